This is an optimization exercise on Yosys and OpenROAD, whose aim is small area, a short achievable clock period and few clock cycles per item, not a production implementation.
At most, simulation tests tie the RTL to the original design; equivalence was not proved.
Order is by start time. A run may have started before the one above it ended, and the first run may already hold edits.
Not every run is shown, and edits may drop behaviour that the tests do not exercise.
Function not checked in runs 3 to 6, 9, 10 and 13: the RTL went through the layout flow alone.
Power and IR drop assume default switching activity.

## flow/config.mk

```make
export PLATFORM = sky130hd
export DESIGN_NAME = ptouch_rle
export DESIGN_NICKNAME = ptouch_rle
export VERILOG_FILES = /design/flow/design.v
export SDC_FILE = /design/flow/constraint.sdc
export NUM_CORES = 4
export LEC_CHECK = 0
export CAP_MARGIN = 20
export CORE_MARGIN = 2
export CORE_UTILIZATION = 40
export SLEW_MARGIN = 20
```

## flow/constraint.sdc

```tcl
create_clock -name core_clock -period 8.0 [get_ports {clk}]
set_input_delay 1.6000 -clock core_clock [delete_from_list [all_inputs] [get_ports {clk}]]
set_output_delay 1.6000 -clock core_clock [all_outputs]
set_load 0.01 [all_outputs]
```

## flow/design.v

```verilog
module ptouch_rle (
    input  wire       clk,
    input  wire       rst,         
    input  wire       in_valid,
    output wire       in_ready,
    input  wire [7:0] in_data,
    input  wire       in_last,
    output reg        out_valid,
    input  wire       out_ready,
    output reg  [7:0] out_data,
    output reg        out_last
);
    localparam [7:0] RUN_MAX = 8'd255;
    localparam [6:0] LIT_MAX = 7'd127;
    localparam [1:0] M_EMPTY = 2'd0,    
                     M_PEND  = 2'd1,    
                     M_RUN   = 2'd2;    
    localparam [2:0] S_IN    = 3'd0,    
                     S_FINAL = 3'd1,    
                     S_LCTL  = 3'd2,    
                     S_LDAT  = 3'd3,    
                     S_RCTL  = 3'd4,    
                     S_RVAL  = 3'd5;    
    reg [2:0] state;
    reg [1:0] mode;
    reg [7:0] p;             
    reg [6:0] k;             
    reg [7:0] run_v;
    reg [7:0] run_l;
    reg       fin;           
    reg [6:0] ek;            
    reg [6:0] idx;           
    reg [7:0] er_v;          
    reg [7:0] er_l;          
    reg       efinal;        
    reg [7:0] lit [0:126];
    assign in_ready = (state == S_IN);
    wire in_fire  = in_valid && in_ready;
    wire out_fire = out_valid && out_ready;
    always @(*) begin
        out_valid = 1'b0;
        out_data  = 8'd0;
        out_last  = 1'b0;
        case (state)
            S_LCTL: begin
                out_valid = 1'b1;
                out_data  = {1'b0, ek - 7'd1};
            end
            S_LDAT: begin
                out_valid = 1'b1;
                out_data  = lit[idx];
                out_last  = efinal && (idx == ek - 7'd1);
            end
            S_RCTL: begin
                out_valid = 1'b1;
                out_data  = 8'd1 - er_l;
            end
            S_RVAL: begin
                out_valid = 1'b1;
                out_data  = er_v;
                out_last  = efinal;
            end
            default: ;
        endcase
    end
    wire [2:0] after_record = (!efinal && fin) ? S_FINAL : S_IN;
    always @(posedge clk) begin
        if (rst) begin
            state  <= S_IN;
            mode   <= M_EMPTY;
            p      <= 8'd0;
            k      <= 7'd0;
            run_v  <= 8'd0;
            run_l  <= 8'd0;
            fin    <= 1'b0;
            ek     <= 7'd0;
            idx    <= 7'd0;
            er_v   <= 8'd0;
            er_l   <= 8'd0;
            efinal <= 1'b0;
        end else begin
            case (state)
                S_IN: if (in_fire) begin
                    fin <= in_last;
                    case (mode)
                        M_EMPTY: begin
                            p     <= in_data;
                            mode  <= M_PEND;
                            state <= in_last ? S_FINAL : S_IN;
                        end
                        M_PEND: begin
                            if (in_data == p) begin
                                mode  <= M_RUN;
                                run_v <= p;
                                run_l <= 8'd2;
                                if (k != 7'd0) begin
                                    ek     <= k;
                                    k      <= 7'd0;
                                    efinal <= 1'b0;
                                    state  <= S_LCTL;
                                end else begin
                                    state <= in_last ? S_FINAL : S_IN;
                                end
                            end else begin
                                lit[k] <= p;
                                p      <= in_data;
                                if (k == LIT_MAX - 7'd1) begin
                                    ek     <= LIT_MAX;
                                    k      <= 7'd0;
                                    efinal <= 1'b0;
                                    state  <= S_LCTL;
                                end else begin
                                    k     <= k + 7'd1;
                                    state <= in_last ? S_FINAL : S_IN;
                                end
                            end
                        end
                        default: begin  
                            if (in_data == run_v && run_l != RUN_MAX) begin
                                run_l <= run_l + 8'd1;
                                state <= in_last ? S_FINAL : S_IN;
                            end else begin
                                er_v   <= run_v;
                                er_l   <= run_l;
                                efinal <= 1'b0;
                                mode   <= M_PEND;
                                p      <= in_data;
                                k      <= 7'd0;
                                state  <= S_RCTL;
                            end
                        end
                    endcase
                end
                S_FINAL: begin
                    fin    <= 1'b0;
                    efinal <= 1'b1;
                    mode   <= M_EMPTY;
                    if (mode == M_RUN) begin
                        er_v  <= run_v;
                        er_l  <= run_l;
                        state <= S_RCTL;
                    end else begin
                        lit[k] <= p;
                        ek     <= k + 7'd1;
                        k      <= 7'd0;
                        state  <= S_LCTL;
                    end
                end
                S_LCTL: if (out_fire) begin
                    idx   <= 7'd0;
                    state <= S_LDAT;
                end
                S_LDAT: if (out_fire) begin
                    if (idx == ek - 7'd1)
                        state <= after_record;
                    else
                        idx <= idx + 7'd1;
                end
                S_RCTL: if (out_fire) state <= S_RVAL;
                S_RVAL: if (out_fire) state <= after_record;
                default: state <= S_IN;
            endcase
        end
    end
endmodule
```

## flow/run.sh

```bash
#!/bin/bash
# synth_recipe.tcl (not shown) runs the flow's synth.tcl, then flattens the netlist and writes it again
# the make line also repeats each setting of config.mk as NAME=value (left out here)
make -C /OpenROAD-flow-scripts/flow DESIGN_CONFIG=/design/flow/config.mk WORK_HOME=/design/flow/orfs CLKGATE_MAP_FILE= SYNTH_SCRIPT=/design/flow/synth_recipe.tcl finish
```

==> metrics.yaml, run 1 <==
core_um2: 109000
ys_types: 91
post_cts_resized: 0
multi_input_area_um2: 11400
grt_max_degree: 96
cp_max_fo: 49
worstPathArrival_ns: 5.40
gp_congestion: 0.868
cts_max_level: 3
cts_root_buf: "clkbuf_16"
wl_met1_um: 47300
dieWidth_um: 336
endpoint_kind: "output pin"
setup_tns_ns: 0
grt_pass1_vias: 23954
portBuffers: 23
syn_inst: 2459
num-nets-final: 2516
max_freq_mhz: 143
finalClockSkew_ns: 0.0134
first_iter_violations: 2973
postSynthAreaPerCell_um2: 18.0
crit_top_cell: "a22oi_1"
antenna_found_initial: 3
setup_ws_ns: 1.00
wl_per_cell_um: 28.4
relSlewSlack_pct: 19.2
cts_tree: "built"
worstMarginPinSlew_ns: 1.21
synth_fp_nets: 2480
ys_ff_latch: 1091
fp.dieArea_um2: 113000
track_usage_pct: 20.5
io-pin-count: 24
max_stage_delay_ns: 0.92
setup_violations: 0
wl_met3_um: 10700
ir_drop_mv: 0.151
crit_chain: "buf_12 -> nor2b_1 -> a22oi_1 -> a22oi_1 -> o221ai_1 -> a211oi_1 -> o22ai_1 -> clkdlybuf4s50_1"
clkSinkCount: 1091
synth_edf_count: 1016
cts_setup_buffers: 0
antenna_left: 0
ys_seq_area_share_pct: 72.5
p_per_area_nw_per_um2: 259
detailed_place_hpwl_um: 71600
num_vias: 23819
final.fill_count: 9240
initial_utilization_pct: 40.5
grt_pass1_wl_um: 169000
row_count: 121
die_h_um: 336
status: "no timing/DRC/antenna violations"
critPathLaunchType: "flip-flop"
ctsHoldBuffers: 0
drc: 0
hold_viol_final: 0
cts_buffers: 107
maxSlewViolCount: 0
first_pass_iters: 5
drt_wl_total_um: 115000
place_ws_ns: 1.77
gr-total-overflow: 0
syn-cell-area_um2: 44200
required_ns: 6.40
regArea_um2: 32100
insertion_delay_ns: 0.68
max_cap_viol_count: 0
topRoutingLayerUsed: "met5"
viasPerCell: 5.86
clockBufferDepth: 3
clk_pin_slew_ns: 0.06
layout-drive-gt1-share_pct: 18.3
period_share_pct: 87.5
yosys_warnings: 1
grt_setup_unrepaired: "false"
area_growth_pct: 11.5
hold_class: "reg2reg"
synth-main-ff-cell: "edfxtp_1"
worst_path_max_delay_cell: "nor2b_1"
p_leak_nw: 15.1
critical_path_class: "reg2out"
dr_wl_met2_um: 53800
async_flop_share_pct: 0
fin_crit_ns: 7.00
-- critical path: cells and delay by family, from the launching register on --
family / cells / cell delay (ns)
buffers and inverters: 2 / 0.96
AND/OR/NAND/NOR: 1 / 0.92
AO/OA/AOI/OAI: 5 / 1.85
flip-flops: 1 / 0.91
-- synth_stat cells (all sizes together), types with 5 or more instances --
| cell | instances | area share [%] |
|---|---|---|
| a2111oi | 6 | 0.12 |
| nand4 | 19 | 0.27 |
| nor4 | 12 | 0.18 |
| o22ai | 29 | 0.41 |
| o211ai | 13 | 0.45 |
| o21ai | 42 | 0.48 |
| nand2 | 89 | 0.76 |
| mux2 | 19 | 0.48 |
| and3 | 11 | 0.16 |
| nand3 | 54 | 0.62 |
| a22oi | 27 | 0.46 |
| and2 | 12 | 0.17 |
| mux2i | 131 | 3.0 |
| o31ai | 12 | 0.22 |
| a221oi | 7 | 0.14 |
| a21oi | 54 | 0.61 |
| nor2b | 19 | 0.27 |
| nand2b | 15 | 0.21 |
| o221ai | 17 | 0.34 |
| a31oi | 10 | 0.14 |
| a22o | 5 | 0.099 |
| or3 | 5 | 0.071 |
| edfxtp | 1016 | 69 |
| nor2 | 222 | 2.0 |
| xor2 | 10 | 0.20 |
| buf | 75 | 1.1 |
| a211oi | 24 | 0.41 |
| mux4 | 209 | 11 |
| ha | 8 | 0.23 |
| xnor2 | 23 | 0.46 |
| clkbuf | 60 | 0.51 |
| inv | 19 | 0.16 |
| nor3 | 27 | 0.31 |
| dfxtp | 75 | 3.4 |
| o41ai | 6 | 0.12 |
-- cell usage in the layout (no fill, tap or decap), types with 11 or more instances in the layout --
| master | count |
|---|---|
| nor3_1 | 27 |
| a21oi_1 | 54 |
| o221ai_1 | 17 |
| mux4_2 | 209 |
| nand4_1 | 19 |
| xnor2_1 | 23 |
| nor2_2 | 13 |
| nand2b_1 | 15 |
| and2_1 | 12 |
| clkinv_1 | 30 |
| clkdlybuf4s50_1 | 22 |
| and3_1 | 11 |
| a211oi_1 | 23 |
| o31ai_1 | 11 |
| inv_1 | 16 |
| mux2_2 | 18 |
| edfxtp_1 | 1016 |
| buf_4 | 34 |
| a22oi_1 | 27 |
| clkinv_2 | 21 |
| nand3_1 | 53 |
| clkbuf_1 | 22 |
| clkbuf_16 | 111 |
| nor2b_1 | 17 |
| nor4_1 | 11 |
| dfxtp_1 | 63 |
| nor2_1 | 208 |
| dfxtp_4 | 11 |
| o21ai_0 | 39 |
| o22ai_1 | 29 |
| nand2_1 | 89 |
| mux2i_1 | 131 |
-- final cells by class --
type / instances / area share, %
Timing Repair Buffer: 62 / 1.17
Tap cell: 1476 / 3.75
Clock inverter: 65 / 0.909
Inverter: 20 / 0.152
Clock buffer: 134 / 5.84
Antenna cell: 2 / 0.0102
Sequential cell: 1091 / 65.1
Multi-Input combinational cell: 1213 / 23.1
-- metal layers --
layer / GRT usage, % / vias up
li1: - / 10037
met1: 28.4 / 12454
met2: 32.0 / 1110
met3: 4.65 / 212
met4: 6.92 / 6
met5: 0 / -
-- kinds of logic (layout without fill, tap and decap cells) --
| group | after synthesis | after routing | share of synthesized area (%) |
|---|---|---|---|
| and+or+nand+nor | 510 | 510 | 5.48 |
| DFF | 1091 | 1091 | 72.5 |
| muxes | 359 | 359 | 14.1 |
| AOI/OAI and AO/OA | 299 | 299 | 5.03 |
| other | 0 | 2 | 0 |
| adders and majority gates | 8 | 8 | 0.227 |
| buffers and inverters | 155 | 281 | 1.82 |
| xor gates and xnor gates | 37 | 37 | 0.858 |
-- state kept, by name, indices dropped and copies added, names as in the netlist, named ones only --
signal / cells
lit: 1016
er_l: 8
er_v: 8
p: 8
run_l: 8
run_v: 8
ek: 7
idx: 7
k: 7
state: 3
mode: 2
efinal: 1
fin: 1
-- final timing paths --
| kind | start | to | slack, ns | depth (start not counted) |
|---|---|---|---|---|
| worst max-delay path | flip-flop | out_data[1] | 1.00 | 8 |
| worst min-delay path | ek[1] | ek[1] | 0.49 | 2 |
| worst max register to register | state[0] | lit[101][2] | 3.67 | 4 |
| worst min register to register | ek[1] | ek[1] | 0.49 | 2 |
-- power breakdown --
part           switching, mW  leakage (nW)  internal, mW
Combinational          0.732          3.51         0.365
Clock                   2.13          1.63          2.70
Sequential             0.263          9.96          6.57
Total                   3.13          15.1          9.64
-- stage by stage --
stage / power (mW) / hold WS, ns / util (%) / instances / instance area, um^2
2_1_floorplan: 7.60 / 0.448 / - / 2459 / 44200
3_3_place_gp: 8.01 / 0.464 / 42.1 / 3861 / 45900
3_5_place_dp: 8.05 / 0.484 / 42.1 / 3862 / 45900
4_1_cts: 12.8 / 0.493 / 45.1 / 4061 / 49200
5_1_grt: 13.2 / 0.531 / 45.1 / 4061 / 49200
6_report: 12.8 / 0.487 / 45.1 / 4063 / 49300
Testbench counts, summed over its fixed seeds: cycles 217,280, items 176,050.
==> run 2: changes to the inputs <==
==> flow/design.v (replaced) <==
module ptouch_rle (
    input  wire       clk,
    input  wire       rst,         
    input  wire       in_valid,
    output reg        in_ready,
    input  wire [7:0] in_data,
    input  wire       in_last,
    output reg        out_valid,
    input  wire       out_ready,
    output reg  [7:0] out_data,
    output reg        out_last
);
    localparam       QD = 8;          
    localparam       QW = 3;          
    wire in_fire = in_valid && in_ready;
    reg [1023:0] ring;
    always @(posedge clk)
        ring <= {ring[1015:0], in_fire ? in_data : ring[1023:1016]};
    reg  [6:0] T;           
    reg  [8:0] E;           
    reg       n_v, n_l, c_v, c_l;
    reg [7:0] n_b, c_b;
    reg       run;           
    reg [7:0] rl;
    reg [6:0] k;             
    reg [9:0]    q [0:QD-1];
    reg [QW-1:0] q_wp, q_rp;
    reg [QW:0]   q_cnt;
    wire cls  = c_v && (c_l || n_v) && (q_cnt != QD);
    wire eqx  = !c_l && (n_b == c_b);    
    reg       push;
    reg [9:0] push_d;
    always @(*) begin
        push   = 1'b0;
        push_d = 10'd0;
        if (cls) begin
            if (run) begin
                if (c_l || !eqx || rl == 8'd254) begin
                    push   = 1'b1;
                    push_d = {1'b1, rl, c_l};            
                end
            end else if (eqx) begin
                if (k != 7'd0) begin
                    push   = 1'b1;
                    push_d = {1'b0, 1'b0, k - 7'd1, 1'b0};
                end
            end else if (c_l || k == 7'd126) begin
                push   = 1'b1;
                push_d = {1'b0, 1'b0, k, c_l};           
            end
        end
    end
    reg       busy, b_run, b_last;
    reg [7:0] rm;            
    reg [8:0] ridx;          
    reg [6:0] sel;           
    wire       oload = !out_valid || out_ready;
    wire       q_ne  = (q_cnt != 0);
    wire [9:0] head  = q[q_rp];
    wire       pop   = oload && !busy && q_ne;
    wire [7:0] rdat  = ring[{sel, 3'b000} +: 8];
    reg [8:0] nidx;
    always @(*) begin
        if (pop)
            nidx = head[9] ? ridx + {1'b0, head[8:1]} : ridx;
        else if (busy && !b_run && oload)
            nidx = ridx + 9'd1;
        else
            nidx = (busy && b_run) ? ridx + {1'b0, rm} : ridx;
    end
    wire [8:0] needed = (busy || q_ne || !run) ? ridx : E - 9'd2;
    wire [8:0] occ    = E + {8'd0, in_fire} - needed;
    wire resync = !c_v && !n_v && !busy && !q_ne && (run || k == 7'd0);
    wire lock_next = in_fire || resync || (T + 7'd1 == E[6:0]);
    wire [QW:0] q_cnt_next = q_cnt + {{QW{1'b0}}, push} - {{QW{1'b0}}, pop};
    integer j;
    always @(posedge clk) begin
        if (rst) begin
            T <= 7'd0;
            E <= 9'd0;
            in_ready <= 1'b0;
            n_v <= 1'b0; c_v <= 1'b0; n_l <= 1'b0; c_l <= 1'b0;
            run <= 1'b0; rl <= 8'd0; k <= 7'd0;
            q_wp <= 0; q_rp <= 0; q_cnt <= 0;
            busy <= 1'b0; b_run <= 1'b0; b_last <= 1'b0; rm <= 8'd0;
            ridx <= 9'd0; sel <= 7'd0;
            out_valid <= 1'b0; out_data <= 8'd0; out_last <= 1'b0;
        end else begin
            T <= (in_fire || !resync) ? T + 7'd1 : E[6:0];
            if (in_fire) E <= E + 9'd1;
            in_ready <= lock_next && (occ < 9'd128) && (q_cnt_next < QD);
            if (cls || !c_v) begin
                c_v <= n_v; c_b <= n_b; c_l <= n_l;
                n_v <= in_fire;
            end else if (in_fire) begin
                n_v <= 1'b1;
            end
            if (in_fire) begin
                n_b <= in_data; n_l <= in_last;
            end
            if (cls) begin
                if (run) begin
                    if (c_l || !eqx || rl == 8'd254) run <= 1'b0;
                    rl <= rl + 8'd1;
                end else if (eqx) begin
                    run <= 1'b1;
                    rl  <= 8'd1;
                    k   <= 7'd0;
                end else begin
                    k <= (c_l || k == 7'd126) ? 7'd0 : k + 7'd1;
                end
            end
            if (push) begin
                q[q_wp] <= push_d;
                q_wp <= q_wp + 1'b1;
            end
            if (pop) q_rp <= q_rp + 1'b1;
            q_cnt <= q_cnt_next;
            sel <= T - nidx[6:0];
            if (oload) begin
                if (busy) begin
                    out_valid <= 1'b1;
                    out_data  <= rdat;
                    if (b_run) begin
                        out_last <= b_last;
                        busy     <= 1'b0;
                        ridx     <= ridx + {1'b0, rm} + 9'd1;
                    end else begin
                        out_last <= b_last && (rm == 8'd0);
                        ridx     <= ridx + 9'd1;
                        if (rm == 8'd0) busy <= 1'b0;
                        rm <= rm - 8'd1;
                    end
                end else if (q_ne) begin
                    out_valid <= 1'b1;
                    out_data  <= head[9] ? 8'd0 - head[8:1] : {1'b0, head[7:1]};
                    out_last  <= 1'b0;
                    busy      <= 1'b1;
                    b_run     <= head[9];
                    b_last    <= head[0];
                    rm        <= head[8:1];
                end else begin
                    out_valid <= 1'b0;
                end
            end
        end
    end
endmodule
==> metrics.yaml, run 2 <==
cts_root_buf: "clkbuf_16"
fin_crit_ns: 5.11  # -1.89 ns
grt_pass1_wl_um: 134000  # -21%
relSlewSlack_pct: 29.0  # +9.7 points
final_common_cell: "dfxtp_1"
num_vias: 21445  # -10%
syn-cell-area_um2: 38900  # -12%
crit_buf_inv: 2  # unchanged
max_stage_delay_ns: 0.70  # -0.22 ns
gp_congestion: 0.823  # -5.2%
grt_max_degree: 111  # +16%
io-pin-count: 24  # unchanged
holdWs_ns: 0.315  # -0.172 ns
max_cap_viol_count: 0  # unchanged
largest_register: "ring"
async_flop_share_pct: 0  # unchanged
row_count: 114  # -5.8%
ys_ff_latch: 1207  # +11%
num-nets-final: 2793  # +11%
hold_class: "reg2reg"
endpoint_kind: "flip-flop"
synth-main-ff-cell: "dfxtp_1"
antenna_found_initial: 0  # -3
cts_setup_buffers: 0  # unchanged
grt_pass1_vias: 22828  # -4.7%
largest_reg_flops: 1024  # +0.79%
postSynthAreaPerCell_um2: 14.5  # -19%
clockBufferDepth: 3  # unchanged
first_iter_violations: 1325  # -55%
track_usage_pct: 17.1  # -3.4 points
worstPathArrival_ns: 5.68  # +0.28 ns
synth_top_area_cell: "dfxtp_1"
wl_per_cell_um: 20.6  # -27%
period_share_pct: 63.8  # -24 points
largest_registers: "ring x1024, q x80"
core_um2: 96600  # -12%
antenna_left: 0  # unchanged
required_ns: 8.57  # +2.17 ns
gr-total-overflow: 0  # unchanged
max_freq_mhz: 196  # +37%
worstMarginPinSlew_ns: 1.06  # -0.144 ns
crit_top_cell: "o21ai_0"
insertion_delay_ns: 0.69  # about the same
initial_utilization_pct: 40.3  # -0.19 points
p_per_area_nw_per_um2: 341  # +31%
clk_pin_slew_ns: 0.06  # about the same
first_pass_iters: 5  # unchanged
status: "no timing/DRC/antenna violations"
setup_tns_ns: 0  # unchanged
critPathLaunchType: "primary input"
cts_tree: "built"
portBuffers: 23  # unchanged
yosysMostFrequentCell: "dfxtp_1"
synth_edf_count: 96  # -91%
cts_max_level: 3  # unchanged
drt_wl_total_um: 84300  # -27%
finalClockSkew_ns: 0.0493  # +0.0359 ns
yosysTopAreaCellShare_pct: 57.2  # -12 points
syn_inst: 2687  # +9.3%
critical_path_class: "in2reg"
yosys_warnings: 1  # unchanged
ys_seq_area_share_pct: 64.6  # -7.9 points
cp_top_family: "simple AND/OR/NAND/NOR gates"
clkSinkCount: 1207  # +11%
hold_viol_final: 0  # unchanged
fp.dieArea_um2: 99700  # -12%
maxSlewViolCount: 0  # unchanged
worst_path_max_delay_cell: "inv_1"
netlist_top_cells_area: "dfxtp_1 (57%), mux4_2 (15%), edfxtp_1 (7.4%)"
die_h_um: 316  # -6.1%
p_leak_nw: 16.2  # +7.1%
viasPerCell: 5.25  # -10%
grt_setup_unrepaired: "false"
synth_commonest_cells: "dfxtp_1 (1111), mux4_2 (251), nor2_1 (149), nand2_1 (112), edfxtp_1 (96)"
ir_drop_mv: 0.240  # +59%
dieWidth_um: 316  # -6.1%
synth_fp_nets: 2762  # +11%
detailed_place_hpwl_um: 54800  # -23%
crit_chain: "clkdlybuf4s50_1 -> and2b_1 -> nor2_1 -> nand2_1 -> inv_1 -> o211ai_1 -> o21ai_0 -> ha_1 -> o21ai_0 -> a21boi_0 -> o21ai_0 -> a21boi_0 -> or3_1 -> mux2i_1"
area_growth_pct: 13.4
post_cts_resized: 0  # unchanged
cts_buffers: 114  # +6.5%
cp_max_fo: 21  # -57%
antenna_cells: 0  # -2
layout-drive-gt1-share_pct: 18.1  # -0.18 points
ys_types: 80  # -12%
setup_violations: 0  # unchanged
drc: 0  # unchanged
ctsHoldBuffers: 0  # unchanged
layout_common_cells: "dfxtp_1 (1107), mux4_2 (251), nor2_1 (147), clkbuf_16 (116), nand2_1 (112)"
run 2: cell count changes after synthesis, moves of 33 or more:
cell,previous run,this run
a21oi_1,54,87
dfxtp_1,75,1111
edfxtp_1,1016,96
ha_1,8,58
mux2i_1,131,60
mux4_2,209,251
nor2_1,209,149
run 2: final timing paths:
kind	startpoint	end	slack, ns	cells past startpoint
max	out_ready	sel[6]	2.89	14
min	ring[916]	ring[924]	0.32	0
max reg2reg	flip-flop	sel[6]	3.29	16
min reg2reg	ring[916]	ring[924]	0.32	0
run 2: metrics by stage:
stage | cell area (um^2) | cells | setup WS, ns | power (mW) | utilization, %
finish | 44100 | 4086 | 2.89 | 15.0 | 45.7
global route | 44100 | 4086 | 2.48 | 15.7 | 45.7
CTS | 44100 | 4084 | 2.97 | 15.2 | 45.7
detailed placement | 40300 | 3876 | 2.31 | 9.78 | 41.7
global placement | 40200 | 3875 | 2.52 | 9.73 | 41.7
floorplan | 38900 | 2687 | 3.50 | 8.84 | -
run 2: layer usage:
metal  track usage (%)  up-vias  share of wire [%]
met1              23.8    10953                 46
met3              2.58      147                3.9
met5                 0        -                  0
li1                  -     9947                  -
met4              5.57        0                2.6
met2              27.6      398                 47
run 2: layout make-up:
class                   instances  area, um^2
fillers                      8346       52500
flip-flops and latches       1207       25100
multi-input cells            1297       12900
clock buffers                 166        3360
well taps                    1276        1600
repair buffers                 54         515
clock inverters                42         468
inverters                      44         165
run 2: report_power, final:
| part | switching (mW) | internal (mW) | total [mW] |
|---|---|---|---|
| Combinational | 1.89 | 1.22 | 3.11 |
| Sequential | 0.269 | 6.26 | 6.53 |
| Clock | 2.28 | 3.11 | 5.39 |
run 2: cells by family (layout without fill, tap and decap cells):
kind of cell    count (synthesis)  after routing  synth area share (%)
xor+xnor                       72             72                  1.62
buf+inv                       183            306                  2.39
flops                        1207           1207                  64.6
compound gates                367            367                  6.42
simple gates                  458            458                  5.59
fa+ha+maj                      62             62                  2.07
mux                           338            338                  17.3
Testbench counts for the RTL of run 2, summed over its fixed seeds: cycles 176,218, items 176,050.
==> run 3: changes to the inputs <==
--- a/flow/design.v
+++ b/flow/design.v
@@ -16,5 +16,5 @@
     reg [1023:0] ring;
     always @(posedge clk)
-        ring <= {ring[1015:0], in_fire ? in_data : ring[1023:1016]};
+        ring <= {ring[1015:0], in_ready ? in_data : ring[1023:1016]};
     reg  [6:0] T;           
     reg  [8:0] E;           
@@ -55,14 +55,19 @@
     reg [8:0] ridx;          
     reg [6:0] sel;           
-    wire       oload = !out_valid || out_ready;
+    reg       s_v, s_l;      
+    reg [7:0] s_d;
     wire       q_ne  = (q_cnt != 0);
     wire [9:0] head  = q[q_rp];
-    wire       pop   = oload && !busy && q_ne;
-    wire [7:0] rdat  = ring[{sel, 3'b000} +: 8];
+    wire       pop   = !s_v && !busy && q_ne;
+    wire       dok   = !s_v && busy && !sel[6];       
+    wire [7:0] rdat  = ring[{sel[5:0], 3'b000} +: 8];
+    wire       p_v = pop || dok;
+    wire [7:0] p_d = pop ? (head[9] ? 8'd0 - head[8:1] : {1'b0, head[7:1]}) : rdat;
+    wire       p_l = dok && b_last && (b_run || rm == 8'd0);
     reg [8:0] nidx;
     always @(*) begin
         if (pop)
             nidx = head[9] ? ridx + {1'b0, head[8:1]} : ridx;
-        else if (busy && !b_run && oload)
+        else if (dok && !b_run)
             nidx = ridx + 9'd1;
         else
@@ -74,4 +79,5 @@
     wire lock_next = in_fire || resync || (T + 7'd1 == E[6:0]);
     wire [QW:0] q_cnt_next = q_cnt + {{QW{1'b0}}, push} - {{QW{1'b0}}, pop};
+    wire oload = !out_valid || out_ready;
     integer j;
     always @(posedge clk) begin
@@ -84,5 +90,5 @@
             q_wp <= 0; q_rp <= 0; q_cnt <= 0;
             busy <= 1'b0; b_run <= 1'b0; b_last <= 1'b0; rm <= 8'd0;
-            ridx <= 9'd0; sel <= 7'd0;
+            ridx <= 9'd0; sel <= 7'd0; s_v <= 1'b0;
             out_valid <= 1'b0; out_data <= 8'd0; out_last <= 1'b0;
         end else begin
@@ -96,5 +102,5 @@
                 n_v <= 1'b1;
             end
-            if (in_fire) begin
+            if (in_ready) begin
                 n_b <= in_data; n_l <= in_last;
             end
@@ -118,29 +124,28 @@
             q_cnt <= q_cnt_next;
             sel <= T - nidx[6:0];
+            if (pop) begin
+                busy   <= 1'b1;
+                b_run  <= head[9];
+                b_last <= head[0];
+                rm     <= head[8:1];
+            end else if (dok) begin
+                if (b_run) begin
+                    busy <= 1'b0;
+                    ridx <= ridx + {1'b0, rm} + 9'd1;
+                end else begin
+                    ridx <= ridx + 9'd1;
+                    if (rm == 8'd0) busy <= 1'b0;
+                    rm <= rm - 8'd1;
+                end
+            end
             if (oload) begin
-                if (busy) begin
-                    out_valid <= 1'b1;
-                    out_data  <= rdat;
-                    if (b_run) begin
-                        out_last <= b_last;
-                        busy     <= 1'b0;
-                        ridx     <= ridx + {1'b0, rm} + 9'd1;
-                    end else begin
-                        out_last <= b_last && (rm == 8'd0);
-                        ridx     <= ridx + 9'd1;
-                        if (rm == 8'd0) busy <= 1'b0;
-                        rm <= rm - 8'd1;
-                    end
-                end else if (q_ne) begin
-                    out_valid <= 1'b1;
-                    out_data  <= head[9] ? 8'd0 - head[8:1] : {1'b0, head[7:1]};
-                    out_last  <= 1'b0;
-                    busy      <= 1'b1;
-                    b_run     <= head[9];
-                    b_last    <= head[0];
-                    rm        <= head[8:1];
+                if (s_v) begin
+                    out_valid <= 1'b1; out_data <= s_d; out_last <= s_l;
+                    s_v <= 1'b0;
                 end else begin
-                    out_valid <= 1'b0;
+                    out_valid <= p_v; out_data <= p_d; out_last <= p_l;
                 end
+            end else if (p_v) begin
+                s_v <= 1'b1; s_d <= p_d; s_l <= p_l;
             end
         end
--- a/flow/config.mk
+++ b/flow/config.mk
@@ -6,6 +6,8 @@
 export NUM_CORES = 4
 export LEC_CHECK = 0
+export ABC_CLOCK_PERIOD_IN_PS = 2500
 export CAP_MARGIN = 20
 export CORE_MARGIN = 2
 export CORE_UTILIZATION = 40
+export SETUP_SLACK_MARGIN = 5
 export SLEW_MARGIN = 20
==> metrics.yaml, run 3 <==
status: "no timing/DRC/antenna violations"
track_usage_pct: 14.5  # -2.6 points
first_pass_iters: 5  # unchanged
gr-total-overflow: 0  # unchanged
setup_violations: 0  # unchanged
yosysTopAreaCellShare_pct: 63.8  # +6.6 points
synth-main-ff-cell: "dfxtp_1"
dieWidth_um: 299  # -5.2%
ys_ff_latch: 1217  # +0.83%
ctsHoldBuffers: 0  # unchanged
syn_inst: 2282  # -15%
synth_commonest_cells: "dfxtp_1 (1112), mux4_2 (163), nor2_1 (117), edfxtp_1 (105), nand2_1 (79)"
grt_pass1_vias: 18445  # -19%
grt_max_degree: 61  # -45%
postSynthAreaPerCell_um2: 15.3  # +5.7%
gp_congestion: 0.807  # -1.9%
p_leak_nw: 15.7  # -3.2%
period_share_pct: 44.4  # -19 points
fin_total_pwr_mw: 15.7  # +4.7%
max_freq_mhz: 282  # +44%
cts_tree: "built"
crit_chain: "mux4_2 -> mux2i_4 -> inv_2 -> ha_4 -> a21o_1 -> a21oi_2 -> xnor2_1 -> o211ai_1 -> o21ai_1 -> ha_1 -> o21ai_4 -> a21boi_4 -> o21ai_2 -> nor3b_2 -> or3_1 -> mux2i_1"
critical_path_class: "reg2reg"
holdWs_ns: 0.317  # +0.00118 ns
cts_buffers: 108  # -5.3%
synth_fp_nets: 2357  # -15%
largest_registers: "ring x1024, q x80"
drc: 0  # unchanged
ys_seq_area_share_pct: 72.8  # +8.2 points
layout-drive-gt1-share_pct: 22.4  # +4.3 points
largest_reg_flops: 1024  # unchanged
setup_tns_ns: 0  # unchanged
area_growth_pct: 18.9
hold_class: "reg2reg"
finalClockSkew_ns: 0.0195  # -0.0298 ns
multi_input_area_um2: 9450  # -27%
clk_pin_slew_ns: 0.06  # about the same
grt_pass1_wl_um: 103000  # -23%
relSlewSlack_pct: 44.6  # +16 points
grt_setup_unrepaired: "true"
required_ns: 8.59  # +0.02 ns
crit_buf_inv: 1  # -1
detailed_place_hpwl_um: 38200  # -30%
async_flop_share_pct: 0  # unchanged
antenna_cells: 0  # unchanged
worst_path_max_delay_cell: "mux4_2"
hold_viol_final: 0  # unchanged
io-pin-count: 24  # unchanged
maxSlewViolCount: 0  # unchanged
synth_fa_ha_area_share_pct: 2.31  # +0.24 points
portBuffers: 23  # unchanged
viasPerCell: 4.89  # -6.8%
wl_per_cell_um: 17.8  # -14%
yosysMostFrequentCell: "dfxtp_1"
yosys.area_share.xor_xnor_pct: 1.91  # +0.29 points
core_um2: 86600  # -10%
synth_comb_area_leader: "multiplexers"
ir_drop_mv: 0.199  # -17%
row_count: 108  # -5.3%
synth_edf_count: 105  # +9.4%
num-nets-final: 2490  # -11%
max_stage_delay_ns: 0.54  # -0.16 ns
final_common_cell: "dfxtp_1"
fin_crit_ns: 3.55  # -1.56 ns
initial_utilization_pct: 40.3  # about the same
synth_top_area_cell: "dfxtp_1"
netlist_top_cells_area: "dfxtp_1 (64%), mux4_2 (11%), edfxtp_1 (9.0%)"
worstMarginPinSlew_ns: 0.824  # -0.238 ns
p_per_area_nw_per_um2: 379  # +11%
first_iter_violations: 1132  # -15%
max_cap_viol_count: 0  # unchanged
cp_max_fo: 6  # -71%
insertion_delay_ns: 0.67  # -0.02 ns
syn-cell-area_um2: 34900  # -10%
clockBufferDepth: 3  # unchanged
synthSimpleGateAreaFrac_pct: 4.73  # -0.86 points
antenna_found_initial: 1  # +1
cts_root_buf: "clkbuf_16"
regArea_um2: 25500  # +1.3%
synth_compound_area_share_pct: 4.48  # -1.9 points
antenna_left: 0  # unchanged
die_h_um: 299  # -5.2%
endpoint_kind: "flip-flop"
worstPathArrival_ns: 4.15  # -1.53 ns
ys_types: 78  # -2.5%
yosys_warnings: 1  # unchanged
synthMuxAreaShare_pct: 12.0  # -5.3 points
fp.dieArea_um2: 89600  # -10%
num_vias: 17882  # -17%
clkSinkCount: 1217  # +0.83%
drt_wl_total_um: 64900  # -23%
cp_top_family: "compound AO/OA/AOI/OAI gates"
critPathLaunchType: "flip-flop"
final.fill_count: 7218  # -14%
cts_max_level: 3  # unchanged
layout_common_cells: "dfxtp_1 (1091), mux4_2 (164), clkbuf_16 (113), nor2_1 (110), edfxtp_1 (105)"
largest_register: "ring"
==> run 3: per-stage QoR <==
step / worst slack (ns) / instance area [um^2] / cells / util (%)
floorplan: 4.54 / 35100 / 2282 / -
global placement: 3.84 / 36400 / 3380 / 42.0
detailed placement: 3.78 / 36400 / 3382 / 42.1
CTS: 4.48 / 40900 / 3626 / 47.2
global route: 4.30 / 41500 / 3657 / 47.9
finish: 4.45 / 41500 / 3657 / 47.9
==> run 3: timing repair <==
item | in CTS | in global routing
setup buffers | 44 | 28
gates resized for setup | 100 | 63
cloned | 3 | 3
pin swaps | 35 | 46
hold endpoints to repair | 0 | 0
setup endpoints to repair | 137 | 64
==> run 3: power by group <==
part	total [mW]	internal, mW	switching (mW)
sequential	7.19	6.76	0.435
clock	5.20	3.00	2.20
combinational	3.33	1.66	1.68
total	15.7	11.4	4.31
==> run 3: routing by layer <==
metal / vias to the layer above / wire [um] / global-route usage [%]
met5: - / 0 / 0
met4: 0 / 1670 / 5.04
met3: 133 / 2650 / 2.41
met2: 401 / 30500 / 23.2
met1: 8953 / 30100 / 20.0
li1: 8395 / - / -
==> run 3: layout make-up <==
cell class | count | area share (%)
tap | 1155 | 3.48
sequential | 1217 | 61.4
timing repair buffer | 116 | 3.08
clock buffer | 155 | 7.62
multi-input combinational | 930 | 22.8
clock inverter | 42 | 1.27
inverter | 42 | 0.401
==> run 3: logic make-up after synthesis <==
family                   after synthesis
AO/OA/AOI/OAI                        239
XOR/XNOR                              76
flip-flops                          1217
multiplexers                         212
buffers and inverters                135
AND/OR/NAND/NOR                      341
adder cells (fa/ha/maj)               62
==> run 3: worst register-to-register path, stage by stage, from the launching register on <==
cell      delay [ns]
dfxtp_4         0.42
mux4_2          0.54
mux2i_4         0.22
inv_2           0.10
ha_4            0.22
a21o_1          0.16
a21oi_2         0.17
xnor2_1         0.09
o211ai_1        0.18
o21ai_1         0.09
ha_1            0.35
o21ai_4         0.09
a21boi_4        0.17
o21ai_2         0.07
nor3b_2         0.16
or3_1           0.31
mux2i_1         0.13
==> run 3: worst paths after layout <==
kind | from | slack (ns) | depth (start not counted) | endpoint
min | ring[889] | 0.32 | 0 | ring[897]
min reg2reg | ring[889] | 0.32 | 0 | ring[897]
max reg2reg | flip-flop | 4.45 | 16 | sel[6]
max | flip-flop | 4.45 | 16 | sel[6]
==> run 4: changes to the inputs <==
==> flow/design.v (replaced) <==
module ptouch_rle (
    input  wire       clk,
    input  wire       rst,         
    input  wire       in_valid,
    output reg        in_ready,
    input  wire [7:0] in_data,
    input  wire       in_last,
    output reg        out_valid,
    input  wire       out_ready,
    output reg  [7:0] out_data,
    output reg        out_last
);
    localparam QD = 8;          
    localparam QW = 3;          
    wire in_fire = in_valid && in_ready;
    reg [1023:0] ring;
    always @(posedge clk)
        ring <= {ring[1015:0], in_ready ? in_data : ring[1023:1016]};
    reg  [6:0] ph;          
    reg  [8:0] dst;        
    reg       n_v, n_l, c_v, c_l;
    reg [7:0] n_b, c_b;
    reg       run;
    reg [7:0] cnt;
    reg [9:0]    q [0:QD-1];
    reg [QW-1:0] q_wp, q_rp;
    reg [QW:0]   q_cnt;
    wire       cls  = c_v && (c_l || n_v) && (q_cnt != QD);
    wire       eqx  = !c_l && (n_b == c_b);    
    wire [7:0] cinc = cnt + 8'd1;
    wire [7:0] cdec = cnt - 8'd1;
    reg       push;
    reg [9:0] push_d;
    always @(*) begin
        push   = 1'b0;
        push_d = {run, cdec, c_l};
        if (cls) begin
            if (run) begin
                push   = c_l || !eqx || cdec == 8'd2;        
                push_d = {1'b1, cdec, c_l};
            end else if (eqx) begin
                push   = (cnt != 8'hff);                     
                push_d = {1'b0, cnt, 1'b0};
            end else begin
                push   = c_l || cinc == 8'd126;              
                push_d = {1'b0, cinc, c_l};
            end
        end
    end
    reg       busy, b_run, b_last;
    reg [7:0] rm;            
    reg [6:0] sel;           
    reg       s_v, s_l;
    reg [7:0] s_d;
    wire       q_ne = (q_cnt != 0);
    wire [9:0] head = q[q_rp];
    wire       pop  = !s_v && !busy && q_ne;
    wire       dok  = !s_v && busy && !sel[6];
    wire [7:0] rdat = ring[{sel[5:0], 3'b000} +: 8];
    wire       p_v = pop || dok;
    wire [7:0] p_d = pop ? head[8:1] : rdat;
    wire       p_l = dok && b_last && (b_run || rm[6:0] == 7'd0);
    wire [8:0] radj = !dok ? 9'd0 : b_run ? {1'b0, rm} + 9'd255 : 9'h1ff;
    wire open_run_only = run && !busy && !q_ne;
    wire resync = !c_v && !n_v && !busy && !q_ne && (run || cnt == 8'hff);
    wire [QW:0] q_cnt_next = q_cnt + {{QW{1'b0}}, push} - {{QW{1'b0}}, pop};
    always @(posedge clk) begin
        if (rst) begin
            ph <= 7'd0;
            dst <= 9'd0;
            in_ready <= 1'b0;
            n_v <= 1'b0; c_v <= 1'b0; n_l <= 1'b0; c_l <= 1'b0;
            run <= 1'b0; cnt <= 8'hff;
            q_wp <= 0; q_rp <= 0; q_cnt <= 0;
            busy <= 1'b0; b_run <= 1'b0; b_last <= 1'b0; rm <= 8'd0;
            sel <= 7'd0; s_v <= 1'b0;
            out_valid <= 1'b0; out_data <= 8'd0; out_last <= 1'b0;
        end else begin
            if (in_fire)     ph <= ph;
            else if (resync) ph <= 7'd0;
            else             ph <= ph + 7'd1;
            dst <= dst + {8'd0, in_fire} + radj;
            in_ready <= (in_fire || resync || ph == 7'd127)
                     && (open_run_only || (in_fire ? dst < 9'd127 : dst < 9'd128))
                     && (q_cnt_next < QD);
            if (cls || !c_v) begin
                c_v <= n_v; c_b <= n_b; c_l <= n_l;
                n_v <= in_fire;
            end else if (in_fire) begin
                n_v <= 1'b1;
            end
            if (in_ready) begin
                n_b <= in_data; n_l <= in_last;
            end
            if (cls) begin
                if (run) begin
                    if (push) begin run <= 1'b0; cnt <= 8'hff; end
                    else cnt <= cdec;
                end else if (eqx) begin
                    run <= 1'b1;
                    cnt <= 8'd0;
                end else begin
                    cnt <= push ? 8'hff : cinc;
                end
            end
            if (push) begin
                q[q_wp] <= push_d;
                q_wp <= (q_wp == QD - 1) ? {QW{1'b0}} : q_wp + 1'b1;
            end
            if (pop) q_rp <= (q_rp == QD - 1) ? {QW{1'b0}} : q_rp + 1'b1;
            q_cnt <= q_cnt_next;
            if (resync && !in_fire) sel <= dst[6:0] - 7'd1;
            else if (dok)          sel <= sel;
            else if (pop && head[9]) sel <= sel + 7'd1 + head[7:1];
            else                   sel <= sel + 7'd1;
            if (pop) begin
                busy   <= 1'b1;
                b_run  <= head[9];
                b_last <= head[0];
                rm     <= head[8:1];
            end else if (dok) begin
                if (b_run || rm[6:0] == 7'd0) busy <= 1'b0;
                rm <= rm - 8'd1;
            end
            if (!out_valid || out_ready) begin
                if (s_v) begin
                    out_valid <= 1'b1; out_data <= s_d; out_last <= s_l;
                    s_v <= 1'b0;
                end else begin
                    out_valid <= p_v; out_data <= p_d; out_last <= p_l;
                end
            end else if (p_v) begin
                s_v <= 1'b1; s_d <= p_d; s_l <= p_l;
            end
        end
    end
endmodule
==> metrics.yaml, run 4 <==
status: "no timing/DRC/antenna violations"
finalClockSkew_ns: 0.0350  # +0.0155 ns
setup_tns_ns: 0  # unchanged
antenna_left: 0  # unchanged
setup_violations: 0  # unchanged
ys_seq_area_share_pct: 75.6  # +2.8 points
gp_congestion: 0.787  # -2.5%
maxSlewViolCount: 0  # unchanged
grt_max_degree: 69  # +13%
layout_common_cells: "dfxtp_1 (1081), mux4_2 (134), clkbuf_16 (115), edfxtp_1 (105), a21oi_1 (80)"
p_per_area_nw_per_um2: 367  # -3.2%
hold_viol_final: 0  # unchanged
cp_max_fo: 7  # +1
grt_pass1_vias: 16934  # -8.2%
synth_commonest_cells: "dfxtp_1 (1096), mux4_2 (134), edfxtp_1 (105), a21oi_1 (85), nor2_1 (76)"
p_leak_nw: 14.6  # -6.9%
core_um2: 82100  # -5.2%
detailed_place_hpwl_um: 34300  # -10%
fin_crit_ns: 3.11  # -0.442 ns
final.fill_count: 6941  # -3.8%
endpoint_kind: "flip-flop"
die_h_um: 292  # -2.5%
async_flop_share_pct: 0  # unchanged
row_count: 105  # -2.8%
viasPerCell: 4.79  # -2.0%
period_share_pct: 38.9  # -5.5 points
wl_per_cell_um: 17.2  # -3.3%
clk_pin_slew_ns: 0.06  # about the same
ys_types: 69  # -12%
fin_total_pwr_mw: 14.3  # -9.1%
ff2ff_setup_slack_ns: 4.89  # +0.44 ns
dieWidth_um: 292  # -2.5%
first_pass_iters: 5  # unchanged
synth_top_area_cell: "dfxtp_1"
drc: 0  # unchanged
hold_class: "reg2reg"
cts_root_buf: "clkbuf_16"
synth_fp_nets: 2170  # -7.9%
grt_pass1_wl_um: 92800  # -10%
critical_path_class: "reg2reg"
max_freq_mhz: 322  # +14%
insertion_delay_ns: 0.67  # about the same
largest_register: "ring"
num_vias: 16204  # -9.4%
yosys_warnings: 1  # unchanged
synth-main-ff-cell: "dfxtp_1"
drt_wl_total_um: 58100  # -11%
hp-start: "ring[720]"
initial_utilization_pct: 40.4  # +0.12 points
synth_edf_count: 105  # unchanged
gr-total-overflow: 0  # unchanged
layout-drive-gt1-share_pct: 19.4  # -3.0 points
antenna_cells: 0  # unchanged
ir_drop_mv: 0.181  # -9.2%
worstMarginPinSlew_ns: 0.840  # +0.0168 ns
yosysMostFrequentCell: "dfxtp_1"
cts_buffers: 110  # +1.9%
fp.dieArea_um2: 85300  # -4.8%
antenna_found_initial: 0  # -1
area_growth_pct: 17.4
cts_max_level: 3  # unchanged
clkSinkCount: 1201  # -1.3%
cts_tree: "built"
max_cap_viol_count: 0  # unchanged
num-nets-final: 2265  # -9.0%
clockBufferDepth: 3  # unchanged
postSynthAreaPerCell_um2: 15.6  # +2.3%
grt_setup_unrepaired: "true"
track_usage_pct: 13.6  # -0.87 points
ys_ff_latch: 1201  # -1.3%
largest_registers: "ring x1024, q x80, dst x9"
syn-cell-area_um2: 33200  # -4.9%
netlist_top_cells_area: "dfxtp_1 (66%), edfxtp_1 (9.5%), mux4_2 (9.1%)"
io-pin-count: 24  # unchanged
critPathLaunchType: "flip-flop"
portBuffers: 23  # unchanged
required_ns: 8.57  # -0.02 ns
final_common_cell: "dfxtp_1"
syn_inst: 2122  # -7.0%
largest_reg_flops: 1024  # unchanged
first_iter_violations: 911  # -20%
relSlewSlack_pct: 43.5  # -1.1 points
worstPathArrival_ns: 3.68  # -0.47 ns
yosysTopAreaCellShare_pct: 66.1  # +2.3 points
## run 4: final cells by class
type                    count  area, um^2  area share [%]
repair buffers             71         748            1.92
multi-input cells         804        7890            20.3
clock inverters            44         499            1.28
flip-flops and latches   1201       25100            64.5
inverters                  29         116           0.299
well taps                1070        1340            3.44
clock buffers             161        3220            8.26
## run 4: worst paths after layout
kind | to | depth (start not counted)
setup / recovery | sel[6] | 12
setup reg to reg | sel[6] | 12
hold reg to reg | ring[728] | 0
hold / removal | ring[728] | 0
## run 4: timing repair
item                                    4_1_cts  5_1_grt
gates cloned                                  0        2
pin swaps                                    13        8
endpoints found under the setup margin      182      128
gates resized for setup                      67       24
setup buffers                                24       13
hold buffers                                  0        0
## run 4: kinds of logic (layout without fill, tap and decap cells)
group,after synthesis,in the layout,share of synthesized area [%]
fa+ha+maj,35,35,1.41
compound gates,250,250,5.10
simple gates,276,276,4.13
xor+xnor,55,55,1.45
buf+inv,117,305,1.52
flops,1201,1201,75.6
mux,188,188,10.8
## run 4: per-layer routing
layer	vias to the layer above	wire length (um)	track usage [%]
met1	8073	27900	18.9
met3	113	2270	2.85
met5	-	0	0
met4	0	1580	5.07
li1	7725	-	-
met2	293	26300	21.1
## run 4: stage by stage
step                      cells  instance area (um^2)  util [%]  hold WS [ns]  setup slack (ns)
after floorplan            2122                 33400         -         0.310              4.37
after global placement     3136                 34600      42.1         0.310              3.63
after detailed placement   3136                 34600      42.1         0.312              3.67
after CTS                  3365                 38700      47.1         0.310              4.74
after global routing       3380                 38900      47.4         0.317              4.72
final                      3380                 38900      47.4         0.314              4.89
## run 4: report_power, final
group	switching (mW)	total, mW	leakage (nW)	internal [mW]
sequential	0.323	6.80	9.73	6.48
combinational	1.27	2.30	3.03	1.03
clock	2.19	5.19	1.83	3.01
## run 4: critical path, stage by stage, from the launching register on
cell      delay (ns)
dfxtp_4         0.40
mux4_2          0.51
mux2_2          0.34
ha_1            0.21
inv_1           0.07
fa_1            0.18
nor2b_1         0.07
o31a_1          0.26
o21ai_1         0.17
a21o_1          0.15
a31oi_1         0.09
or3b_4          0.40
a211oi_2        0.17
==> run 5: changes to the inputs <==
--- a/flow/design.v
+++ b/flow/design.v
@@ -11,23 +11,26 @@
     output reg        out_last
 );
-    localparam QD = 8;          
+    localparam QA = 7;          
     localparam QW = 3;          
+    localparam W0 = 4;          
     wire in_fire = in_valid && in_ready;
     reg [1023:0] ring;
     always @(posedge clk)
         ring <= {ring[1015:0], in_ready ? in_data : ring[1023:1016]};
-    reg  [6:0] ph;          
-    reg  [8:0] dst;        
-    reg       n_v, n_l, c_v, c_l;
+    reg  [6:0] ph;           
+    reg  [8:0] dst;          
+    reg       n_v, n_l, c_v, c_l, eq;
     reg [7:0] n_b, c_b;
     reg       run;
     reg [7:0] cnt;
-    reg [9:0]    q [0:QD-1];
+    reg [9:0]    q [0:QA-1];
+    reg [9:0]    hq;
     reg [QW-1:0] q_wp, q_rp;
     reg [QW:0]   q_cnt;
-    wire       cls  = c_v && (c_l || n_v) && (q_cnt != QD);
-    wire       eqx  = !c_l && (n_b == c_b);    
-    wire [7:0] cinc = cnt + 8'd1;
-    wire [7:0] cdec = cnt - 8'd1;
+    wire       cls   = c_v && (c_l || n_v) && (q_cnt != QA + 1);
+    wire       shift = cls || !c_v;
+    wire       eqx   = !c_l && eq;           
+    wire [7:0] cinc  = cnt + 8'd1;
+    wire [7:0] cdec  = cnt - 8'd1;
     reg       push;
     reg [9:0] push_d;
@@ -54,15 +57,21 @@
     reg [7:0] s_d;
     wire       q_ne = (q_cnt != 0);
-    wire [9:0] head = q[q_rp];
+    wire       a_ne = (q_cnt > 1);
     wire       pop  = !s_v && !busy && q_ne;
-    wire       dok  = !s_v && busy && !sel[6];
-    wire [7:0] rdat = ring[{sel[5:0], 3'b000} +: 8];
+    wire       dok  = !s_v && busy && sel[6:5] == 2'b00;
+    wire [255:0] win  = ring[8*W0 +: 256];
+    wire [7:0]   rdat = win[{sel[4:0], 3'b000} +: 8];
     wire       p_v = pop || dok;
-    wire [7:0] p_d = pop ? head[8:1] : rdat;
+    wire [7:0] p_d = pop ? hq[8:1] : rdat;
     wire       p_l = dok && b_last && (b_run || rm[6:0] == 7'd0);
     wire [8:0] radj = !dok ? 9'd0 : b_run ? {1'b0, rm} + 9'd255 : 9'h1ff;
+    wire [8:0] dst0 = dst + radj;
+    wire [8:0] dst1 = dst + radj + 9'd1;
     wire open_run_only = run && !busy && !q_ne;
     wire resync = !c_v && !n_v && !busy && !q_ne && (run || cnt == 8'hff);
-    wire [QW:0] q_cnt_next = q_cnt + {{QW{1'b0}}, push} - {{QW{1'b0}}, pop};
+    wire q_ok   = (q_cnt < QA) || (q_cnt == QA && (!push || pop))
+                               || (pop && !push);
+    wire rdy0   = (resync || ph == 7'd127) && (open_run_only || !dst[8] && !dst[7]) && q_ok;
+    wire rdy1   = (open_run_only || !dst[8] && (!dst[7] && dst[6:0] != 7'h7f)) && q_ok;
     always @(posedge clk) begin
         if (rst) begin
@@ -80,9 +89,7 @@
             else if (resync) ph <= 7'd0;
             else             ph <= ph + 7'd1;
-            dst <= dst + {8'd0, in_fire} + radj;
-            in_ready <= (in_fire || resync || ph == 7'd127)
-                     && (open_run_only || (in_fire ? dst < 9'd127 : dst < 9'd128))
-                     && (q_cnt_next < QD);
-            if (cls || !c_v) begin
+            dst      <= in_fire ? dst1 : dst0;
+            in_ready <= in_fire ? rdy1 : rdy0;
+            if (shift) begin
                 c_v <= n_v; c_b <= n_b; c_l <= n_l;
                 n_v <= in_fire;
@@ -92,4 +99,5 @@
             if (in_ready) begin
                 n_b <= in_data; n_l <= in_last;
+                eq  <= (in_data == (shift ? n_b : c_b));
             end
             if (cls) begin
@@ -104,19 +112,28 @@
                 end
             end
-            if (push) begin
+            if (pop) begin
+                if (a_ne) begin
+                    hq   <= q[q_rp];
+                    q_rp <= (q_rp == QA - 1) ? {QW{1'b0}} : q_rp + 1'b1;
+                end else if (push) begin
+                    hq   <= push_d;
+                end
+            end else if (push && !q_ne) begin
+                hq <= push_d;
+            end
+            if (push && q_ne && (a_ne || !pop)) begin
                 q[q_wp] <= push_d;
-                q_wp <= (q_wp == QD - 1) ? {QW{1'b0}} : q_wp + 1'b1;
+                q_wp    <= (q_wp == QA - 1) ? {QW{1'b0}} : q_wp + 1'b1;
             end
-            if (pop) q_rp <= (q_rp == QD - 1) ? {QW{1'b0}} : q_rp + 1'b1;
-            q_cnt <= q_cnt_next;
-            if (resync && !in_fire) sel <= dst[6:0] - 7'd1;
-            else if (dok)          sel <= sel;
-            else if (pop && head[9]) sel <= sel + 7'd1 + head[7:1];
-            else                   sel <= sel + 7'd1;
+            q_cnt <= q_cnt + {{QW{1'b0}}, push} - {{QW{1'b0}}, pop};
+            if (resync && !in_fire)  sel <= dst[6:0] - 7'd1 - W0;
+            else if (dok)            sel <= sel;
+            else if (pop && hq[9])   sel <= sel + 7'd1 + hq[7:1];
+            else                     sel <= sel + 7'd1;
             if (pop) begin
                 busy   <= 1'b1;
-                b_run  <= head[9];
-                b_last <= head[0];
-                rm     <= head[8:1];
+                b_run  <= hq[9];
+                b_last <= hq[0];
+                rm     <= hq[8:1];
             end else if (dok) begin
                 if (b_run || rm[6:0] == 7'd0) busy <= 1'b0;
==> metrics.yaml, run 5 <==
yosysMostFrequentCell: "dfxtp_1"
r2r-start: "s_v"
max_cap_viol_count: 0  # unchanged
dieWidth_um: 287  # -1.8%
gp_congestion: 0.799  # +1.5%
io-pin-count: 24  # unchanged
synth-main-ff-cell: "dfxtp_1"
setup_violations: 0  # unchanged
critical_path_class: "reg2reg"
final.fill_count: 6702  # -3.4%
max_freq_mhz: 334  # +4.0%
r2r_cells: 11  # -1
p_per_area_nw_per_um2: 381  # +3.9%
track_usage_pct: 13.4  # -0.26 points
ir_drop_mv: 0.189  # +4.3%
wl_per_cell_um: 16.5  # -4.0%
maxSlewViolCount: 0  # unchanged
final_common_cell: "dfxtp_1"
p_clk_share_pct: 36.5  # +0.2 points
drc: 0  # unchanged
yosysTopAreaCellShare_pct: 68.6  # +2.5 points
ys_types: 86  # +25%
antenna_found_initial: 2  # +2
cts_root_buf: "clkbuf_16"
synth_edf_count: 106  # +0.95%
whs_endpoint: "ring[739]"
holdWs_ns: 0.307  # -0.00693 ns
place_ws_ns: 4.07  # +0.399 ns
first_iter_violations: 786  # -14%
num_vias: 15583  # -3.8%
syn_inst: 2070  # -2.5%
portBuffers: 23  # unchanged
hold_depth: 0  # unchanged
postSynthAreaPerCell_um2: 15.5  # -1.2%
setup_ws_ns: 5.01  # +0.119 ns
finalClockSkew_ns: 0.0200  # -0.0150 ns
clkSinkCount: 1202  # +0.083%
fin_crit_ns: 2.99  # -0.119 ns
grt.met3_usage_pct: 2.95  # +0.098 points
status: "no timing/DRC/antenna violations"
grt_max_degree: 61  # -12%
hold_viol_final: 0  # unchanged
p_comb_share_pct: 16.4  # +0.3 points
initial_utilization_pct: 40.4  # about the same
drt_wl_total_um: 55000  # -5.2%
cp_max_fo: 4  # -3
grt_busiest_layer: "met2"
netlist_top_cells_area: "dfxtp_1 (69%), edfxtp_1 (9.9%), mux4_2 (4.3%)"
synth_commonest_cells: "dfxtp_1 (1096), edfxtp_1 (106), nand2_1 (75), nor2_1 (68), mux2i_1 (66)"
use_met1_pct: 18.3  # -0.65 points
cts_buffers: 109  # -0.91%
synth_top_area_cell: "dfxtp_1"
cts_max_level: 3  # unchanged
yosys_warnings: 1  # unchanged
sw_frac_of_total_pct: 26.4  # -0.077 points
period_share_pct: 37.4  # -1.5 points
fin_util_pct: 48.2  # +0.79 points
clk_pin_slew_ns: 0.06  # about the same
hold_class: "reg2reg"
ys_seq_area_share_pct: 78.5  # +2.9 points
layout_common_cells: "dfxtp_1 (1078), clkbuf_16 (113), edfxtp_1 (106), nand2_1 (72)"
critPathLaunchType: "flip-flop"
cts_tree: "built"
antenna_cells: 0  # unchanged
grt_setup_unrepaired: "true"
insertion_delay_ns: 0.67  # about the same
p_leak_nw: 14.4  # -1.0%
detailed_place_hpwl_um: 32100  # -6.5%
area_growth_pct: 19.2
synth_fp_nets: 2119  # -2.4%
grt_pass1_vias: 16157  # -4.6%
setup_tns_ns: 0  # unchanged
syn-cell-area_um2: 32000  # -3.6%
viasPerCell: 4.67  # -2.5%
gr-total-overflow: 0  # unchanged
clockBufferDepth: 3  # unchanged
hp-start: "ring[731]"
largest_reg_flops: 1024  # unchanged
first_pass_iters: 5  # unchanged
required_ns: 8.60  # +0.03 ns
ys_ff_latch: 1202  # +0.083%
regArea_um2: 25200  # +0.15%
grt_pass1_wl_um: 87400  # -5.8%
largest_registers: "ring x1024, q x70, hq x10"
r2r_end: "dst[6]"
ff2ff_setup_slack_ns: 5.01  # +0.12 ns
fp.dieArea_um2: 82300  # -3.5%
worstMarginPinSlew_ns: 1.10  # +0.257 ns
async_flop_share_pct: 0  # unchanged
p_int_mw: 10.7  # +1.9%
p_seq_share_pct: 47.1  # -0.5 points
row_count: 103  # -1.9%
largest_register: "ring"
worstPathArrival_ns: 3.59  # -0.09 ns
num-nets-final: 2243  # -0.97%
grt_use_met2_pct: 20.3  # -0.75 points
endpoint_kind: "flip-flop"
multi_input_area_um2: 6950  # -12%
relSlewSlack_pct: 26.3  # -17 points
core_um2: 79100  # -3.6%
layout-drive-gt1-share_pct: 19.7  # +0.30 points
die_h_um: 287  # -1.8%
antenna_left: 0  # unchanged
p_sw_mw: 3.84  # +1.5%
run 5: final cells by class:
cell class	count	area share [%]
clock inverters	40	1.52
clock buffers	162	8.47
inverters	29	0.321
multi-input cells	771	18.2
well taps	1050	3.44
flip-flops and latches	1202	66.0
repair buffers	81	2.06
run 5: worst max-delay path by stage:
stage,start,end,slack [ns],depth (start not counted)
floorplan,sel[6],dst[8],4.98,13
global placement,rst,q[2][6],4.09,5
detailed placement,rst,q[6][4],4.07,5
CTS,cnt[0],q_cnt[2],4.92,14
global route,in_valid,sel[4],4.85,6
finish,s_v,dst[6],5.01,11
run 5: cell families after synthesis:
group	count (synthesis)	synth area share (%)
buffers and inverters	97	1.41
flip-flops	1202	78.5
AO/OA/AOI/OAI	228	4.81
adder cells (fa/ha/maj)	36	1.48
XOR/XNOR	64	1.75
multiplexers	153	7.27
AND/OR/NAND/NOR	290	4.77
run 5: power by group through the flow:
stage,logic [mW],clock network [mW],registers [mW]
4_1_cts,2.17,5.46,6.85
6_report,2.39,5.31,6.85
3_5_place_dp,2.01,0,6.98
5_1_grt,2.60,5.71,6.90
3_3_place_gp,1.98,0,6.97
2_1_floorplan,1.62,0,6.79
run 5: worst max-delay path: stages, from the launching register on:
cell and delay, ns:
dfxtp_4 0.36, or4b_4 0.54, a21oi_4 0.16, ha_4 0.15, inv_2 0.04, fa_2 0.41, nor2b_4 0.15, o2111ai_2 0.15
and3b_2 0.28, xnor2_2 0.16, or3_1 0.39, a21oi_2 0.13
run 5: metrics by stage:
step	std cells	area [um^2]	power, mW
2_1_floorplan	2070	32100	8.42
3_3_place_gp	3085	33400	8.95
3_5_place_dp	3086	33400	9.00
4_1_cts	3303	37600	14.5
5_1_grt	3335	38200	15.2
6_report	3335	38200	14.6
run 5: timing repair:
action / in CTS / in global routing
cloned: 1 / 1
setup endpoints to repair: 131 / 89
hold buffers: 0 / 0
pin swaps: 14 / 36
gates resized for setup: 68 / 58
setup buffers: 14 / 31
run 5: layer usage:
metal  vias up  wire, um
met5         -         0
met4         0      1800
met3       132      2790
met2       349     24700
met1      7666     25800
li1       7436         -
==> run 6: changes to the inputs <==
--- a/flow/design.v
+++ b/flow/design.v
@@ -20,6 +20,5 @@
     reg  [6:0] ph;           
     reg  [8:0] dst;          
-    reg       n_v, n_l, c_v, c_l, eq;
-    reg [7:0] n_b, c_b;
+    reg       n_v, n_l, n_e, c_v, c_l;
     reg       run;
     reg [7:0] cnt;
@@ -30,5 +29,5 @@
     wire       cls   = c_v && (c_l || n_v) && (q_cnt != QA + 1);
     wire       shift = cls || !c_v;
-    wire       eqx   = !c_l && eq;           
+    wire       eqx   = !c_l && n_e;          
     wire [7:0] cinc  = cnt + 8'd1;
     wire [7:0] cdec  = cnt - 8'd1;
@@ -54,10 +53,9 @@
     reg [7:0] rm;            
     reg [6:0] sel;           
-    reg       s_v, s_l;
-    reg [7:0] s_d;
     wire       q_ne = (q_cnt != 0);
     wire       a_ne = (q_cnt > 1);
-    wire       pop  = !s_v && !busy && q_ne;
-    wire       dok  = !s_v && busy && sel[6:5] == 2'b00;
+    wire       oload = !out_valid || out_ready;
+    wire       pop  = oload && !busy && q_ne;
+    wire       dok  = oload && busy && sel[6:5] == 2'b00;
     wire [255:0] win  = ring[8*W0 +: 256];
     wire [7:0]   rdat = win[{sel[4:0], 3'b000} +: 8];
@@ -83,5 +81,5 @@
             q_wp <= 0; q_rp <= 0; q_cnt <= 0;
             busy <= 1'b0; b_run <= 1'b0; b_last <= 1'b0; rm <= 8'd0;
-            sel <= 7'd0; s_v <= 1'b0;
+            sel <= 7'd0;
             out_valid <= 1'b0; out_data <= 8'd0; out_last <= 1'b0;
         end else begin
@@ -92,5 +90,5 @@
             in_ready <= in_fire ? rdy1 : rdy0;
             if (shift) begin
-                c_v <= n_v; c_b <= n_b; c_l <= n_l;
+                c_v <= n_v; c_l <= n_l;
                 n_v <= in_fire;
             end else if (in_fire) begin
@@ -98,6 +96,6 @@
             end
             if (in_ready) begin
-                n_b <= in_data; n_l <= in_last;
-                eq  <= (in_data == (shift ? n_b : c_b));
+                n_l <= in_last;
+                n_e <= (in_data == ring[7:0]);
             end
             if (cls) begin
@@ -140,13 +138,6 @@
                 rm <= rm - 8'd1;
             end
-            if (!out_valid || out_ready) begin
-                if (s_v) begin
-                    out_valid <= 1'b1; out_data <= s_d; out_last <= s_l;
-                    s_v <= 1'b0;
-                end else begin
-                    out_valid <= p_v; out_data <= p_d; out_last <= p_l;
-                end
-            end else if (p_v) begin
-                s_v <= 1'b1; s_d <= p_d; s_l <= p_l;
+            if (oload) begin
+                out_valid <= p_v; out_data <= p_d; out_last <= p_l;
             end
         end
--- a/flow/config.mk
+++ b/flow/config.mk
@@ -9,5 +9,7 @@
 export CAP_MARGIN = 20
 export CORE_MARGIN = 2
-export CORE_UTILIZATION = 40
+export CORE_UTILIZATION = 65
+export CTS_CLUSTER_DIAMETER = 100
+export CTS_CLUSTER_SIZE = 30
 export SETUP_SLACK_MARGIN = 5
 export SLEW_MARGIN = 20
==> metrics.yaml, run 6 <==
status: "no timing/DRC/antenna violations"
drt_wl_total_um: 45400  # -17%
first_pass_iters: 5  # unchanged
hold_viol_final: 0  # unchanged
initial_utilization_pct: 65.8  # +25 points
antenna_found_initial: 1  # -1
synth_edf_count: 81  # -24%
ff2ff_setup_slack_ns: 4.79  # -0.22 ns
max_freq_mhz: 302  # -9.8%
cp_top_family: "simple AND/OR/NAND/NOR gates"
cts_tree: "built"
largest_register: "ring"
drc: 0  # unchanged
antenna_left: 0  # unchanged
worstPathArrival_ns: 3.80  # +0.21 ns
crit_buf_inv: 3  # +2
final.fill_count: 2999  # -55%
cp_max_fo: 6  # +2
viasPerCell: 5.26  # +12%
synthMuxAreaShare_pct: 7.90  # +0.63 points
async_flop_share_pct: 0  # unchanged
syn-cell-area_um2: 30600  # -4.3%
cts_root_buf: "clkbuf_16"
hold_depth: 0  # unchanged
yosys.area_share.xor_xnor_pct: 1.80  # +0.050 points
syn_inst: 1937  # -6.4%
whs_endpoint: "ring[413]"
required_ns: 8.49  # -0.11 ns
dieWidth_um: 221  # -23%
antenna_cells: 0  # unchanged
worst_path_max_delay_cell: "a211oi_4"
postSynthAreaPerCell_um2: 15.8  # +2.3%
finalClockSkew_ns: 0.0215  # +0.00151 ns
dr_wl_met2_um: 19700  # -20%
synth_fp_nets: 1986  # -6.3%
max_cap_viol_count: 0  # unchanged
r2r-start: "busy"
relSlewSlack_pct: 37.3  # +11 points
synth_comb_area_leader: "multiplexers"
largest_registers: "ring x1024, q x70, hq x10"
setup_violations: 0  # unchanged
wl_met3_um: 1790  # -36%
clk_pin_slew_ns: 0.12  # +0.06 ns
synth_fa_ha_area_share_pct: 1.54  # +0.066 points
wl_per_cell_um: 17.3  # +4.9%
r2r_cells: 13  # +2
portBuffers: 23  # unchanged
final_common_cell: "dfxtp_1"
topRoutingLayerUsed: "met4"
synthSimpleGateAreaFrac_pct: 4.38  # -0.39 points
synth-main-ff-cell: "dfxtp_1"
yosysMostFrequentCell: "dfxtp_1"
netlist_top_cells_area: "dfxtp_1 (72%), edfxtp_1 (7.9%), mux4_2 (6.2%)"
gp_congestion: 0.832  # +4.1%
hp-start: "ring[405]"
grt_pass1_wl_um: 74500  # -15%
r2r_end: "dst[7]"
fin_crit_ns: 3.31  # +0.323 ns
synth_compound_area_share_pct: 3.74  # -1.1 points
p_per_area_nw_per_um2: 342  # -10%
max_stage_delay_ns: 0.32  # -0.22 ns
period_share_pct: 41.4  # +4.0 points
clkSinkCount: 1176  # -2.2%
endpoint_kind: "flip-flop"
setup_tns_ns: 0  # unchanged
insertion_delay_ns: 0.61  # -0.06 ns
critPathLaunchType: "primary input"
area_growth_pct: 9.56
clockBufferDepth: 3  # unchanged
critical_path_class: "in2reg"
track_usage_pct: 18.9  # +5.5 points
ys_ff_latch: 1176  # -2.2%
crit_chain: "buf_6 -> nor2b_4 -> or2_4 -> a21oi_4 -> ha_4 -> buf_4 -> buf_6 -> a211oi_4 -> o211ai_1 -> o211ai_1 -> and4_4 -> o2111ai_2 -> nor3b_2"
grt_max_degree: 72  # +18%
core_um2: 46600  # -41%
num-nets-final: 2058  # -8.2%
synth_commonest_cells: "dfxtp_1 (1095), nor2_1 (88), mux4_2 (84), edfxtp_1 (81), nand2_1 (64)"
wl_met1_um: 23000  # -11%
holdWs_ns: 0.308  # +0.00138 ns
fp.dieArea_um2: 48900  # -41%
yosysTopAreaCellShare_pct: 71.6  # +3.0 points
cts_buffers: 45  # -59%
ys_types: 74  # -14%
p_leak_nw: 12.6  # -12%
synth_top_area_cell: "dfxtp_1"
yosys_warnings: 1  # unchanged
gr-total-overflow: 0  # unchanged
io-pin-count: 24  # unchanged
row_count: 79  # -23%
largest_reg_flops: 1024  # unchanged
first_iter_violations: 933  # +19%
worstMarginPinSlew_ns: 0.939  # -0.158 ns
grt_pass1_vias: 13986  # -13%
layout-drive-gt1-share_pct: 15.1  # -4.6 points
ir_drop_mv: 0.313  # +66%
hold_class: "reg2reg"
num_vias: 13792  # -11%
die_h_um: 221  # -23%
cts_max_level: 2  # -1
grt_setup_unrepaired: "true"
layout_common_cells: "dfxtp_1 (1084), nor2_1 (84), mux4_2 (84), edfxtp_1 (81), nand2_1 (61)"
detailed_place_hpwl_um: 27100  # -15%
ys_seq_area_share_pct: 79.5  # +0.99 points
maxSlewViolCount: 0  # unchanged
==> run 6: logic make-up after synthesis <==
logic type      Yosys count
xor+xnor                 63
buf+inv                  85
simple gates            271
flops                  1176
compound gates          171
mux                     135
fa+ha+maj                36
==> run 6: how the worst max path moves through the flow <==
stage	startpoint	endpoint	slack (ns)	depth (start not counted)
CTS	out_ready	dst[6]	4.72	14
detailed placement	out_ready	dst[8]	3.25	12
global route	out_ready	dst[8]	4.61	13
finish	out_ready	dst[8]	4.69	13
global placement	out_ready	dst[8]	3.27	12
floorplan	out_ready	dst[8]	4.05	14
==> run 6: routing by layer <==
metal	up-vias	global-route usage, %
met4	0	5.00
met5	-	0
met1	6753	28.8
li1	6737	-
met2	237	28.6
met3	65	2.91
==> run 6: report_power, final <==
part | total (mW) | switching, mW | internal [mW]
combinational | 2.07 | 1.07 | 1.00
clock | 2.68 | 1.62 | 1.06
sequential | 6.74 | 0.336 | 6.40
==> run 6: metrics by stage <==
| stage | util, % | cell area (um^2) | setup slack, ns | power, mW | cells |
|---|---|---|---|---|---|
| after floorplan | - | 30800 | 4.05 | 8.16 | 1937 |
| after global placement | 67.8 | 31600 | 3.27 | 8.61 | 2515 |
| after detailed placement | 67.8 | 31600 | 3.25 | 8.64 | 2515 |
| after CTS | 71.6 | 33300 | 4.72 | 11.5 | 2609 |
| after global routing | 72.1 | 33600 | 4.61 | 12.0 | 2624 |
| final | 72.1 | 33600 | 4.69 | 11.5 | 2624 |
==> run 6: timing repair <==
action                                 CTS  global route
setup buffers                           38            15
hold buffers                             0             0
resized for setup                       70            24
gates cloned                             1             0
pin swaps                               27            23
setup endpoints to repair              120            66
endpoints found under the hold margin    0             0
==> run 6: layout make-up <==
| class | instances | area (um^2) | area share [%] |
|---|---|---|---|
| flip-flops and latches | 1176 | 24400 | 72.6 |
| multi-input cells | 677 | 6330 | 18.8 |
| clock buffers | 52 | 1160 | 3.46 |
| repair buffers | 87 | 762 | 2.27 |
| well taps | 607 | 759 | 2.26 |
| inverters | 22 | 95.1 | 0.283 |
| clock inverters | 3 | 76.3 | 0.227 |
==> run 7: changes to the inputs <==
--- a/flow/design.v
+++ b/flow/design.v
@@ -30,22 +30,18 @@
     wire       shift = cls || !c_v;
     wire       eqx   = !c_l && n_e;          
-    wire [7:0] cinc  = cnt + 8'd1;
-    wire [7:0] cdec  = cnt - 8'd1;
+    wire [7:0] cnx   = cnt + (run ? 8'hff : 8'h01);   
     reg       push;
     reg [9:0] push_d;
     always @(*) begin
         push   = 1'b0;
-        push_d = {run, cdec, c_l};
+        push_d = {run, cnx, c_l};
         if (cls) begin
-            if (run) begin
-                push   = c_l || !eqx || cdec == 8'd2;        
-                push_d = {1'b1, cdec, c_l};
-            end else if (eqx) begin
+            if (run)
+                push = c_l || !eqx || cnt == 8'd3;           
+            else if (eqx) begin
                 push   = (cnt != 8'hff);                     
                 push_d = {1'b0, cnt, 1'b0};
-            end else begin
-                push   = c_l || cinc == 8'd126;              
-                push_d = {1'b0, cinc, c_l};
-            end
+            end else
+                push = c_l || cnt == 8'd125;                 
         end
     end
@@ -63,7 +59,8 @@
     wire [7:0] p_d = pop ? hq[8:1] : rdat;
     wire       p_l = dok && b_last && (b_run || rm[6:0] == 7'd0);
-    wire [8:0] radj = !dok ? 9'd0 : b_run ? {1'b0, rm} + 9'd255 : 9'h1ff;
-    wire [8:0] dst0 = dst + radj;
-    wire [8:0] dst1 = dst + radj + 9'd1;
+    reg        dok_d, run_d;
+    wire [8:0] radj = !dok_d ? 9'd0 : run_d ? {1'b1, rm} : 9'h1ff;
+    wire [6:0] sel1 = sel + 7'd1;
+    wire [6:0] sel2 = sel + 7'd1 + hq[7:1];
     wire open_run_only = run && !busy && !q_ne;
     wire resync = !c_v && !n_v && !busy && !q_ne && (run || cnt == 8'hff);
@@ -81,5 +78,6 @@
             q_wp <= 0; q_rp <= 0; q_cnt <= 0;
             busy <= 1'b0; b_run <= 1'b0; b_last <= 1'b0; rm <= 8'd0;
-            sel <= 7'd0;
+            sel <= 7'd127 - W0;
+            dok_d <= 1'b0; run_d <= 1'b0;
             out_valid <= 1'b0; out_data <= 8'd0; out_last <= 1'b0;
         end else begin
@@ -87,5 +85,5 @@
             else if (resync) ph <= 7'd0;
             else             ph <= ph + 7'd1;
-            dst      <= in_fire ? dst1 : dst0;
+            dst      <= dst + radj + {8'd0, in_fire};
             in_ready <= in_fire ? rdy1 : rdy0;
             if (shift) begin
@@ -102,10 +100,10 @@
                 if (run) begin
                     if (push) begin run <= 1'b0; cnt <= 8'hff; end
-                    else cnt <= cdec;
+                    else cnt <= cnx;
                 end else if (eqx) begin
                     run <= 1'b1;
                     cnt <= 8'd0;
                 end else begin
-                    cnt <= push ? 8'hff : cinc;
+                    cnt <= push ? 8'hff : cnx;
                 end
             end
@@ -125,8 +123,10 @@
             end
             q_cnt <= q_cnt + {{QW{1'b0}}, push} - {{QW{1'b0}}, pop};
-            if (resync && !in_fire)  sel <= dst[6:0] - 7'd1 - W0;
+            if (resync && !in_fire)  sel <= 7'd127 - W0;
             else if (dok)            sel <= sel;
-            else if (pop && hq[9])   sel <= sel + 7'd1 + hq[7:1];
-            else                     sel <= sel + 7'd1;
+            else if (pop && hq[9])   sel <= sel2;
+            else                     sel <= sel1;
+            dok_d <= dok;
+            run_d <= b_run;
             if (pop) begin
                 busy   <= 1'b1;
==> metrics.yaml, run 7 <==
status: "no timing/DRC/antenna violations"
yosys.area_share.xor_xnor_pct: 1.16  # -0.64 points
fp.dieArea_um2: 48000  # -1.7%
ir_drop_mv: 0.280  # -11%
postSynthAreaPerCell_um2: 15.8  # about the same
yosys_warnings: 1  # unchanged
synth_fp_nets: 1954  # -1.6%
critical_path_class: "in2reg"
grt_pass1_vias: 13469  # -3.7%
setup_tns_ns: 0  # unchanged
viasPerCell: 5.17  # -1.6%
largest_reg_flops: 1024  # unchanged
fin_total_pwr_mw: 10.9  # -5.2%
cts_max_level: 2  # unchanged
cts_root_buf: "clkbuf_16"
p_leak_nw: 12.6  # about the same
layout_common_cells: "dfxtp_1 (1086), nand2_1 (86), edfxtp_1 (81), mux4_2 (74), nor2_1 (64)"
gp_congestion: 0.811  # -2.5%
gr-total-overflow: 0  # unchanged
ys_seq_area_share_pct: 81.1  # +1.6 points
cts_buffers: 45  # unchanged
core_um2: 45600  # -2.1%
synth_fa_ha_area_share_pct: 1.66  # +0.12 points
syn_inst: 1904  # -1.7%
fin_crit_ns: 2.92  # -0.393 ns
dieWidth_um: 219  # -0.86%
async_flop_share_pct: 0  # unchanged
ctsHoldBuffers: 0  # unchanged
netlist_top_cells_area: "dfxtp_1 (73%), edfxtp_1 (8.1%), mux4_2 (5.5%)"
ys_types: 63  # -15%
area_growth_pct: 8.58
crit_chain: "buf_2 -> buf_4 -> inv_1 -> nand2_1 -> nor3_4 -> buf_4 -> a31o_2"
grt_pass1_wl_um: 73200  # -1.8%
ys_ff_latch: 1178  # +0.17%
worstPathArrival_ns: 3.44  # -0.36 ns
relSlewSlack_pct: 33.3  # -4.0 points
grt_max_degree: 63  # -13%
first_pass_iters: 7  # +2
track_usage_pct: 19.6  # +0.72 points
period_share_pct: 36.5  # -4.9 points
detailed_place_hpwl_um: 26500  # -2.3%
synthMuxAreaShare_pct: 6.86  # -1.0 points
p_per_area_nw_per_um2: 333  # -2.6%
portBuffers: 23  # unchanged
antenna_left: 0  # unchanged
crit_top_cell: "buf_4"
hold_viol_final: 0  # unchanged
yosysMostFrequentCell: "dfxtp_1"
insertion_delay_ns: 0.62  # about the same
endpoint_kind: "flip-flop"
max_stage_delay_ns: 0.61  # +0.29 ns
synth-main-ff-cell: "dfxtp_1"
row_count: 78  # -1.3%
synth_compound_area_share_pct: 3.84  # +0.10 points
critPathLaunchType: "primary input"
cp_max_fo: 62  # +56
hold_class: "reg2reg"
synthSimpleGateAreaFrac_pct: 4.25  # -0.13 points
antenna_found_initial: 1  # unchanged
io-pin-count: 24  # unchanged
worst_path_max_delay_cell: "buf_4"
final.fill_count: 2887  # -3.7%
synth_top_area_cell: "dfxtp_1"
required_ns: 8.52  # +0.03 ns
max_cap_viol_count: 0  # unchanged
grt_setup_unrepaired: "false"
worstMarginPinSlew_ns: 0.994  # +0.0548 ns
clk_pin_slew_ns: 0.11  # about the same
syn-cell-area_um2: 30100  # -1.8%
finalClockSkew_ns: 0.0161  # -0.00542 ns
largest_register: "ring"
drt_wl_total_um: 45900  # +1.0%
initial_utilization_pct: 66.0  # +0.24 points
synth_edf_count: 81  # unchanged
cts_tree: "built"
num-nets-final: 2007  # -2.5%
synth_comb_area_leader: "multiplexers"
max_freq_mhz: 342  # +13%
die_h_um: 219  # -0.86%
antenna_cells: 0  # unchanged
clkSinkCount: 1178  # +0.17%
maxSlewViolCount: 0  # unchanged
wl_per_cell_um: 17.9  # +3.3%
num_vias: 13271  # -3.8%
first_iter_violations: 885  # -5.1%
drc: 0  # unchanged
setup_violations: 0  # unchanged
yosysTopAreaCellShare_pct: 73.0  # +1.4 points
final_common_cell: "dfxtp_1"
largest_registers: "ring x1024, q x70, hq x10"
clockBufferDepth: 3  # unchanged
synth_commonest_cells: "dfxtp_1 (1097), nand2_1 (87), edfxtp_1 (81), mux4_2 (74), nor2_1 (65)"
layout-drive-gt1-share_pct: 12.0  # -3.2 points
-- run 7: timing repair --
item / CTS / global route
gates cloned: 1 / 0
gates resized for setup: 30 / 15
setup buffers: 26 / 4
endpoints found under the setup margin: 130 / 55
pin swaps: 11 / 4
-- run 7: metal layers --
metal  global-route usage, %  wire length (um)  part of all wire, %  vias to the layer above
met5                       0                 0                    0                        -
met4                    5.45               948                  2.1                        0
met3                    3.22              2250                  4.9                       65
met1                    29.1             22500                   49                     6385
li1                        -                 -                    -                     6554
met2                    30.2             20200                   44                      267
-- run 7: report_power, final --
part,switching [mW],internal [mW]
Clock,1.64,1.05
Combinational,0.793,0.708
Sequential,0.291,6.41
-- run 7: final timing paths --
kind | from | end | slack (ns) | depth (start not counted)
setup / recovery | rst | q_wp[2] | 5.08 | 7
hold / removal | ring[562] | ring[570] | 0.32 | 0
setup reg to reg | cnt[3] | q_cnt[1] | 5.13 | 10
hold reg to reg | ring[562] | ring[570] | 0.32 | 0
-- run 7: cells by family after synthesis --
family          Yosys count
compound gates          186
simple gates            267
buf+inv                  84
fa+ha+maj                37
xor+xnor                 40
mux                     112
flops                  1178
-- run 7: metrics by stage --
stage | cell area (um^2) | worst slack, ns | cells | utilization, % | hold WS (ns)
2_1_floorplan | 30400 | 4.64 | 1904 | - | 0.310
3_3_place_gp | 31100 | 3.86 | 2478 | 68.2 | 0.310
3_5_place_dp | 31100 | 3.75 | 2478 | 68.2 | 0.312
4_1_cts | 32600 | 4.83 | 2561 | 71.6 | 0.322
5_1_grt | 32700 | 5.01 | 2566 | 71.7 | 0.327
6_report | 32700 | 5.08 | 2566 | 71.7 | 0.319
-- run 7: critical path: cells and delay by family --
kind | cells | cell delay, ns
AND/OR/NAND/NOR | 2 | 0.44
AO/OA/AOI/OAI | 1 | 0.20
buffers and inverters | 4 | 1.15
-- run 7: area by class of cell --
class                           instances  area (um^2)  area share [%]
Clock buffer                           52         1150            3.53
Clock inverter                          4         72.6           0.222
Inverter                               29          121           0.371
Multi-Input combinational cell        643         5610            17.2
Sequential cell                      1178        24400            74.7
Tap cell                              600          751            2.30
Timing Repair Buffer                   60          554            1.70
Testbench counts for the RTL of run 7, summed over its fixed seeds: cycles 176,226, items 176,050.
==> run 8: changes to the inputs <==
--- a/flow/design.v
+++ b/flow/design.v
@@ -11,5 +11,5 @@
     output reg        out_last
 );
-    localparam QA = 7;          
+    localparam QA = 5;          
     localparam QW = 3;          
     localparam W0 = 4;          
@@ -20,4 +20,5 @@
     reg  [6:0] ph;           
     reg  [8:0] dst;          
+    reg        fire_d;
     reg       n_v, n_l, n_e, c_v, c_l;
     reg       run;
@@ -67,10 +68,14 @@
     wire q_ok   = (q_cnt < QA) || (q_cnt == QA && (!push || pop))
                                || (pop && !push);
-    wire rdy0   = (resync || ph == 7'd127) && (open_run_only || !dst[8] && !dst[7]) && q_ok;
-    wire rdy1   = (open_run_only || !dst[8] && (!dst[7] && dst[6:0] != 7'h7f)) && q_ok;
+    wire lt128  = !dst[8] && !dst[7];
+    wire lt127  = lt128 && dst[6:0] != 7'h7f;
+    wire lt126  = lt128 && dst[6:1] != 6'h3f;
+    wire rdy0   = (resync || ph == 7'd127) && (open_run_only || (fire_d ? lt127 : lt128)) && q_ok;
+    wire rdy1   = (open_run_only || (fire_d ? lt126 : lt127)) && q_ok;
     always @(posedge clk) begin
         if (rst) begin
             ph <= 7'd0;
             dst <= 9'd0;
+            fire_d <= 1'b0;
             in_ready <= 1'b0;
             n_v <= 1'b0; c_v <= 1'b0; n_l <= 1'b0; c_l <= 1'b0;
@@ -85,5 +90,6 @@
             else if (resync) ph <= 7'd0;
             else             ph <= ph + 7'd1;
-            dst      <= dst + radj + {8'd0, in_fire};
+            dst      <= dst + radj + {8'd0, fire_d};
+            fire_d   <= in_fire;
             in_ready <= in_fire ? rdy1 : rdy0;
             if (shift) begin
==> flow/flow/run.sh (new file) <==
#!/bin/bash
# Layout: the standard ORFS flow (standard.sh, synthesis included,
# unchanged) with two settings added on make's command line:
#  - buffer_ports inserts buf_2 cells as the port buffers (every input and
#    output port still gets its buffer);
set -euo pipefail
MARGIN=${MARGIN:-5.4}
bash standard.sh "BUFFER_PORTS_ARGS=-buffer_cell sky130_fd_sc_hd__buf_2" \
    "SETUP_SLACK_MARGIN=${MARGIN}" finish > make.log 2>&1
==> flow/standard.sh (new file) <==
#!/bin/bash
# synth_recipe.tcl (not shown) runs the flow's synth.tcl, then flattens the netlist and writes it again
# the make line also repeats each setting of config.mk as NAME=value (left out here)
make -C /OpenROAD-flow-scripts/flow DESIGN_CONFIG=/design/flow/config.mk WORK_HOME=/design/flow/orfs CLKGATE_MAP_FILE= SYNTH_SCRIPT=/design/flow/synth_recipe.tcl "${@:-finish}"
--- a/flow/config.mk
+++ b/flow/config.mk
@@ -12,4 +12,3 @@
 export CTS_CLUSTER_DIAMETER = 100
 export CTS_CLUSTER_SIZE = 30
-export SETUP_SLACK_MARGIN = 5
 export SLEW_MARGIN = 20
removed: flow/run.sh
==> metrics.yaml, run 8 <==
detailed_place_hpwl_um: 24500  # -7.6%
synth_fp_nets: 1864  # -4.6%
synth_edf_count: 61  # -25%
grt_pass1_vias: 12948  # -3.9%
p_per_area_nw_per_um2: 340  # +1.9%
critPathLaunchType: "primary input"
synth-main-ff-cell: "dfxtp_1"
layout-drive-gt1-share_pct: 16.3  # +4.3 points
cts_buffers: 44  # -2.2%
syn_inst: 1810  # -4.9%
endpoint_kind: "flip-flop"
wl_per_cell_um: 17.5  # -2.2%
row_count: 78  # unchanged
hold_class: "reg2reg"
yosys_warnings: 1  # unchanged
layout_common_cells: "dfxtp_1 (1077), mux4_2 (79), edfxtp_1 (61), nor2_1 (58), clkbuf_16 (47)"
grt_pass1_wl_um: 70200  # -4.1%
netlist_top_cells_area: "dfxtp_1 (75%), edfxtp_1 (6.2%), mux4_2 (6.0%)"
p_clk_share_pct: 24.0  # -0.7 points
initial_utilization_pct: 65.4  # -0.68 points
insertion_delay_ns: 0.62  # about the same
syn-cell-area_um2: 29500  # -2.1%
setup_ws_ns: 5.18  # +0.0996 ns
r2r_cells: 12  # +2
max_freq_mhz: 354  # +3.5%
async_flop_share_pct: 0  # unchanged
area_growth_pct: 10.2
p_sw_mw: 2.72  # -0.10%
ys_seq_area_share_pct: 80.8  # -0.24 points
synth_commonest_cells: "dfxtp_1 (1098), mux4_2 (79), nor2_1 (64), edfxtp_1 (61), nand2_1 (46)"
track_usage_pct: 18.9  # -0.69 points
status: "no timing/DRC/antenna violations"
yosysMostFrequentCell: "dfxtp_1"
largest_registers: "ring x1024, q x50, hq x10"
fp.dieArea_um2: 47000  # -2.1%
num_vias: 13064  # -1.6%
placed_cells: 2389  # -3.6%
final_area_um2: 32500  # -0.63%
num-nets-final: 1948  # -2.9%
place_area_um2: 30200  # -2.7%
ctsHoldBuffers: 0  # unchanged
die_h_um: 217  # -1.0%
clkSinkCount: 1159  # -1.6%
yosysTopAreaCellShare_pct: 74.6  # +1.6 points
final_common_cell: "dfxtp_1"
maxSlewViolCount: 0  # unchanged
p_int_mw: 8.30  # +1.7%
relSlewSlack_pct: 40.9  # +7.6 points
fin_crit_ns: 2.82  # -0.0996 ns
grt_max_degree: 63  # unchanged
viasPerCell: 5.22  # +0.92%
portBuffers: 23  # unchanged
ys_ff_latch: 1159  # -1.6%
first_iter_violations: 661  # -25%
gp_congestion: 0.824  # +1.7%
max_cap_viol_count: 0  # unchanged
gr-total-overflow: 0  # unchanged
clockBufferDepth: 3  # unchanged
p_leak_nw: 12.6  # -0.46%
largest_register: "ring"
p_seq_share_pct: 60.4  # -1.1 points
core_um2: 45100  # -1.1%
setup_tns_ns: 0  # unchanged
first_pass_iters: 5  # -2
antenna_left: 0  # unchanged
finalClockSkew_ns: 0.0332  # +0.0171 ns
postSynthAreaPerCell_um2: 16.3  # +3.0%
p_comb_share_pct: 15.7  # +1.9 points
fin_cells: 2503  # -2.5%
cts_root_buf: "clkbuf_16"
cts_tree: "built"
antenna_found_initial: 0  # -1
ys_types: 64  # +1.6%
synth_top_area_cell: "dfxtp_1"
drt_wl_total_um: 43700  # -4.6%
worstPathArrival_ns: 3.32  # -0.12 ns
cp_max_fo: 3  # -95%
worstMarginPinSlew_ns: 0.883  # -0.111 ns
place_ws_ns: 3.37  # -0.379 ns
io-pin-count: 24  # unchanged
holdWs_ns: 0.320  # +0.00133 ns
sw_frac_of_total_pct: 24.7  # -0.33 points
hold_viol_final: 0  # unchanged
period_share_pct: 35.3  # -1.2 points
setup_violations: 0  # unchanged
antenna_cells: 0  # unchanged
fin_util_pct: 72.0  # +0.32 points
hold_depth: 0  # unchanged
ir_drop_mv: 0.251  # -10%
grt_setup_unrepaired: "true"
required_ns: 8.50  # -0.02 ns
largest_reg_flops: 1024  # unchanged
drc: 0  # unchanged
dieWidth_um: 217  # -1.0%
critical_path_class: "in2reg"
cts_max_level: 2  # unchanged
fin_total_pwr_mw: 11.0  # +1.2%
clk_pin_slew_ns: 0.12  # about the same
final.fill_count: 2863  # -0.83%
## run 8: cell count changes after synthesis, sizes merged, moves of 10 or more
cell,change
nand2,-42
edfxtp,-20
nand3,-17
mux4,+13
o22ai,-11
a21oi,-10
inv,+10
## run 8: repair_timing
| item | in CTS | in global routing |
|---|---|---|
| setup buffers | 19 | 29 |
| pin swaps | 18 | 19 |
| endpoints found under the setup margin | 152 | 121 |
| cloned | 10 | 1 |
| gates resized for setup | 88 | 39 |
## run 8: power groups by stage
stage	combinational (mW)	sequential, mW	clock [mW]
after floorplan	1.15	6.62	0
after global placement	1.31	6.76	0
after detailed placement	1.32	6.77	0
after CTS	1.60	6.65	2.72
after global routing	1.87	6.72	2.91
final	1.73	6.66	2.64
## run 8: worst paths after layout
path / start / endpoint / slack, ns
max: out_ready / q_cnt[1] / 5.18
min: ring[26] / ring[34] / 0.32
max reg2reg: cnt[3] / q_cnt[3] / 5.27
min reg2reg: ring[26] / ring[34] / 0.32
## run 8: cells by family after synthesis
group / synth area share (%)
buffers and inverters: 1.40
xor gates and xnor gates: 1.10
and+or+nand+nor: 3.40
DFF: 80.8
AOI/OAI and AO/OA: 3.59
adders and majority gates: 1.87
muxes: 7.83
## run 8: worst max-delay path, stage by stage
cell and delay [ns]:
buf_6 0.07, nor2b_4 0.03, buf_6 0.11, or3_4 0.38, buf_12 0.15, ha_4 0.20, inv_2 0.06, ha_4 0.13
inv_2 0.03, fa_2 0.51, nor2_1 0.04
## run 8: metal layers
layer / GRT usage (%) / vias up / wire, um
met2: 29.2 / 238 / 19500
met3: 2.54 / 54 / 1640
met1: 28.3 / 6453 / 21700
li1: - / 6319 / -
met4: 5.68 / 0 / 925
met5: 0 / - / 0
## run 8: final cells by class
class / instances / area, um^2 / area share (%)
inverters: 39 / 165 / 0.509
clock inverters: 2 / 32.5 / 0.100
repair buffers: 83 / 883 / 2.72
clock buffers: 53 / 1180 / 3.63
flip-flops and latches: 1159 / 23900 / 73.5
repair inverters: 1 / 6.26 / 0.0193
well taps: 600 / 751 / 2.31
multi-input cells: 566 / 5590 / 17.2
Testbench counts for the RTL of run 8, summed over its fixed seeds: cycles 178,658, items 176,050.
==> run 9: changes to the inputs <==
--- a/flow/design.v
+++ b/flow/design.v
@@ -50,9 +50,10 @@
     reg [7:0] rm;            
     reg [6:0] sel;           
+    reg       s_v, s_l;
+    reg [7:0] s_d;
     wire       q_ne = (q_cnt != 0);
     wire       a_ne = (q_cnt > 1);
-    wire       oload = !out_valid || out_ready;
-    wire       pop  = oload && !busy && q_ne;
-    wire       dok  = oload && busy && sel[6:5] == 2'b00;
+    wire       pop  = !s_v && !busy && q_ne;
+    wire       dok  = !s_v && busy && sel[6:5] == 2'b00;
     wire [255:0] win  = ring[8*W0 +: 256];
     wire [7:0]   rdat = win[{sel[4:0], 3'b000} +: 8];
@@ -83,5 +84,5 @@
             q_wp <= 0; q_rp <= 0; q_cnt <= 0;
             busy <= 1'b0; b_run <= 1'b0; b_last <= 1'b0; rm <= 8'd0;
-            sel <= 7'd127 - W0;
+            sel <= 7'd127 - W0; s_v <= 1'b0;
             dok_d <= 1'b0; run_d <= 1'b0;
             out_valid <= 1'b0; out_data <= 8'd0; out_last <= 1'b0;
@@ -144,6 +145,13 @@
                 rm <= rm - 8'd1;
             end
-            if (oload) begin
-                out_valid <= p_v; out_data <= p_d; out_last <= p_l;
+            if (!out_valid || out_ready) begin
+                if (s_v) begin
+                    out_valid <= 1'b1; out_data <= s_d; out_last <= s_l;
+                    s_v <= 1'b0;
+                end else begin
+                    out_valid <= p_v; out_data <= p_d; out_last <= p_l;
+                end
+            end else if (p_v) begin
+                s_v <= 1'b1; s_d <= p_d; s_l <= p_l;
             end
         end
==> metrics.yaml, run 9 <==
fp.dieArea_um2: 48000  # +2.1%
clkSinkCount: 1169  # +0.86%
synth_fp_nets: 1982  # +6.3%
synth-main-ff-cell: "dfxtp_1"
ys_seq_area_share_pct: 80.1  # -0.70 points
largest_reg_flops: 1024  # unchanged
cts_max_level: 2  # unchanged
num_vias: 13411  # +2.7%
final_common_cell: "dfxtp_1"
row_count: 78  # unchanged
placed_cells: 2498  # +4.6%
insertion_delay_ns: 0.62  # about the same
max_cap_viol_count: 0  # unchanged
cts_tree: "built"
antenna_cells: 0  # unchanged
worstPathArrival_ns: 3.16  # -0.16 ns
cp_max_fo: 8  # +5
wl_per_cell_um: 17.1  # -2.0%
detailed_place_hpwl_um: 25800  # +5.2%
largest_registers: "ring x1024, q x50, hq x10"
postSynthAreaPerCell_um2: 15.6  # -4.1%
grt_setup_unrepaired: "true"
largest_register: "ring"
dieWidth_um: 219  # +1.0%
yosysMostFrequentCell: "dfxtp_1"
setup_tns_ns: 0  # unchanged
track_usage_pct: 18.9  # -0.024 points
hold_class: "reg2reg"
gp_congestion: 0.842  # +2.2%
cts_root_buf: "clkbuf_16"
die_h_um: 219  # +1.0%
p_leak_nw: 12.8  # +1.6%
hold_viol_final: 0  # unchanged
cts_buffers: 44  # unchanged
period_share_pct: 35.6  # +0.33 points
grt_pass1_wl_um: 71000  # +1.3%
yosys_warnings: 1  # unchanged
num-nets-final: 2045  # +5.0%
layout_common_cells: "dfxtp_1 (1074), edfxtp_1 (70), nor2_1 (67), mux2i_1 (59), mux4_2 (50)"
critPathLaunchType: "flip-flop"
drt_wl_total_um: 44500  # +1.7%
synth_commonest_cells: "dfxtp_1 (1099), edfxtp_1 (70), nor2_1 (68), mux2i_1 (59), mux4_2 (50)"
critical_path_class: "reg2reg"
io-pin-count: 24  # unchanged
status: "no timing/DRC/antenna violations"
fin_cells: 2599  # +3.8%
syn_inst: 1928  # +6.5%
yosysTopAreaCellShare_pct: 73.1  # -1.5 points
synth_edf_count: 70  # +15%
first_pass_iters: 5  # unchanged
first_iter_violations: 769  # +16%
viasPerCell: 5.16  # -1.1%
grt_max_degree: 72  # +14%
netlist_top_cells_area: "dfxtp_1 (73%), edfxtp_1 (7.0%), mux4_2 (3.7%)"
portBuffers: 23  # unchanged
ys_ff_latch: 1169  # +0.86%
final_area_um2: 32900  # +1.2%
syn-cell-area_um2: 30100  # +2.1%
antenna_left: 0  # unchanged
gr-total-overflow: 0  # unchanged
clk_pin_slew_ns: 0.11  # about the same
synth_top_area_cell: "dfxtp_1"
core_um2: 45600  # +1.1%
fin_crit_ns: 2.85  # +0.0262 ns
place_area_um2: 30800  # +1.9%
async_flop_share_pct: 0  # unchanged
worstMarginPinSlew_ns: 0.861  # -0.0216 ns
ys_types: 67  # +4.7%
antenna_found_initial: 0  # unchanged
drc: 0  # unchanged
setup_violations: 0  # unchanged
endpoint_kind: "flip-flop"
maxSlewViolCount: 0  # unchanged
clockBufferDepth: 3  # unchanged
required_ns: 8.31  # -0.19 ns
initial_utilization_pct: 66.0  # +0.66 points
max_freq_mhz: 351  # -0.92%
p_per_area_nw_per_um2: 335  # -1.3%
area_growth_pct: 9.27
layout-drive-gt1-share_pct: 14.5  # -1.8 points
finalClockSkew_ns: 0.0353  # +0.00204 ns
relSlewSlack_pct: 42.1  # +1.2 points
grt_pass1_vias: 13144  # +1.5%
ir_drop_mv: 0.246  # -2.2%
-- run 9: cell types whose count changed after synthesis, moves of 9 or more --
cell and delta:
a211oi_1 +18, a22oi_1 -12, edfxtp_1 +9, mux2i_1 +42, mux4_2 -29, nand2b_1 +9
nor2b_1 +11, nor3_1 +17, o22ai_1 +21
-- run 9: repair_timing --
item / 4_1_cts / 5_1_grt
setup buffers: 30 / 12
pin swaps: 16 / 8
gates resized for setup: 83 / 32
hold buffers: 0 / 0
endpoints found under the setup margin: 162 / 98
gates cloned: 3 / 2
-- run 9: report_power, final --
part	leakage [nW]	internal (mW)	switching [mW]
Combinational	2.66	0.832	0.895
Clock	0.574	1.04	1.59
Sequential	9.54	6.34	0.322
-- run 9: cell type report --
type                    count  area (um^2)
repair buffers             73          764
repair inverters            1         7.51
clock buffers              53         1160
clock inverters             1         20.0
well taps                 600          751
multi-input cells         663         5860
fillers                  2887        12700
flip-flops and latches   1169        24200
inverters                  39          158
-- run 9: logic make-up after synthesis --
logic type      share of synthesized area, %
fa+ha+maj                               1.83
xor+xnor                                1.05
compound gates                          4.74
buf+inv                                 1.43
mux                                     6.49
simple gates                            4.35
flops                                   80.1
-- run 9: worst max-delay path, cell delays in order, from the launching register on --
cell      delay, ns
dfxtp_4        0.37
or4_4          0.56
o41ai_4        0.27
o211ai_4       0.15
buf_6          0.16
nor3_4         0.27
nand3b_1       0.20
buf_6          0.18
nor3_4         0.22
buf_6          0.18
-- run 9: path summary, 6_finish.rpt --
| check | startpoint | end | slack (ns) | cells past startpoint |
|---|---|---|---|---|
| max | cnt[2] | q[1][8] | 5.15 | 9 |
| min | ring[943] | ring[951] | 0.33 | 0 |
| max reg2reg | cnt[2] | q[1][8] | 5.15 | 9 |
| min reg2reg | ring[943] | ring[951] | 0.33 | 0 |
-- run 9: through the flow --
| step | power [mW] | setup WS, ns | hold slack, ns | utilization, % |
|---|---|---|---|---|
| detailed placement | 8.29 | 4.08 | 0.312 | 67.6 |
| global route | 11.5 | 5.07 | 0.334 | 72.1 |
| global placement | 8.25 | 4.23 | 0.310 | 67.6 |
| finish | 11.0 | 5.15 | 0.326 | 72.1 |
| floorplan | 7.91 | 5.27 | 0.310 | - |
| CTS | 11.1 | 5.25 | 0.331 | 71.6 |
-- run 9: routing by layer --
layer  global-route usage [%]  up-vias  routed length, um
li1                         -     6663                  -
met1                     28.8     6508              22900
met2                     28.5      180              19100
met3                     2.86       60               1610
met4                     5.14        0                823
met5                        0        -                  0
==> run 10: changes to the inputs <==
--- a/flow/design.v
+++ b/flow/design.v
@@ -115,18 +115,14 @@
                 end
             end
-            if (pop) begin
-                if (a_ne) begin
-                    hq   <= q[q_rp];
-                    q_rp <= (q_rp == QA - 1) ? {QW{1'b0}} : q_rp + 1'b1;
-                end else if (push) begin
-                    hq   <= push_d;
-                end
-            end else if (push && !q_ne) begin
-                hq <= push_d;
+            if (pop && a_ne) begin
+                hq   <= q[q_rp];
+                q_rp <= (q_rp == QA - 1) ? {QW{1'b0}} : q_rp + 1'b1;
+            end else if (pop || !q_ne) begin
+                hq   <= push_d;
             end
-            if (push && q_ne && (a_ne || !pop)) begin
+            if (q_cnt != QA + 1)
                 q[q_wp] <= push_d;
-                q_wp    <= (q_wp == QA - 1) ? {QW{1'b0}} : q_wp + 1'b1;
-            end
+            if (push && q_ne && (a_ne || !pop))
+                q_wp <= (q_wp == QA - 1) ? {QW{1'b0}} : q_wp + 1'b1;
             q_cnt <= q_cnt + {{QW{1'b0}}, push} - {{QW{1'b0}}, pop};
             if (resync && !in_fire)  sel <= 7'd127 - W0;
==> metrics.yaml, run 10 <==
max_cap_viol_count: 0  # unchanged
track_usage_pct: 19.2  # +0.35 points
first_iter_violations: 827  # +7.5%
yosysTopAreaCellShare_pct: 73.1  # about the same
worst_path_max_delay_cell: "dfxtp_4"
antenna_left: 0  # unchanged
setup_tns_ns: 0  # unchanged
wl_per_cell_um: 17.5  # +2.4%
first_pass_iters: 7  # +2
largest_registers: "ring x1024, q x50, hq x10"
portBuffers: 23  # unchanged
critical_path_class: "reg2out"
grt_setup_unrepaired: "true"
synth_compound_area_share_pct: 4.36  # -0.38 points
antenna_found_initial: 2  # +2
num_vias: 13445  # +0.25%
final.fill_count: 2877  # -0.35%
cp-startpoint: "out_data[0]"
viasPerCell: 5.20  # +0.72%
crit_chain: "buf_6"
place_ws_ns: 4.58  # +0.497 ns
max_freq_mhz: 366  # +4.3%
hp-start: "ring[527]"
yosys_warnings: 1  # unchanged
synth_commonest_cells: "dfxtp_1 (1099), edfxtp_1 (70), mux2i_1 (68), nor2_1 (65), mux4_2 (49)"
ys_seq_area_share_pct: 80.0  # about the same
setup_ws_ns: 5.27  # +0.117 ns
ir_drop_mv: 0.272  # +11%
finalClockSkew_ns: 0.0206  # -0.0147 ns
final_area_um2: 32800  # -0.14%
gr-total-overflow: 0  # unchanged
hold_class: "reg2reg"
place_area_um2: 30800  # about the same
required_ns: 6.40  # -1.91 ns
drt_wl_total_um: 45400  # +1.9%
maxSlewViolCount: 0  # unchanged
final_common_cell: "dfxtp_1"
worstMarginPinSlew_ns: 0.970  # +0.109 ns
initial_utilization_pct: 66.1  # about the same
synth_fp_nets: 1968  # -0.71%
detailed_place_hpwl_um: 26400  # +2.5%
ys_types: 77  # +15%
layout-drive-gt1-share_pct: 14.2  # -0.31 points
synthMuxAreaShare_pct: 7.05  # +0.55 points
synth_edf_count: 70  # unchanged
p_per_area_nw_per_um2: 336  # +0.14%
synth_comb_area_leader: "multiplexers"
status: "no timing/DRC/antenna violations"
num-nets-final: 2030  # -0.73%
clk_pin_slew_ns: 0.12  # about the same
fin_crit_ns: 2.73  # -0.117 ns
placed_cells: 2486  # -0.48%
synth_fa_ha_area_share_pct: 1.86  # +0.031 points
async_flop_share_pct: 0  # unchanged
die_h_um: 219  # about the same
area_growth_pct: 9.01
layout_common_cells: "dfxtp_1 (1071), edfxtp_1 (70), mux2i_1 (68), nor2_1 (62), mux4_2 (49)"
setup_violations: 0  # unchanged
grt_max_degree: 71  # -1.4%
synth-main-ff-cell: "dfxtp_1"
cts_buffers: 44  # unchanged
cp_top_family: "flip-flops"
syn-cell-area_um2: 30100  # about the same
cts_root_buf: "clkbuf_16"
fp.dieArea_um2: 48100  # about the same
dieWidth_um: 219  # about the same
largest_register: "ring"
yosys.area_share.xor_xnor_pct: 1.02  # -0.030 points
clockBufferDepth: 3  # unchanged
insertion_delay_ns: 0.62  # about the same
cts_tree: "built"
postSynthAreaPerCell_um2: 15.7  # +0.83%
endpoint_kind: "output pin"
clkSinkCount: 1169  # unchanged
io-pin-count: 24  # unchanged
critPathLaunchType: "flip-flop"
wl_met3_um: 1630  # +1.1%
grt_pass1_vias: 13371  # +1.7%
syn_inst: 1914  # -0.73%
yosysMostFrequentCell: "dfxtp_1"
period_share_pct: 34.1  # -1.5 points
max_stage_delay_ns: 0.40  # -0.16 ns
hold_viol_final: 0  # unchanged
dr_wl_met2_um: 20000  # +4.5%
synth_top_area_cell: "dfxtp_1"
topRoutingLayerUsed: "met4"
cts_max_level: 2  # unchanged
gp_congestion: 0.829  # -1.6%
netlist_top_cells_area: "dfxtp_1 (73%), edfxtp_1 (7.0%), mux4_2 (3.7%)"
crit_buf_inv: 1  # -2
row_count: 78  # unchanged
largest_reg_flops: 1024  # unchanged
p_leak_nw: 12.8  # +0.45%
drc: 0  # unchanged
wl_met1_um: 22500  # -1.8%
synthSimpleGateAreaFrac_pct: 4.05  # -0.30 points
fin_cells: 2587  # -0.46%
grt_pass1_wl_um: 72300  # +1.7%
ys_ff_latch: 1169  # unchanged
fin_util_pct: 72.0  # -0.099 points
worstPathArrival_ns: 1.13  # -2.03 ns
core_um2: 45600  # unchanged
r2r-start: "run"
cp_max_fo: 2  # -6
relSlewSlack_pct: 34.4  # -7.7 points
[run 10: changes by cell type in the layout (fill, tap and decap cells not counted), moves of 8 or more]
cell,delta
nand3_1,+12
buf_6,-12
o22ai_1,-10
a211oi_1,-16
mux2i_1,+9
buf_4,+8
[run 10: final timing paths]
kind	end	cells after the start	slack [ns]
min reg2reg	ring[535]	0	0.33
max	out_data[0]	1	5.27
min	ring[535]	0	0.33
max reg2reg	hq[8]	8	5.43
[run 10: metrics by stage]
stage	power [mW]	hold slack (ns)
2_1_floorplan	7.88	0.310
3_3_place_gp	8.22	0.310
6_report	11.0	0.327
4_1_cts	11.0	0.320
5_1_grt	11.5	0.329
3_5_place_dp	8.24	0.312
[run 10: layer usage]
metal,vias up,GRT usage (%)
met5,-,0
met4,0,6.62
met3,66,2.61
met2,212,29.2
met1,6559,28.7
li1,6608,-
[run 10: final cells by class]
class / instances / area, um^2 / share of cell area (%)
diodes: 1 / 2.50 / 0.00762
clock buffers: 53 / 1130 / 3.46
clock inverters: 3 / 66.3 / 0.202
inverters: 40 / 159 / 0.484
multi-input cells: 649 / 5780 / 17.6
flip-flops and latches: 1169 / 24200 / 73.6
well taps: 600 / 751 / 2.29
repair buffers: 72 / 759 / 2.31
[run 10: cells by family after synthesis]
group | after synthesis
multiplexers | 147
XOR/XNOR | 35
AO/OA/AOI/OAI | 191
flip-flops | 1169
AND/OR/NAND/NOR | 234
buffers and inverters | 96
adder cells (fa/ha/maj) | 42
[run 10: report_power, final]
part | leakage [nW] | switching [mW] | internal, mW
combinational | 2.70 | 0.845 | 0.822
clock | 0.581 | 1.61 | 1.03
sequential | 9.56 | 0.328 | 6.39
total | 12.8 | 2.78 | 8.24
[run 10: what timing repair did]
action                     CTS  global route
setup buffers               19            21
setup endpoints to repair  136            54
pin swaps                    5             5
hold buffers                 0             0
gates cloned                 4             0
gates resized for setup     60            43
==> run 11: changes to the inputs <==
--- a/flow/design.v
+++ b/flow/design.v
@@ -50,10 +50,9 @@
     reg [7:0] rm;            
     reg [6:0] sel;           
-    reg       s_v, s_l;
-    reg [7:0] s_d;
     wire       q_ne = (q_cnt != 0);
     wire       a_ne = (q_cnt > 1);
-    wire       pop  = !s_v && !busy && q_ne;
-    wire       dok  = !s_v && busy && sel[6:5] == 2'b00;
+    wire       oload = !out_valid || out_ready;
+    wire       pop  = oload && !busy && q_ne;
+    wire       dok  = oload && busy && sel[6:5] == 2'b00;
     wire [255:0] win  = ring[8*W0 +: 256];
     wire [7:0]   rdat = win[{sel[4:0], 3'b000} +: 8];
@@ -84,5 +83,5 @@
             q_wp <= 0; q_rp <= 0; q_cnt <= 0;
             busy <= 1'b0; b_run <= 1'b0; b_last <= 1'b0; rm <= 8'd0;
-            sel <= 7'd127 - W0; s_v <= 1'b0;
+            sel <= 7'd127 - W0;
             dok_d <= 1'b0; run_d <= 1'b0;
             out_valid <= 1'b0; out_data <= 8'd0; out_last <= 1'b0;
@@ -141,13 +140,6 @@
                 rm <= rm - 8'd1;
             end
-            if (!out_valid || out_ready) begin
-                if (s_v) begin
-                    out_valid <= 1'b1; out_data <= s_d; out_last <= s_l;
-                    s_v <= 1'b0;
-                end else begin
-                    out_valid <= p_v; out_data <= p_d; out_last <= p_l;
-                end
-            end else if (p_v) begin
-                s_v <= 1'b1; s_d <= p_d; s_l <= p_l;
+            if (oload) begin
+                out_valid <= p_v; out_data <= p_d; out_last <= p_l;
             end
         end
==> metrics.yaml, run 11 <==
status: "no timing/DRC/antenna violations"
gp_congestion: 0.822  # -0.81%
layout-drive-gt1-share_pct: 15.1  # +0.90 points
multi_input_area_um2: 5430  # -6.1%
dieWidth_um: 217  # -1.2%
first_pass_iters: 6  # -1
insertion_delay_ns: 0.61  # about the same
synth_top_area_cell: "dfxtp_1"
detailed_place_hpwl_um: 24700  # -6.3%
maxSlewViolCount: 0  # unchanged
ys_ff_latch: 1159  # -0.86%
fin_util_pct: 72.3  # +0.31 points
max_cap_viol_count: 0  # unchanged
max_stage_delay_ns: 0.41  # about the same
fin_crit_ns: 2.74  # +0.00680 ns
ys_types: 61  # -21%
ir_drop_mv: 0.287  # +5.3%
worstPathArrival_ns: 1.14  # about the same
r2r_cells: 9  # +1
endpoint_kind: "output pin"
antenna_left: 0  # unchanged
initial_utilization_pct: 66.1  # +0.067 points
ys_seq_area_share_pct: 81.1  # +1.0 points
postSynthAreaPerCell_um2: 16.3  # +3.3%
critical_path_class: "reg2out"
max_freq_mhz: 365  # -0.25%
drt_wl_total_um: 42600  # -6.0%
grt_max_degree: 70  # -1.4%
period_share_pct: 34.2  # +0.085 points
num-nets-final: 1927  # -5.1%
worstMarginPinSlew_ns: 0.825  # -0.145 ns
portBuffers: 23  # unchanged
hold_class: "reg2reg"
largest_registers: "ring x1024, q x50, hq x10"
cp_max_fo: 2  # unchanged
required_ns: 6.40  # about the same
synth_edf_count: 61  # -13%
yosysMostFrequentCell: "dfxtp_1"
io-pin-count: 24  # unchanged
layout_common_cells: "dfxtp_1 (1077), mux4_2 (86), nor2_1 (66), edfxtp_1 (61), clkbuf_16 (47)"
cp_top_family: "flip-flops"
cts_buffers: 44  # unchanged
num_vias: 12721  # -5.4%
grt_setup_unrepaired: "true"
finalClockSkew_ns: 0.0188  # -0.00176 ns
grt_pass1_wl_um: 68300  # -5.6%
crit_chain: "buf_6"
p_leak_nw: 12.4  # -3.4%
die_h_um: 217  # -1.2%
hold_depth: 0  # unchanged
antenna_cells: 0  # -1
clockBufferDepth: 3  # unchanged
final_common_cell: "dfxtp_1"
grt_pass1_vias: 12973  # -3.0%
p_per_area_nw_per_um2: 342  # +2.0%
cts_max_level: 2  # unchanged
clk_pin_slew_ns: 0.11  # about the same
drc: 0  # unchanged
cts_tree: "built"
syn-cell-area_um2: 29400  # -2.5%
clkSinkCount: 1159  # -0.86%
synth_fp_nets: 1861  # -5.4%
synth-main-ff-cell: "dfxtp_1"
first_iter_violations: 835  # +0.97%
fin_total_pwr_mw: 11.0  # -0.21%
worst_path_max_delay_cell: "dfxtp_4"
final.fill_count: 2824  # -1.8%
relSlewSlack_pct: 44.4  # +10 points
gr-total-overflow: 0  # unchanged
syn_inst: 1807  # -5.6%
placed_cells: 2378  # -4.3%
area_growth_pct: 9.37
setup_tns_ns: 0  # unchanged
antenna_found_initial: 0  # -2
ctsHoldBuffers: 0  # unchanged
largest_register: "ring"
largest_reg_flops: 1024  # unchanged
cts_root_buf: "clkbuf_16"
fp.dieArea_um2: 46900  # -2.4%
core_um2: 44400  # -2.6%
yosys_warnings: 1  # unchanged
track_usage_pct: 18.4  # -0.82 points
hold_viol_final: 0  # unchanged
row_count: 77  # -1.3%
yosysTopAreaCellShare_pct: 74.8  # +1.8 points
async_flop_share_pct: 0  # unchanged
wl_per_cell_um: 17.2  # -1.7%
setup_violations: 0  # unchanged
crit_buf_inv: 1  # unchanged
netlist_top_cells_area: "dfxtp_1 (75%), mux4_2 (6.6%), edfxtp_1 (6.2%)"
regArea_um2: 23900  # -1.3%
viasPerCell: 5.14  # -1.0%
synth_commonest_cells: "dfxtp_1 (1098), mux4_2 (86), nor2_1 (69), edfxtp_1 (61), nand2_1 (48)"
critPathLaunchType: "flip-flop"
fin_cells: 2473  # -4.4%
worst-path-stages: 1  # unchanged
==> run 11: cell count changes in the layout (fill, tap and decap cells not counted), moves of 7 or more <==
cell,before,now
o22ai_1,11,3
edfxtp_1,70,61
o21a_1,7,14
mux2_2,28,12
mux4_2,49,86
nand3_1,25,9
mux2i_1,68,20
==> run 11: timing repair <==
action | 4_1_cts | 5_1_grt
pin swaps | 5 | 10
setup buffers | 18 | 19
setup endpoints to repair | 109 | 78
cloned | 1 | 3
endpoints found under the hold margin | 0 | 0
gates resized for setup | 68 | 28
==> run 11: worst paths after layout <==
| check | start | endpoint | slack, ns |
|---|---|---|---|
| setup / recovery | out_data[5] | out_data[5] | 5.26 |
| hold / removal | ring[559] | ring[567] | 0.32 |
| setup reg to reg | sel[0] | sel[6] | 5.35 |
| hold reg to reg | ring[559] | ring[567] | 0.32 |
==> run 11: cell type report <==
type	instances	share of cell area, %
tap	592	2.31
timing repair buffer	69	2.24
sequential	1159	74.3
clock buffer	51	3.57
inverter	37	0.491
clock inverter	3	0.195
timing repair inverter	1	0.0273
multi-input combinational	561	16.9
==> run 11: metal layers <==
layer / GRT usage (%) / part of all wire, % / vias to the layer above
met3: 3.42 / 4.4 / 76
met1: 26.9 / 49 / 6212
li1: - / - / 6236
met2: 28.4 / 44 / 197
met4: 5.50 / 2.5 / 0
met5: 0 / 0 / -
==> run 11: cell families (layout without fill, tap and decap cells) <==
| family | Yosys count | after routing | share of synthesized area (%) |
|---|---|---|---|
| mux | 119 | 119 | 7.77 |
| fa+ha+maj | 42 | 42 | 1.91 |
| xor+xnor | 36 | 36 | 1.07 |
| compound gates | 160 | 160 | 3.52 |
| buf+inv | 87 | 161 | 1.34 |
| flops | 1159 | 1159 | 81.1 |
| simple gates | 204 | 204 | 3.33 |
==> run 11: power breakdown <==
group / internal, mW / switching [mW]
combinational: 0.842 / 0.850
clock: 1.04 / 1.60
sequential: 6.35 / 0.318
total: 8.24 / 2.76
==> run 11: per-stage QoR <==
step	hold WS, ns	setup WS, ns	cell area [um^2]
final	0.323	5.26	32100
after global routing	0.328	5.22	32100
after CTS	0.327	5.23	31800
after detailed placement	0.312	4.25	30200
after global placement	0.310	4.32	30200
after floorplan	0.310	4.79	29600
Testbench counts for the RTL of run 11, summed over its fixed seeds: cycles 178,658, items 176,050.
==> run 12: changes to the inputs <==
--- a/flow/flow/run.sh
+++ b/flow/flow/run.sh
@@ -5,5 +5,5 @@
 #    output port still gets its buffer);
 set -euo pipefail
-MARGIN=${MARGIN:-5.4}
+MARGIN=${MARGIN:-5.25}
 bash standard.sh "BUFFER_PORTS_ARGS=-buffer_cell sky130_fd_sc_hd__buf_2" \
     "SETUP_SLACK_MARGIN=${MARGIN}" finish > make.log 2>&1
==> metrics.yaml, run 12 <==
status: "no timing/DRC/antenna violations"
syn_inst: 1807  # unchanged
p_clk_share_pct: 24.3  # +0.3 points
required_ns: 6.40  # about the same
synth_top_area_cell: "dfxtp_1"
p_int_mw: 8.16  # -0.93%
setup_ws_ns: 5.25  # -0.0143 ns
layout-drive-gt1-share_pct: 13.1  # -2.0 points
synth_edf_count: 61  # unchanged
hold_viol_final: 0  # unchanged
clockBufferDepth: 3  # unchanged
multi_input_area_um2: 5380  # -0.88%
critical_path_class: "reg2out"
crit_buf_inv: 1  # unchanged
antenna_left: 0  # unchanged
setup_violations: 0  # unchanged
p_leak_nw: 12.2  # -1.6%
finalClockSkew_ns: 0.0266  # +0.00780 ns
first_iter_violations: 712  # -15%
ctsHoldBuffers: 0  # unchanged
netlist_top_cells_area: "dfxtp_1 (75%), mux4_2 (6.6%), edfxtp_1 (6.2%)"
worstPathArrival_ns: 1.15  # about the same
wl_per_cell_um: 17.2  # about the same
area_growth_pct: 8.11
antenna_cells: 0  # unchanged
period_share_pct: 34.4  # +0.18 points
p_seq_share_pct: 61.5  # +0.9 points
p_comb_share_pct: 14.2  # -1.2 points
antenna_found_initial: 0  # unchanged
drt_wl_total_um: 42100  # -1.2%
largest_reg_flops: 1024  # unchanged
hold_class: "reg2reg"
ir_drop_mv: 0.277  # -3.3%
row_count: 77  # unchanged
first_pass_iters: 5  # -1
synth_fp_nets: 1861  # unchanged
clk_pin_slew_ns: 0.11  # about the same
synth-main-ff-cell: "dfxtp_1"
p_sw_mw: 2.74  # -0.94%
grt_setup_unrepaired: "true"
place_ws_ns: 4.22  # -0.0309 ns
final.fill_count: 2861  # +1.3%
cts_root_buf: "clkbuf_16"
place_area_um2: 30200  # about the same
ys_types: 61  # unchanged
p_per_area_nw_per_um2: 343  # +0.22%
worst_path_max_delay_cell: "dfxtp_4"
worstMarginPinSlew_ns: 0.731  # -0.0940 ns
syn-cell-area_um2: 29400  # unchanged
fp.dieArea_um2: 46900  # unchanged
critPathLaunchType: "flip-flop"
drc: 0  # unchanged
yosysMostFrequentCell: "dfxtp_1"
fin_total_pwr_mw: 10.9  # -0.94%
grt_pass1_vias: 12846  # -0.98%
grt_pass1_wl_um: 68100  # -0.20%
die_h_um: 217  # unchanged
cp_max_fo: 2  # unchanged
cts_max_level: 2  # unchanged
portBuffers: 23  # unchanged
regArea_um2: 23900  # about the same
viasPerCell: 5.12  # -0.40%
io-pin-count: 24  # unchanged
gp_congestion: 0.815  # -0.88%
holdWs_ns: 0.308  # -0.0150 ns
max_cap_viol_count: 0  # unchanged
max_stage_delay_ns: 0.41  # about the same
sw_frac_of_total_pct: 25.1  # about the same
track_usage_pct: 18.4  # -0.035 points
clkSinkCount: 1159  # unchanged
setup_tns_ns: 0  # unchanged
largest_register: "ring"
ys_ff_latch: 1159  # unchanged
fin_crit_ns: 2.75  # +0.0143 ns
gr-total-overflow: 0  # unchanged
endpoint_kind: "output pin"
insertion_delay_ns: 0.62  # about the same
maxSlewViolCount: 0  # unchanged
final_area_um2: 31800  # -1.1%
final_common_cell: "dfxtp_1"
relSlewSlack_pct: 50.7  # +6.3 points
cts_buffers: 44  # unchanged
max_freq_mhz: 363  # -0.52%
largest_registers: "ring x1024, q x50, hq x10"
postSynthAreaPerCell_um2: 16.3  # unchanged
crit_chain: "buf_6"
grt_max_degree: 70  # unchanged
layout_common_cells: "dfxtp_1 (1080), mux4_2 (86), nor2_1 (66), edfxtp_1 (61), clkbuf_16 (48)"
ys_seq_area_share_pct: 81.1  # unchanged
num-nets-final: 1899  # -1.5%
yosysTopAreaCellShare_pct: 74.8  # unchanged
cp_top_family: "flip-flops"
num_vias: 12517  # -1.6%
detailed_place_hpwl_um: 24200  # -2.3%
synth_commonest_cells: "dfxtp_1 (1098), mux4_2 (86), nor2_1 (69), edfxtp_1 (61), nand2_1 (48)"
initial_utilization_pct: 66.1  # unchanged
cts_tree: "built"
yosys_warnings: 1  # unchanged
dieWidth_um: 217  # unchanged
core_um2: 44400  # unchanged
async_flop_share_pct: 0  # unchanged
## run 12: cell counts after synthesis
Identical to the previous run, type by type.
## run 12: final cells by class
cell class,instances,area share [%]
Sequential cell,1159,75.1
Multi-Input combinational cell,561,17.0
Clock buffer,49,3.59
Tap cell,592,2.33
Timing Repair Buffer,42,1.36
Inverter,37,0.461
Clock inverter,3,0.173
## run 12: what timing repair did
item / in CTS / in global routing
gates cloned: 0 / 3
resized for setup: 46 / 23
pin swaps: 1 / 4
setup buffers: 4 / 7
setup endpoints to repair: 58 / 53
## run 12: power by group through the flow
stage / sequential [mW] / clock [mW] / combinational (mW)
2_1_floorplan: 6.63 / 0 / 1.24
3_3_place_gp: 6.81 / 0 / 1.40
3_5_place_dp: 6.82 / 0 / 1.42
4_1_cts: 6.69 / 2.71 / 1.51
5_1_grt: 6.77 / 2.91 / 1.72
6_report: 6.70 / 2.64 / 1.55
## run 12: stage by stage
step,utilization (%),instances
final,71.5,2443
after global routing,71.5,2443
after CTS,71.0,2433
after detailed placement,67.9,2377
after global placement,67.9,2377
after floorplan,-,1807
## run 12: final timing paths
| path | cells after the start | slack [ns] | startpoint | endpoint |
|---|---|---|---|---|
| min | 0 | 0.31 | ring[686] | ring[694] |
| max | 1 | 5.25 | out_data[4] | out_data[4] |
| max reg2reg | 13 | 5.41 | q_cnt[3] | q_cnt[3] |
| min reg2reg | 0 | 0.31 | ring[686] | ring[694] |
## run 12: logic make-up after synthesis
group,count (synthesis),synth area share [%]
muxes,119,7.77
xor gates and xnor gates,36,1.07
buffers and inverters,87,1.34
adders and majority gates,42,1.91
AOI/OAI and AO/OA,160,3.52
DFF,1159,81.1
and+or+nand+nor,204,3.33
## run 12: per-layer routing
metal	track usage (%)	wire [um]	vias to the layer above
li1	-	-	6188
met1	27.5	21100	6065
met2	28.1	18600	198
met3	2.47	1500	66
met4	6.10	973	0
met5	0	0	-
==> run 13: changes to the inputs <==
--- a/flow/design.v
+++ b/flow/design.v
@@ -14,4 +14,5 @@
     localparam QW = 3;          
     localparam W0 = 4;          
+    localparam WN = 24;         
     wire in_fire = in_valid && in_ready;
     reg [1023:0] ring;
@@ -54,7 +55,7 @@
     wire       oload = !out_valid || out_ready;
     wire       pop  = oload && !busy && q_ne;
-    wire       dok  = oload && busy && sel[6:5] == 2'b00;
-    wire [255:0] win  = ring[8*W0 +: 256];
-    wire [7:0]   rdat = win[{sel[4:0], 3'b000} +: 8];
+    wire       dok  = oload && busy && sel < WN;
+    wire [8*WN-1:0] win  = ring[8*W0 +: 8*WN];
+    wire [7:0]      rdat = win[{sel[4:0], 3'b000} +: 8];
     wire       p_v = pop || dok;
     wire [7:0] p_d = pop ? hq[8:1] : rdat;
--- a/flow/config.mk
+++ b/flow/config.mk
@@ -11,4 +11,4 @@
 export CORE_UTILIZATION = 65
 export CTS_CLUSTER_DIAMETER = 100
-export CTS_CLUSTER_SIZE = 30
+export CTS_CLUSTER_SIZE = 27
 export SLEW_MARGIN = 20
==> metrics.yaml, run 13 <==
row_count: 77  # unchanged
synthSimpleGateAreaFrac_pct: 4.58  # +1.2 points
period_share_pct: 34.0  # -0.36 points
cts_tree: "built"
track_usage_pct: 19.9  # +1.5 points
wl_per_cell_um: 17.7  # +2.9%
synth_edf_count: 61  # unchanged
fin_crit_ns: 2.72  # -0.0288 ns
antenna_left: 0  # unchanged
yosys_warnings: 1  # unchanged
yosysMostFrequentCell: "dfxtp_1"
endpoint_kind: "flip-flop"
synth_compound_area_share_pct: 4.43  # +0.91 points
hold_class: "reg2reg"
p_comb_share_pct: 13.5  # -0.7 points
holdWs_ns: 0.320  # +0.0114 ns
status: "no timing/DRC/antenna violations"
drt_wl_total_um: 45200  # +7.2%
required_ns: 8.50  # +2.10 ns
portBuffers: 23  # unchanged
synth_comb_area_leader: "multiplexers"
place_ws_ns: 4.34  # +0.122 ns
largest_registers: "ring x1024, q x50, hq x10"
gp_congestion: 0.820  # +0.60%
worstMarginPinSlew_ns: 1.02  # +0.293 ns
cp_max_fo: 4  # +2
worst_path_max_delay_cell: "or4_4"
die_h_um: 216  # -0.41%
ys_ff_latch: 1159  # unchanged
multi_input_area_um2: 5140  # -4.5%
largest_register: "ring"
synth_top_area_cell: "dfxtp_1"
crit_chain: "or4_4 -> o41ai_4 -> nand2_1 -> or2_4 -> inv_4 -> ha_4 -> inv_4 -> ha_4 -> inv_2 -> fa_2 -> nor2_1"
ys_seq_area_share_pct: 81.7  # +0.68 points
max_cap_viol_count: 0  # unchanged
clockBufferDepth: 3  # unchanged
io-pin-count: 24  # unchanged
postSynthAreaPerCell_um2: 15.5  # -4.9%
synth_fa_ha_area_share_pct: 1.89  # -0.018 points
synth_fp_nets: 1938  # +4.1%
syn-cell-area_um2: 29100  # -0.83%
maxSlewViolCount: 0  # unchanged
yosys.area_share.xor_xnor_pct: 0.842  # -0.23 points
fin_cells: 2544  # +4.1%
p_leak_nw: 12.4  # +2.0%
yosysTopAreaCellShare_pct: 75.5  # +0.63 points
gr-total-overflow: 0  # unchanged
max_freq_mhz: 367  # +1.1%
relSlewSlack_pct: 31.7  # -19 points
antenna_found_initial: 1  # +1
p_seq_share_pct: 61.0  # -0.5 points
critPathLaunchType: "flip-flop"
sw_frac_of_total_pct: 25.4  # +0.30 points
async_flop_share_pct: 0  # unchanged
p_int_mw: 8.16  # about the same
p_sw_mw: 2.78  # +1.7%
regArea_um2: 23900  # about the same
synth-main-ff-cell: "dfxtp_1"
largest_reg_flops: 1024  # unchanged
viasPerCell: 5.16  # +0.63%
setup_tns_ns: 0  # unchanged
drc: 0  # unchanged
p_clk_share_pct: 25.5  # +1.2 points
initial_utilization_pct: 65.9  # -0.27 points
synth_commonest_cells: "dfxtp_1 (1098), nor2_1 (69), nand2_1 (63), mux2i_1 (62), edfxtp_1 (61)"
layout_common_cells: "dfxtp_1 (1078), nor2_1 (65), nand2_1 (62), mux2i_1 (62), edfxtp_1 (61)"
placed_cells: 2454  # +3.2%
clk_pin_slew_ns: 0.10  # about the same
num-nets-final: 1996  # +5.1%
critical_path_class: "reg2reg"
ys_types: 69  # +13%
dieWidth_um: 216  # -0.41%
grt_pass1_wl_um: 73500  # +7.9%
grt_pass1_vias: 13347  # +3.9%
num_vias: 13117  # +4.8%
worstPathArrival_ns: 3.22  # +2.07 ns
cts_max_level: 2  # unchanged
hold_viol_final: 0  # unchanged
ir_drop_mv: 0.245  # -12%
core_um2: 44200  # -0.43%
setup_violations: 0  # unchanged
syn_inst: 1884  # +4.3%
grt_setup_unrepaired: "true"
final.fill_count: 2730  # -4.6%
fin_util_pct: 71.7  # +0.20 points
cts_buffers: 49  # +11%
insertion_delay_ns: 0.62  # about the same
layout-drive-gt1-share_pct: 11.2  # -1.9 points
final_common_cell: "dfxtp_1"
cts_root_buf: "clkbuf_16"
netlist_top_cells_area: "dfxtp_1 (75%), edfxtp_1 (6.3%), mux4_2 (2.8%)"
area_growth_pct: 8.85
clkSinkCount: 1159  # unchanged
finalClockSkew_ns: 0.0165  # -0.0102 ns
synthMuxAreaShare_pct: 5.38  # -2.4 points
max_stage_delay_ns: 0.53  # +0.12 ns
detailed_place_hpwl_um: 26100  # +7.8%
ctsHoldBuffers: 0  # unchanged
antenna_cells: 0  # unchanged
grt_max_degree: 64  # -8.6%
fp.dieArea_um2: 46500  # -0.82%
first_iter_violations: 841  # +18%
p_per_area_nw_per_um2: 345  # +0.63%
setup_ws_ns: 5.28  # +0.0288 ns
first_pass_iters: 5  # unchanged
[run 13: per-layer routing]
layer  routed length, um  up-vias  track usage [%]
met5                   0        -                0
met4                 828        0             5.40
met1               22400     6386             29.8
met2               20100      231             30.6
li1                    -     6451                -
met3                1910       49             3.09
[run 13: final timing paths]
| kind | slack (ns) | cells past startpoint | endpoint | from |
|---|---|---|---|---|
| max | 5.28 | 11 | q_cnt[1] | cnt[3] |
| min | 0.32 | 0 | ring[638] | ring[630] |
| max reg2reg | 5.28 | 11 | q_cnt[1] | cnt[3] |
| min reg2reg | 0.32 | 0 | ring[638] | ring[630] |
[run 13: cell type report]
type / instances / area share [%]
Sequential cell: 1159 / 75.2
Multi-Input combinational cell: 642 / 16.2
Clock buffer: 55 / 3.94
Tap cell: 592 / 2.34
Timing Repair Buffer: 58 / 1.58
Inverter: 32 / 0.402
Clock inverter: 6 / 0.320
[run 13: power groups by stage]
stage	logic (mW)	clock network [mW]	registers [mW]
floorplan	1.14	0	6.62
global placement	1.35	0	6.79
detailed placement	1.38	0	6.79
CTS	1.44	2.87	6.68
global route	1.64	3.06	6.74
finish	1.48	2.79	6.68
[run 13: worst max-delay path: cells and delay by family, from the launching register on]
kind	cells	cell delay, ns
AND/OR/NAND/NOR	4	0.98
adder cells (fa/ha/maj)	3	0.82
flip-flops	1	0.36
AO/OA/AOI/OAI	1	0.28
buffers and inverters	3	0.16
[run 13: metrics by stage]
stage	instance area, um^2	power [mW]
final	31700	10.9
after CTS	31600	11.0
after floorplan	29300	7.76
after global placement	29900	8.14
after global routing	31700	11.4
after detailed placement	29900	8.17
[run 13: timing repair]
item,CTS,global route
pin swaps,6,4
setup buffers,19,10
resized for setup,34,18
setup endpoints to repair,63,67
[run 13: logic make-up after synthesis]
family                   Yosys count
XOR/XNOR                          28
adder cells (fa/ha/maj)           41
AND/OR/NAND/NOR                  268
multiplexers                     110
buffers and inverters             83
AO/OA/AOI/OAI                    195
flip-flops                      1159
==> run 14: changes to the inputs <==
--- a/flow/design.v
+++ b/flow/design.v
@@ -14,5 +14,4 @@
     localparam QW = 3;          
     localparam W0 = 4;          
-    localparam WN = 24;         
     wire in_fire = in_valid && in_ready;
     reg [1023:0] ring;
@@ -55,7 +54,7 @@
     wire       oload = !out_valid || out_ready;
     wire       pop  = oload && !busy && q_ne;
-    wire       dok  = oload && busy && sel < WN;
-    wire [8*WN-1:0] win  = ring[8*W0 +: 8*WN];
-    wire [7:0]      rdat = win[{sel[4:0], 3'b000} +: 8];
+    wire       dok  = oload && busy && sel[6:5] == 2'b00;
+    wire [255:0] win  = ring[8*W0 +: 256];
+    wire [7:0]   rdat = win[{sel[4:0], 3'b000} +: 8];
     wire       p_v = pop || dok;
     wire [7:0] p_d = pop ? hq[8:1] : rdat;
==> metrics.yaml, run 14 <==
r2r-start: "run_d"
crit_buf_inv: 1  # -2
p_leak_nw: 12.3  # -1.3%
hp-start: "ring[673]"
final.fill_count: 2835  # +3.8%
cp-startpoint: "out_data[7]"
p_int_mw: 8.26  # +1.2%
p_comb_share_pct: 14.2  # +0.7 points
worstPathArrival_ns: 1.16  # -2.06 ns
ir_drop_mv: 0.246  # +0.34%
first_iter_violations: 754  # -10%
crit_chain: "buf_6"
status: "no timing/DRC/antenna violations"
ys_types: 61  # -12%
final_common_cell: "dfxtp_1"
clkSinkCount: 1159  # unchanged
cts_tree: "built"
antenna_cells: 0  # unchanged
gr-total-overflow: 0  # unchanged
num_vias: 12624  # -3.8%
initial_utilization_pct: 66.1  # +0.27 points
required_ns: 6.40  # -2.10 ns
hold_class: "reg2reg"
synth_commonest_cells: "dfxtp_1 (1098), mux4_2 (86), nor2_1 (69), edfxtp_1 (61), nand2_1 (48)"
antenna_left: 0  # unchanged
clockBufferDepth: 3  # unchanged
fp.dieArea_um2: 46900  # +0.83%
layout-drive-gt1-share_pct: 13.5  # +2.3 points
p_clk_share_pct: 25.2  # -0.3 points
drt_wl_total_um: 42600  # -5.8%
max_cap_viol_count: 0  # unchanged
wl_per_cell_um: 17.4  # -2.2%
antenna_found_initial: 0  # -1
yosysTopAreaCellShare_pct: 74.8  # -0.63 points
ys_seq_area_share_pct: 81.1  # -0.68 points
p_sw_mw: 2.79  # +0.11%
endpoint_kind: "output pin"
cts_buffers: 49  # unchanged
fin_cells: 2452  # -3.6%
track_usage_pct: 18.6  # -1.4 points
viasPerCell: 5.15  # -0.15%
cp_max_fo: 2  # -2
hold_viol_final: 0  # unchanged
io-pin-count: 24  # unchanged
gp_congestion: 0.815  # -0.60%
grt_setup_unrepaired: "true"
p_seq_share_pct: 60.6  # -0.4 points
placed_cells: 2377  # -3.1%
fin_crit_ns: 2.76  # +0.0411 ns
critical_path_class: "reg2out"
grt_max_degree: 70  # +9.4%
ctsHoldBuffers: 0  # unchanged
fin_total_pwr_mw: 11.0  # +0.93%
yosysMostFrequentCell: "dfxtp_1"
grt_pass1_wl_um: 68600  # -6.7%
setup_tns_ns: 0  # unchanged
layout_common_cells: "dfxtp_1 (1081), mux4_2 (86), nor2_1 (66), edfxtp_1 (61), clkbuf_16 (52)"
drc: 0  # unchanged
dieWidth_um: 217  # +0.41%
sw_frac_of_total_pct: 25.2  # -0.21 points
row_count: 77  # unchanged
synth_top_area_cell: "dfxtp_1"
period_share_pct: 34.5  # +0.51 points
detailed_place_hpwl_um: 24200  # -7.3%
maxSlewViolCount: 0  # unchanged
cp_top_family: "flip-flops"
syn-cell-area_um2: 29400  # +0.84%
area_growth_pct: 8.70
largest_reg_flops: 1024  # unchanged
largest_register: "ring"
insertion_delay_ns: 0.63  # about the same
p_per_area_nw_per_um2: 346  # +0.23%
grt_pass1_vias: 12907  # -3.3%
relSlewSlack_pct: 52.0  # +20 points
num-nets-final: 1907  # -4.5%
worst_path_max_delay_cell: "dfxtp_4"
die_h_um: 217  # +0.41%
max_stage_delay_ns: 0.42  # -0.11 ns
finalClockSkew_ns: 0.0196  # +0.00315 ns
ys_ff_latch: 1159  # unchanged
synth_edf_count: 61  # unchanged
first_pass_iters: 5  # unchanged
cts_root_buf: "clkbuf_16"
clk_pin_slew_ns: 0.11  # about the same
yosys_warnings: 1  # unchanged
portBuffers: 23  # unchanged
critPathLaunchType: "flip-flop"
worstMarginPinSlew_ns: 0.715  # -0.309 ns
synth-main-ff-cell: "dfxtp_1"
setup_violations: 0  # unchanged
synth_fp_nets: 1861  # -4.0%
max_freq_mhz: 362  # -1.5%
postSynthAreaPerCell_um2: 16.3  # +5.1%
fin_util_pct: 71.9  # +0.19 points
core_um2: 44400  # +0.44%
syn_inst: 1807  # -4.1%
async_flop_share_pct: 0  # unchanged
cts_max_level: 2  # unchanged
largest_registers: "ring x1024, q x50, hq x10"
netlist_top_cells_area: "dfxtp_1 (75%), mux4_2 (6.6%), edfxtp_1 (6.2%)"
-- run 14: cell types whose count changed after synthesis, moves of 7 or more --
cell | previous run | this run
mux4_2 | 36 | 86
mux2i_1 | 62 | 21
nand3_1 | 31 | 10
nand2_1 | 63 | 48
a22oi_1 | 15 | 4
clkbuf_1 | 33 | 23
a2111oi_0 | 1 | 10
a31oi_1 | 11 | 2
a211oi_1 | 18 | 10
inv_1 | 30 | 37
-- run 14: final timing paths --
kind | to | slack (ns) | depth (start not counted)
min | ring[681] | 0.31 | 0
min reg2reg | ring[681] | 0.31 | 0
max | out_data[7] | 5.24 | 1
max reg2reg | dst[7] | 5.38 | 10
-- run 14: final cells by class --
| cell class | instances | area [um^2] | area share, % |
|---|---|---|---|
| Inverter | 37 | 146 | 0.458 |
| Clock inverter | 5 | 97.6 | 0.306 |
| Multi-Input combinational cell | 561 | 5380 | 16.9 |
| Clock buffer | 53 | 1240 | 3.89 |
| Sequential cell | 1159 | 23900 | 74.7 |
| Timing Repair Buffer | 45 | 463 | 1.45 |
| Tap cell | 592 | 741 | 2.32 |
-- run 14: what timing repair did --
item,4_1_cts,5_1_grt
resized for setup,47,23
gates cloned,0,3
pin swaps,1,4
setup buffers,7,7
setup endpoints to repair,58,54
endpoints found under the hold margin,0,0
-- run 14: kinds of logic after synthesis --
kind of cell	Yosys count	synth area share, %
compound gates	160	3.52
xor+xnor	36	1.07
fa+ha+maj	42	1.91
buf+inv	87	1.34
flops	1159	81.1
mux	119	7.77
simple gates	204	3.33
-- run 14: layer usage --
layer / track usage (%) / up-vias / part of all wire, %
li1: - / 6198 / -
met1: 27.5 / 6155 / 50
met2: 28.7 / 210 / 45
met3: 3.10 / 61 / 3.5
met4: 5.07 / 0 / 2.1
met5: 0 / - / 0
-- run 14: power groups by stage --
stage	sequential, mW	combinational [mW]	clock [mW]
detailed placement	6.82	1.42	0
global placement	6.81	1.40	0
global route	6.76	1.73	3.05
CTS	6.69	1.52	2.86
floorplan	6.63	1.24	0
finish	6.70	1.57	2.78
-- run 14: stage by stage --
stage	worst slack [ns]	hold slack (ns)	instance area, um^2
after global placement	4.31	0.310	30200
after global routing	5.17	0.313	31900
after CTS	5.22	0.316	31700
final	5.24	0.313	31900
after floorplan	4.79	0.310	29600
after detailed placement	4.22	0.312	30200
Testbench counts for the RTL of run 14, summed over its fixed seeds: cycles 178,658, items 176,050.

-- port drivers added, routing unchanged --
No port has a modelled driver above. Below, the same layouts with a new extraction and two added sets of constraints.
Step 1, drivers: a clkbuf_16 drives clk and a buf_2 each remaining input, both assumed.
Step 2, shift: input delay + t, output delay - t, t = (earliest + latest rising clock arrival at the registers) / 2. This alone moves slack from input paths to output paths.
Three values: ideal, step 1, step 2; two values: the first two.
| run | shift t [ns] | setup slack, ns | worst hold slack (ns) | cell pins on the clock port's net |
|---|---|---|---|---|
| run 1 | 0.742 | 1.002 / 0.937 / 1.679 | 0.487 / 0.487 / 0.487 | 1 |
| run 2 | 0.729 | 2.892 / 2.928 / 2.199 | 0.315 / 0.315 / 0.315 | 1 |
| run 3 | 0.722 | 4.448 / 4.448 / 4.354 | 0.317 / 0.317 / 0.317 | 1 |
| run 4 | 0.716 | 4.890 / 4.890 / 4.211 | 0.314 / 0.314 / 0.314 | 1 |
| run 5 | 0.717 | 5.009 / 5.009 / 4.416 | 0.307 / 0.307 / 0.307 | 1 |
| run 6 | 0.662 | 4.686 / 4.709 / 4.047 | 0.308 / 0.308 / 0.308 | 1 |
| run 7 | 0.669 | 5.079 / 5.044 / 4.449 | 0.319 / 0.319 / 0.319 | 1 |
| run 8 | 0.660 | 5.178 / 5.196 / 4.536 | 0.320 / 0.320 / 0.320 | 1 |
| run 9 | 0.661 | 5.152 / 5.152 / 4.684 | 0.326 / 0.326 / 0.326 | 1 |
| run 10 | 0.663 | 5.270 / 5.215 / 4.831 | 0.327 / 0.327 / 0.327 | 1 |
| run 11 | 0.661 | 5.263 / 5.206 / 4.813 | 0.323 / 0.323 / 0.323 | 1 |
| run 12 | 0.660 | 5.248 / 5.192 / 4.722 | 0.308 / 0.308 / 0.308 | 1 |
| run 13 | 0.673 | 5.277 / 5.219 / 4.691 | 0.320 / 0.320 / 0.320 | 1 |
| run 14 | 0.673 | 5.236 / 5.180 / 4.707 | 0.313 / 0.313 / 0.313 | 1 |
After both steps setup and hold are still met in every run listed. For run 2, which loses most, drivers alone change the setup slack by +0.036 ns; drivers and shift together by -0.693 ns.
